What follows belongs to an exercise in optimizing a design on an open flow for small area; a production flow would make more cautious choices.
Function was checked by simulation only, so behaviour that the tests miss may differ from the original.
The runs stand in the order in which they began. Some may have run side by side, so a run need not build on the results above it, and the first need not be the original design.
Some runs may be left out. An edit can pass the tests and still lose a function that they never use.

$ cat flow/config.mk
export PLATFORM = sky130hd
export DESIGN_NAME = pafc
export DESIGN_NICKNAME = pafc
export VERILOG_FILES = /design/flow/design.v
export SDC_FILE = /design/flow/constraint.sdc
export NUM_CORES = 4
export LEC_CHECK = 0
export CAP_MARGIN = 20
export CORE_MARGIN = 2
export CORE_UTILIZATION = 30
export PLACE_DENSITY = 0.4
export SLEW_MARGIN = 20
$ cat flow/constraint.sdc
create_clock -name core_clock -period 1000.0 [get_ports {clk}]
set_input_delay 200.0000 -clock core_clock [delete_from_list [all_inputs] [get_ports {clk}]]
set_output_delay 200.0000 -clock core_clock [all_outputs]
set_load 0.01 [all_outputs]
$ cat flow/design.v
module pafc (
  input  wire        clk,
  input  wire        rst,           
  input  wire        cmd_valid,
  input  wire [31:0] cmd,
  output reg         rsp_err,
  output reg  [31:0] rsp_data,
  input  wire        zc_pc_valid,
  input  wire [15:0] zc_pc_delay,
  input  wire        zc_cs_valid,
  input  wire [15:0] zc_cs_delay,
  output wire [15:0] pins
);
  localparam integer N_CH   = 2;
  localparam integer CW     = (N_CH > 1) ? $clog2(N_CH) : 1;
  localparam integer N_PINS = 16;
  localparam [15:0] T_MIN_DELAY = 16'd100;
  localparam [15:0] T_LATE_MAX  = 16'd50;
  localparam [16:0] ONE = 17'h10000;
  function automatic [15:0] lut_rom(input [6:0] i);
    case (i)
      7'd0: lut_rom = 16'hFFFF;
      7'd1: lut_rom = 16'hDFD3;
      7'd2: lut_rom = 16'hD735;
      7'd3: lut_rom = 16'hD10C;
      7'd4: lut_rom = 16'hCC11;
      7'd5: lut_rom = 16'hC7CB;
      7'd6: lut_rom = 16'hC402;
      7'd7: lut_rom = 16'hC093;
      7'd8: lut_rom = 16'hBD69;
      7'd9: lut_rom = 16'hBA77;
      7'd10: lut_rom = 16'hB7B1;
      7'd11: lut_rom = 16'hB511;
      7'd12: lut_rom = 16'hB290;
      7'd13: lut_rom = 16'hB02A;
      7'd14: lut_rom = 16'hADDC;
      7'd15: lut_rom = 16'hABA2;
      7'd16: lut_rom = 16'hA979;
      7'd17: lut_rom = 16'hA761;
      7'd18: lut_rom = 16'hA557;
      7'd19: lut_rom = 16'hA359;
      7'd20: lut_rom = 16'hA167;
      7'd21: lut_rom = 16'h9F7F;
      7'd22: lut_rom = 16'h9DA0;
      7'd23: lut_rom = 16'h9BC9;
      7'd24: lut_rom = 16'h99F9;
      7'd25: lut_rom = 16'h9831;
      7'd26: lut_rom = 16'h966E;
      7'd27: lut_rom = 16'h94B1;
      7'd28: lut_rom = 16'h92F8;
      7'd29: lut_rom = 16'h9144;
      7'd30: lut_rom = 16'h8F94;
      7'd31: lut_rom = 16'h8DE7;
      7'd32: lut_rom = 16'h8C3E;
      7'd33: lut_rom = 16'h8A97;
      7'd34: lut_rom = 16'h88F2;
      7'd35: lut_rom = 16'h874F;
      7'd36: lut_rom = 16'h85AE;
      7'd37: lut_rom = 16'h840D;
      7'd38: lut_rom = 16'h826E;
      7'd39: lut_rom = 16'h80CF;
      7'd40: lut_rom = 16'h7F30;
      7'd41: lut_rom = 16'h7D91;
      7'd42: lut_rom = 16'h7BF2;
      7'd43: lut_rom = 16'h7A51;
      7'd44: lut_rom = 16'h78B0;
      7'd45: lut_rom = 16'h770D;
      7'd46: lut_rom = 16'h7568;
      7'd47: lut_rom = 16'h73C1;
      7'd48: lut_rom = 16'h7218;
      7'd49: lut_rom = 16'h706B;
      7'd50: lut_rom = 16'h6EBB;
      7'd51: lut_rom = 16'h6D07;
      7'd52: lut_rom = 16'h6B4E;
      7'd53: lut_rom = 16'h6991;
      7'd54: lut_rom = 16'h67CE;
      7'd55: lut_rom = 16'h6606;
      7'd56: lut_rom = 16'h6436;
      7'd57: lut_rom = 16'h625F;
      7'd58: lut_rom = 16'h6080;
      7'd59: lut_rom = 16'h5E98;
      7'd60: lut_rom = 16'h5CA6;
      7'd61: lut_rom = 16'h5AA8;
      7'd62: lut_rom = 16'h589E;
      7'd63: lut_rom = 16'h5686;
      7'd64: lut_rom = 16'h545D;
      7'd65: lut_rom = 16'h5223;
      7'd66: lut_rom = 16'h4FD5;
      7'd67: lut_rom = 16'h4D6F;
      7'd68: lut_rom = 16'h4AEE;
      7'd69: lut_rom = 16'h484E;
      7'd70: lut_rom = 16'h4588;
      7'd71: lut_rom = 16'h4296;
      7'd72: lut_rom = 16'h3F6C;
      7'd73: lut_rom = 16'h3BFD;
      7'd74: lut_rom = 16'h3834;
      7'd75: lut_rom = 16'h33EE;
      7'd76: lut_rom = 16'h2EF3;
      7'd77: lut_rom = 16'h28CA;
      7'd78: lut_rom = 16'h202C;
      7'd79: lut_rom = 16'h0000;
      default: lut_rom = 16'h0000;
    endcase
  endfunction
  function automatic [16:0] clamp_op(input [23:0] v, input [16:0] lo, input [16:0] hi);
    logic signed [24:0] sv, slo, shi, r;
    begin
      sv  = {v[23], v};
      slo = {8'b0, lo};
      shi = {8'b0, hi};
      r   = (sv > shi) ? shi : sv;
      r   = (r < slo) ? slo : r;
      clamp_op = r[16:0];
    end
  endfunction
  function automatic [16:0] map_duty(input [16:0] d, input [16:0] mn, input [16:0] mx);
    logic [33:0] prod;
    begin
      prod = d * (mx - mn);
      map_duty = mn + prod[32:16];
    end
  endfunction
  function automatic [15:0] delay_of(input [16:0] f, input [15:0] s);
    logic [32:0] prod;
    begin
      prod = (ONE - f) * s;
      delay_of = prod[31:16];
    end
  endfunction
  function automatic [16:0] div_q17(input [31:0] n, input [15:0] s);
    logic [16:0] r;
    logic [16:0] q;
    begin
      r = {2'b0, n[31:17]};
      for (int i = 16; i >= 0; i--) begin
        r = {r[15:0], n[i]};
        if (r >= {1'b0, s}) begin
          r    = r - {1'b0, s};
          q[i] = 1'b1;
        end else begin
          q[i] = 1'b0;
        end
      end
      div_q17 = q;
    end
  endfunction
  function automatic [16:0] lut_fire(input [16:0] m, input [15:0] s);
    logic [22:0] slot;
    logic [6:0]  idx;
    logic [15:0] frac, a, b, v;
    logic [31:0] p1, p2, num;
    logic [15:0] dly;
    begin
      if (m == 17'd0) begin
        lut_fire = 17'd0;
      end else if (m >= ONE) begin
        lut_fire = ONE;
      end else begin
        slot = m[15:0] * 7'd79;
        idx  = slot[22:16];
        frac = slot[15:0];
        a    = lut_rom(idx);
        b    = lut_rom(idx + 7'd1);
        p1   = (a - b) * frac;
        v    = a - p1[31:16];
        p2   = v * s + 32'h8000;
        dly  = p2[31:16];
        num  = {dly, 16'b0} + {16'b0, s} - 32'd1;
        lut_fire = ONE - div_q17(num, s);
      end
    end
  endfunction
  function automatic [20:0] csu_decide(input [16:0] f, input [17:0] debt,
                                       input [1:0] bal, input pol);
    logic [18:0] sum;
    logic [17:0] d;
    logic        ok;
    begin
      if (f >= ONE) begin
        csu_decide = {1'b1, debt, bal};
      end else if (f == 17'd0) begin
        csu_decide = {1'b0, debt, bal};
      end else begin
        sum = debt + f;
        d   = (sum > 19'h3FFFF) ? 18'h3FFFF : sum[17:0];
        ok  = (bal == 2'b00) || (!pol && bal == 2'b11) || (pol && bal == 2'b01);
        if (d >= 18'h10000 && ok)
          csu_decide = {1'b1, d - 18'h10000, pol ? bal - 2'd1 : bal + 2'd1};
        else
          csu_decide = {1'b0, d, bal};
      end
    end
  endfunction
  function automatic [16:0] rearm_f(input [N_CH-1:0] en, input [N_CH-1:0] mode,
                                    input [N_CH-1:0] pnone,
                                    input [N_CH-1:0][15:0] pend);
    logic        found;
    logic [15:0] m;
    integer      k;
    begin
      found = 1'b0;
      m     = 16'd0;
      for (k = 0; k < N_CH; k = k + 1) begin
        if (en[k] && !mode[k] && !pnone[k]) begin
          if (!found || pend[k] < m) m = pend[k];
          found = 1'b1;
        end
      end
      rearm_f = {found, m};
    end
  endfunction
  logic [N_CH-1:0][16:0] duty_q, limit_q, min_q, max_q, mapped_q, fire_q;
  logic [N_CH-1:0]       en_q, online_q, luten_q, mode_q, pnone_q;
  logic [N_CH-1:0][7:0]  pinsel_q;
  logic [N_CH-1:0][15:0] pend_q;
  logic [N_CH-1:0][17:0] debt_q;
  logic [N_CH-1:0][1:0]  bal_q;
  logic [N_PINS-1:0]     pin_q;
  logic [15:0]           semi_pc_q, semi_cs_q;
  logic signed [31:0]    cnt_pc_q, cnt_cs_q;
  logic [15:0]           alarm_q;
  logic                  armed_q, pol_q;
  logic [3:0]            err_q;
  logic [N_CH-1:0][16:0] duty_d, limit_d, min_d, max_d, mapped_d, fire_d;
  logic [N_CH-1:0]       en_d, online_d, luten_d, mode_d, pnone_d;
  logic [N_CH-1:0][7:0]  pinsel_d;
  logic [N_CH-1:0][15:0] pend_d;
  logic [N_CH-1:0][17:0] debt_d;
  logic [N_CH-1:0][1:0]  bal_d;
  logic [N_PINS-1:0]     pin_d;
  logic [15:0]           semi_pc_d, semi_cs_d;
  logic signed [31:0]    cnt_pc_d, cnt_cs_d;
  logic [15:0]           alarm_d;
  logic                  armed_d, pol_d;
  logic [3:0]            err_d;
  assign pins = pin_q;
  always_ff @(posedge clk) begin
    duty_q    <= duty_d;
    limit_q   <= limit_d;
    min_q     <= min_d;
    max_q     <= max_d;
    mapped_q  <= mapped_d;
    fire_q    <= fire_d;
    en_q      <= en_d;
    online_q  <= online_d;
    luten_q   <= luten_d;
    mode_q    <= mode_d;
    pnone_q   <= pnone_d;
    pinsel_q  <= pinsel_d;
    pend_q    <= pend_d;
    debt_q    <= debt_d;
    bal_q     <= bal_d;
    pin_q     <= pin_d;
    semi_pc_q <= semi_pc_d;
    semi_cs_q <= semi_cs_d;
    cnt_pc_q  <= cnt_pc_d;
    cnt_cs_q  <= cnt_cs_d;
    alarm_q   <= alarm_d;
    armed_q   <= armed_d;
    pol_q     <= pol_d;
    err_q     <= err_d;
  end
  wire run_pc = |(en_q & ~mode_q);
  wire run_cs = |(en_q & mode_q);
  wire [N_CH-1:0] chans_pc = en_q & ~mode_q;
  wire [N_CH-1:0] chans_cs = en_q & mode_q;
  logic signed [31:0]    s1_cnt_pc, s1_cnt_cs;
  logic [N_CH-1:0]       s1_pnone;
  logic [N_PINS-1:0]     s1_pin;
  logic [N_CH-1:0][17:0] s1_debt;
  logic [N_CH-1:0][1:0]  s1_bal;
  logic                  s1_pol, s1_armed;
  logic [15:0]           s1_alarm;
  logic               t1_alarm, t1_bound;
  logic signed [31:0] t1_cnt_pc, t1_cnt_cs;
  logic [16:0]        t1_rr;
  logic [20:0]        t1_dec;
  always_comb begin
    s1_pnone = pnone_q;
    s1_pin   = pin_q;
    s1_debt  = debt_q;
    s1_bal   = bal_q;
    s1_pol   = pol_q;
    s1_armed = armed_q;
    s1_alarm = alarm_q;
    t1_rr    = 17'd0;
    t1_dec   = 21'd0;
    t1_cnt_pc = (cnt_pc_q != 32'sh7FFFFFFF) ? cnt_pc_q + 32'sd1 : cnt_pc_q;
    s1_cnt_pc = run_pc ? t1_cnt_pc : cnt_pc_q;
    t1_alarm  = run_pc && armed_q && (t1_cnt_pc >= $signed({16'b0, alarm_q}));
    if (t1_alarm) begin
      for (int c1 = 0; c1 < N_CH; c1++) begin
        if (chans_pc[c1] && !pnone_q[c1] && ($signed({16'b0, pend_q[c1]}) <= t1_cnt_pc)) begin
          for (int p1 = 0; p1 < N_PINS; p1++)
            if (pinsel_q[c1] == p1) s1_pin[p1] = 1'b1;
          s1_pnone[c1] = 1'b1;
        end
      end
      t1_rr    = rearm_f(en_q, mode_q, s1_pnone, pend_q);
      s1_armed = t1_rr[16];
      if (t1_rr[16]) s1_alarm = t1_rr[15:0];
    end
    t1_cnt_cs = cnt_cs_q + 32'sd1;
    t1_bound  = run_cs && (semi_cs_q != 16'd0) && (t1_cnt_cs >= $signed({16'b0, semi_cs_q}));
    if (!run_cs)                 s1_cnt_cs = cnt_cs_q;
    else if (semi_cs_q == 16'd0) s1_cnt_cs = 32'sd0;
    else if (t1_bound)           s1_cnt_cs = 32'sd0;
    else                         s1_cnt_cs = t1_cnt_cs;
    if (t1_bound) begin
      for (int c1 = 0; c1 < N_CH; c1++) begin
        if (chans_cs[c1]) begin
          t1_dec = csu_decide(fire_q[c1], debt_q[c1], bal_q[c1], pol_q);
          for (int p1 = 0; p1 < N_PINS; p1++)
            if (pinsel_q[c1] == p1) s1_pin[p1] = t1_dec[20];
          s1_debt[c1] = t1_dec[19:2];
          s1_bal[c1]  = t1_dec[1:0];
        end
      end
      s1_pol = ~pol_q;
    end
  end
  logic signed [31:0]    s2_cnt_pc;
  logic [N_CH-1:0]       s2_pnone;
  logic [N_CH-1:0][15:0] s2_pend;
  logic [N_PINS-1:0]     s2_pin;
  logic                  s2_armed, s2_timing;
  logic [15:0]           s2_alarm;
  logic               zc2;
  logic signed [31:0] t2_now;
  logic [16:0]        t2_rr;
  logic [15:0]        t2_dly;
  logic [N_CH-1:0]    t2_lvl;
  assign zc2    = zc_pc_valid && run_pc;
  assign t2_now = {{16{zc_pc_delay[15]}}, zc_pc_delay};
  always_comb begin
    s2_pnone  = s1_pnone;
    s2_pend   = pend_q;
    s2_pin    = s1_pin;
    s2_armed  = s1_armed;
    s2_alarm  = s1_alarm;
    s2_cnt_pc = s1_cnt_pc;
    s2_timing = 1'b0;
    t2_rr     = 17'd0;
    t2_dly    = 16'd0;
    t2_lvl    = '0;
    if (zc2) begin
      s2_cnt_pc = t2_now;
      for (int c2 = 0; c2 < N_CH; c2++) begin
        if (chans_pc[c2]) begin
          if (fire_q[c2] == ONE) begin
            t2_lvl[c2]   = 1'b1;
            s2_pnone[c2] = 1'b1;
          end else if (fire_q[c2] == 17'd0 || semi_pc_q == 16'd0) begin
            t2_lvl[c2]   = 1'b0;
            s2_pnone[c2] = 1'b1;
          end else begin
            t2_lvl[c2]   = 1'b0;
            t2_dly       = delay_of(fire_q[c2], semi_pc_q);
            s2_pend[c2]  = (t2_dly < T_MIN_DELAY) ? T_MIN_DELAY : t2_dly;
            s2_pnone[c2] = 1'b0;
          end
          if (!s2_pnone[c2] && ($signed({16'b0, s2_pend[c2]}) <= t2_now)) begin
            if ((t2_now - $signed({16'b0, s2_pend[c2]})) <= $signed({16'b0, T_LATE_MAX}))
              t2_lvl[c2] = 1'b1;
            else
              s2_timing = 1'b1;
            s2_pnone[c2] = 1'b1;
          end
          for (int p2 = 0; p2 < N_PINS; p2++)
            if (pinsel_q[c2] == p2) s2_pin[p2] = t2_lvl[c2];
        end
      end
      t2_rr    = rearm_f(en_q, mode_q, s2_pnone, s2_pend);
      s2_armed = t2_rr[16];
      if (t2_rr[16]) s2_alarm = t2_rr[15:0];
    end
  end
  logic signed [31:0]    s3_cnt_cs;
  logic [N_CH-1:0][17:0] s3_debt;
  logic [N_CH-1:0][1:0]  s3_bal;
  logic [N_PINS-1:0]     s3_pin;
  logic                  s3_pol;
  logic               zc3, t3_bound;
  logic signed [31:0] t3_t;
  logic [20:0]        t3_dec;
  assign zc3  = zc_cs_valid && run_cs && (semi_cs_q != 16'd0);
  assign t3_t = {{16{zc_cs_delay[15]}}, zc_cs_delay};
  always_comb begin
    s3_debt   = s1_debt;
    s3_bal    = s1_bal;
    s3_pin    = s2_pin;
    s3_pol    = s1_pol;
    s3_cnt_cs = s1_cnt_cs;
    t3_dec    = 21'd0;
    t3_bound  = 1'b0;
    if (zc3) begin
      if (s1_cnt_cs < $signed({17'b0, semi_cs_q[15:1]})) begin
        s3_cnt_cs = t3_t;                                 
      end else if (!t3_t[31]) begin
        t3_bound  = 1'b1;                                 
        s3_cnt_cs = t3_t;
      end else begin
        s3_cnt_cs = $signed({16'b0, semi_cs_q}) + t3_t;   
      end
    end
    if (t3_bound) begin
      for (int c3 = 0; c3 < N_CH; c3++) begin
        if (chans_cs[c3]) begin
          t3_dec = csu_decide(fire_q[c3], s1_debt[c3], s1_bal[c3], s1_pol);
          for (int p3 = 0; p3 < N_PINS; p3++)
            if (pinsel_q[c3] == p3) s3_pin[p3] = t3_dec[20];
          s3_debt[c3] = t3_dec[19:2];
          s3_bal[c3]  = t3_dec[1:0];
        end
      end
      s3_pol = ~s1_pol;
    end
  end
  wire [3:0]  op  = cmd[31:28];
  wire [3:0]  chn = cmd[27:24];
  wire [23:0] imm = cmd[23:0];
  wire [CW-1:0] ci = chn[CW-1:0];    
  logic illegal;
  always_comb begin
    case (op)
      4'h0: illegal = (cmd != 32'd0);
      4'h1: illegal = (chn >= N_CH) || (imm[23:9] != 15'd0);
      4'h2: illegal = (chn >= N_CH) || (imm != 24'd0);
      4'h3, 4'h4, 4'h5, 4'h6: illegal = (chn >= N_CH);
      4'h7, 4'h8: illegal = (chn >= N_CH) || (imm[23:1] != 23'd0);
      4'h9: illegal = (chn > 4'd1) || (imm[23:16] != 8'd0);
      4'hA: illegal = (chn >= N_CH) || (imm[23:8] != 16'd0) || (imm[7:0] > 8'd9);
      4'hB: illegal = (chn > 4'd1) || (imm[23:8] != 16'd0) || (imm[7:0] > 8'd5);
      4'hC: illegal = (chn != 4'd0) || (imm > 24'd79);
      4'hD: illegal = (chn != 4'd0) || (imm[23:8] != 16'd0);
      default: illegal = 1'b1;
    endcase
  end
  wire cmd_ok     = cmd_valid && !illegal;
  wire is_begin   = cmd_ok && op == 4'h1;
  wire is_end     = cmd_ok && op == 4'h2;
  wire is_setduty = cmd_ok && op == 4'h3;
  wire is_setlim  = cmd_ok && op == 4'h4;
  wire is_setmin  = cmd_ok && op == 4'h5;
  wire is_setmax  = cmd_ok && op == 4'h6;
  wire is_online  = cmd_ok && op == 4'h7;
  wire is_setlut  = cmd_ok && op == 4'h8;
  wire is_setsemi = cmd_ok && op == 4'h9;
  wire is_clrerr  = cmd_ok && op == 4'hD;
  wire        tc_en     = en_q[ci];
  wire        tc_mode   = mode_q[ci];
  wire        tc_luten  = luten_q[ci];
  wire [7:0]  tc_pinsel = pinsel_q[ci];
  logic begin_conflict;
  always_comb begin
    begin_conflict = 1'b0;
    for (int ck = 0; ck < N_CH; ck++)
      if (ck != ci && en_q[ck] && pinsel_q[ck] == imm[7:0]) begin_conflict = 1'b1;
  end
  wire begin_pin_err = is_begin && !tc_en && (imm[7:0] >= N_PINS || begin_conflict);
  wire begin_lut_err = is_begin && !tc_en && !begin_pin_err && tc_luten &&
                       ((imm[8] ? semi_cs_q : semi_pc_q) == 16'd0);
  wire begin_ok      = is_begin && !tc_en && !begin_pin_err && !begin_lut_err;
  wire end_do        = is_end && tc_en;
  wire lut_err       = is_setlut && imm[0] && ((tc_mode ? semi_cs_q : semi_pc_q) == 16'd0);
  wire setlut_ok     = is_setlut && !lut_err;
  logic semi_conflict;
  always_comb begin
    semi_conflict = 1'b0;
    for (int cs = 0; cs < N_CH; cs++)
      if (mode_q[cs] == chn[0] && luten_q[cs]) semi_conflict = 1'b1;
  end
  wire semi_err      = is_setsemi && imm[15:0] == 16'd0 && semi_conflict;
  wire setsemi_ok    = is_setsemi && !semi_err;
  assign semi_pc_d = rst ? 16'd0 : (setsemi_ok && !chn[0]) ? imm[15:0] : semi_pc_q;
  assign semi_cs_d = rst ? 16'd0 : (setsemi_ok &&  chn[0]) ? imm[15:0] : semi_cs_q;
  logic [N_CH-1:0] clr_pin;         
  genvar g;
  generate
    for (g = 0; g < N_CH; g = g + 1) begin : chan
      wire        t      = (ci == g);
      wire [16:0] lim_n  = (is_setlim && t) ? clamp_op(imm, 17'd0, ONE)       : limit_q[g];
      wire [16:0] min_n  = (is_setmin && t) ? clamp_op(imm, 17'd0, max_q[g])  : min_q[g];
      wire [16:0] max_n  = (is_setmax && t) ? clamp_op(imm, min_q[g], ONE)    : max_q[g];
      wire        onl_n  = (is_online && t) ? imm[0] : online_q[g];
      wire        lut_n  = (setlut_ok && t) ? imm[0] : luten_q[g];
      wire        mode_n = (begin_ok && t)  ? imm[8] : mode_q[g];
      wire [7:0]  psel_n = (begin_ok && t)  ? imm[7:0] : pinsel_q[g];
      wire        en_n   = (begin_ok && t) ? 1'b1 : (end_do && t) ? 1'b0 : en_q[g];
      wire        sd     = (t && (is_setduty || is_setlim || is_setmin || is_setmax ||
                                  (is_online && imm[0]) || setlut_ok || begin_ok)) ||
                           (setsemi_ok && mode_q[g] == chn[0]);
      wire [16:0] duty_n = sd ? clamp_op(is_setduty ? imm : {7'd0, duty_q[g]}, 17'd0, lim_n)
                              : duty_q[g];
      wire [16:0] map_n  = sd ? map_duty(duty_n, min_n, max_n) : mapped_q[g];
      wire [15:0] s_n    = mode_n ? semi_cs_d : semi_pc_d;
      wire [16:0] calc   = lut_n ? lut_fire(map_n, s_n) : map_n;
      wire        off1   = is_online && t && !imm[0];
      wire [16:0] fire_n = off1 ? 17'd0 : sd ? (onl_n ? calc : 17'd0) : fire_q[g];
      wire        applyoff = en_n && ((sd && onl_n && fire_n == 17'd0) || off1);
      assign clr_pin[g] = applyoff || (begin_ok && t) || (end_do && t);
      always_comb begin
        if (rst) begin
          duty_d[g]   = 17'd0;
          limit_d[g]  = ONE;
          min_d[g]    = 17'd0;
          max_d[g]    = ONE;
          mapped_d[g] = 17'd0;
          fire_d[g]   = 17'd0;
          en_d[g]     = 1'b0;
          online_d[g] = 1'b0;
          luten_d[g]  = 1'b0;
          mode_d[g]   = 1'b0;
          pinsel_d[g] = 8'd0;
          pnone_d[g]  = 1'b1;
          pend_d[g]   = 16'd0;
          debt_d[g]   = 18'd0;
          bal_d[g]    = 2'd0;
        end else begin
          duty_d[g]   = duty_n;
          limit_d[g]  = lim_n;
          min_d[g]    = min_n;
          max_d[g]    = max_n;
          mapped_d[g] = map_n;
          fire_d[g]   = fire_n;
          en_d[g]     = en_n;
          online_d[g] = onl_n;
          luten_d[g]  = lut_n;
          mode_d[g]   = mode_n;
          pinsel_d[g] = psel_n;
          pnone_d[g]  = s2_pnone[g] | clr_pin[g];
          pend_d[g]   = s2_pend[g];
          debt_d[g]   = s3_debt[g];
          bal_d[g]    = s3_bal[g];
        end
      end
    end
  endgenerate
  logic [16:0] rr4;
  always_comb begin
    pin_d = s3_pin;
    for (int c4 = 0; c4 < N_CH; c4++)
      for (int p4 = 0; p4 < N_PINS; p4++)
        if (clr_pin[c4] && pinsel_d[c4] == p4) pin_d[p4] = 1'b0;
    cnt_pc_d = s2_cnt_pc;
    cnt_cs_d = s3_cnt_cs;
    pol_d    = s3_pol;
    if (begin_ok && !imm[8] && !run_pc) cnt_pc_d = 32'sd0;             
    if (begin_ok &&  imm[8] && !run_cs) begin                           
      cnt_cs_d = 32'sd0;
      pol_d    = 1'b0;
    end
    if (end_do && !tc_mode && !(|(en_d & ~mode_d))) cnt_pc_d = 32'sd0;  
    if (end_do &&  tc_mode && !(|(en_d &  mode_d))) cnt_cs_d = 32'sd0;  
    if (setsemi_ok && chn[0] && imm[15:0] == 16'd0) cnt_cs_d = 32'sd0;
    rr4     = rearm_f(en_d, mode_d, pnone_d, pend_d);
    armed_d = rr4[16];
    alarm_d = rr4[16] ? rr4[15:0] : s2_alarm;
    err_d = err_q | {s2_timing, begin_lut_err | lut_err | semi_err, begin_pin_err,
                     cmd_valid && illegal};
    if (is_clrerr) err_d = err_d & ~imm[3:0];
    if (rst) begin
      pin_d    = '0;
      cnt_pc_d = 32'sd0;
      cnt_cs_d = 32'sd0;
      pol_d    = 1'b0;
      armed_d  = 1'b0;
      alarm_d  = 16'd0;
      err_d    = 4'd0;
    end
  end
  logic [1:0]  phase;
  logic        pinlvl;
  logic [31:0] ctrl;
  logic [16:0] r_duty, r_limit, r_min, r_max, r_mapped, r_fire;
  always_comb begin
    r_duty   = duty_q[ci];
    r_limit  = limit_q[ci];
    r_min    = min_q[ci];
    r_max    = max_q[ci];
    r_mapped = mapped_q[ci];
    r_fire   = fire_q[ci];
    pinlvl   = 1'b0;
    for (int p5 = 0; p5 < N_PINS; p5++)
      if (tc_pinsel == p5) pinlvl = s3_pin[p5];
    pinlvl = pinlvl & tc_en;
    if (!tc_en)              phase = 2'd0;
    else if (!s2_pnone[ci])  phase = 2'd1;
    else if (pinlvl)         phase = 2'd2;
    else                     phase = 2'd0;
    ctrl = {8'd0, tc_pinsel, 6'd0, phase, 1'b0, pinlvl,
            (r_duty >= r_max), (online_q[ci] && r_duty != 17'd0),
            tc_mode, tc_luten, online_q[ci], tc_en};
    rsp_err  = 1'b0;
    rsp_data = 32'd0;
    if (!rst && cmd_valid) begin
      if (illegal || begin_pin_err || begin_lut_err || lut_err || semi_err) begin
        rsp_err = 1'b1;
      end else begin
        case (op)
          4'h3: rsp_data = {31'd0, online_q[ci] & tc_en};                  
          4'hA: begin                                                      
            case (imm[3:0])
              4'd0: rsp_data = {15'd0, r_duty};
              4'd1: rsp_data = {15'd0, r_limit};
              4'd2: rsp_data = {15'd0, r_min};
              4'd3: rsp_data = {15'd0, r_max};
              4'd4: rsp_data = {15'd0, r_mapped};
              4'd5: rsp_data = {15'd0, r_fire};
              4'd6: rsp_data = ctrl;
              4'd7: rsp_data = s2_pnone[ci] ? 32'h00010000 : {16'd0, s2_pend[ci]};
              4'd8: rsp_data = {14'd0, s3_debt[ci]};
              default: rsp_data = {{30{s3_bal[ci][1]}}, s3_bal[ci]};
            endcase
          end
          4'hB: begin                                                      
            case (imm[2:0])
              3'd0: rsp_data = {16'd0, chn[0] ? semi_cs_q : semi_pc_q};
              3'd1: rsp_data = chn[0] ? s3_cnt_cs : s2_cnt_pc;
              3'd2: rsp_data = {16'd0, chn[0] ? semi_cs_q : s2_alarm};
              3'd3: rsp_data = chn[0] ? {29'd0, s3_pol, run_cs && semi_cs_q != 16'd0, run_cs}
                                      : {29'd0, 1'b0, s2_armed, run_pc};
              3'd4: rsp_data = {28'd0, err_q | {s2_timing, 3'b000}};
              default: rsp_data = {16'd0, s3_pin};
            endcase
          end
          4'hC: rsp_data = {16'd0, lut_rom(imm[6:0])};                     
          4'h0: rsp_data = 32'd0;                                          
          default: rsp_data = 32'd1;                                       
        endcase
      end
    end
  end
endmodule
$ cat flow/run.sh
#!/bin/bash
# synth_recipe.tcl (not shown) runs the flow's synth.tcl, then flattens the netlist and writes it again
# the make line also repeats each setting of config.mk as NAME=value (left out here)
make -C /OpenROAD-flow-scripts/flow DESIGN_CONFIG=/design/flow/config.mk WORK_HOME=/design/flow/orfs CLKGATE_MAP_FILE= SYNTH_SCRIPT=/design/flow/synth_recipe.tcl finish
==> results of run 1 <==
## cells by family (layout without fill, tap and decap cells)
group           after synthesis  after routing  share of synthesized area, %
flops                       436            436                         5.294
xor+xnor                    947            947                         5.031
compound gates             4444           4444                         17.46
fa+ha+maj                  4006           4006                         40.37
other cells                   0             19                             0
mux                         536            536                         3.453
simple gates               6891           6891                         19.12
buf+inv                    4022           4007                         9.268
## worst max-delay path, delay by kind of cell
family                   cells  cell delay, ns
AND/OR/NAND/NOR              8            1.72
buffers and inverters        4            1.57
AO/OA/AOI/OAI               25            5.38
adder cells (fa/ha/maj)      3            0.91
## layout make-up
type,instances,area [um^2],area share [%]
multi-input combinational,16820,141900,78.89
inverter,3096,11620,6.464
tap,7261,9085,5.051
sequential,436,8746,4.863
timing repair buffer,796,6257,3.479
clock buffer,79,1725,0.9594
clock inverter,36,488.0,0.2713
antenna,19,47.55,0.02644
## metal layers
metal / track usage, % / routed length, um
met1: 38.15 / 358800
met2: 43.58 / 345500
met4: 8.639 / 29460
met3: 3.010 / 39440
met5: 0 / 82
## stage by stage
step,instances,utilization (%),hold WS [ns]
finish,28550,32.82,0.4603
detailed placement,28410,32.40,0.4477
global placement,28410,32.40,0.4568
CTS,28530,32.81,0.4565
floorplan,21280,-,0.4436
global route,28540,32.82,0.4965
## path summary, 6_finish.rpt
path,from,endpoint,slack [ns],cells after the start
max,zc_pc_delay[0],rsp_data[5],590.37,40
min,fire_q[14],fire_q[14],0.46,2
max reg2reg,min_q[1],alarm_q[14],874.17,530
min reg2reg,fire_q[14],fire_q[14],0.46,2
## state kept, by name, indices dropped and copies added (netlist names), 2 cells and up
register   cells
duty_q        34
err_q          4
semi_pc_q     16
pinsel_q      16
mode_q         2
max_q         34
min_q         34
debt_q        36
en_q           2
limit_q       34
fire_q        34
mapped_q      34
pend_q        32
luten_q        2
online_q       2
semi_cs_q     16
cnt_pc_q      32
pin_q         16
cnt_cs_q      32
pnone_q        2
bal_q          4
alarm_q       16
## cell usage after synthesis, drive strengths merged (22+ instances only)
master / n / share of area, %
o22ai: 106 / 0.41
or4: 32 / 0.15
and3: 96 / 0.37
buf: 114 / 0.37
ha: 1816 / 14
o221ai: 41 / 0.22
mux2: 223 / 1.5
o21a: 159 / 0.72
a21boi: 83 / 0.39
or3: 66 / 0.25
o21ai: 1009 / 3.1
nor3: 330 / 1.0
xnor2: 651 / 3.5
xor2: 296 / 1.6
nand2b: 285 / 1.1
dfxtp: 436 / 5.3
nor2b: 256 / 0.97
nand4: 232 / 0.88
o311ai: 34 / 0.19
and2: 489 / 1.9
nand3: 264 / 0.81
a21o: 484 / 2.2
clkbuf: 812 / 1.9
o22a: 44 / 0.23
o31a: 50 / 0.27
a311oi: 33 / 0.19
or2: 83 / 0.32
o41ai: 22 / 0.13
mux2i: 310 / 1.9
a31oi: 164 / 0.62
a22oi: 86 / 0.39
nor2: 1878 / 4.3
fa: 2189 / 27
a21oi: 1162 / 3.6
a2111oi: 49 / 0.28
inv: 3081 / 7.0
nand2: 2647 / 6.0
nor4: 139 / 0.60
a22o: 39 / 0.21
a211oi: 179 / 0.83
o21bai: 175 / 0.80
o211ai: 122 / 0.56
a221oi: 46 / 0.25
o31ai: 140 / 0.65
==> impl_results.md, run 1 <==
- Slew @ Worst Pin: 1.293 ns
- Max stage delay on crit path: 0.91 ns
- DRC violations left: 0
- Clock sink count: between 400 and 500
- Reg clk slew, reported paths: 0.06 ns
- Syn_area_per_cell: 7.746 um^2
- Hold_buf cts: 0
- Die area: 555500 um^2
- Final instance area: 179800 um^2
- CP Max Fanout: 18
- Status: finished clean
- Flip-flop and latch count after synthesis: roughly 440
- CP startpoint kind: primary input
- Max frequency: 2.441 MHz
- Initial core utilization: 30.09%
- Mapped Cells: ~21000
- Largest net degree at the start of global routing: between 70 and 80
- Die width: 745.3 um
- Synth warn: 1
- Layout Skew: 0.03739 ns
- Tcrit/Tclk final: between 40% and 50%
- Vias in the first global route: 155100
- Layout area overhead: 9.093%
- Resized cells post-CTS: 0
- WP data required: roughly 800 ns
- Via Count: 152700
- Routed WL per cell: 27.09 um
- Setup CP Type: primary input to primary output
- Clock Tree Root: clkbuf_16
- Fillers: between 50000 and 60000
- Commonest non-fill, non-tap cell in the layout: inv_1
- Tmin final: between 400 and 500 ns
- EDFF count, synth: 0
- Global Route Usage Sum: approximately 27%
- Rel. slew slack: about an eighth
- Nets@finish: between 20000 and 30000
- Hpwl dp: ~620000 um
- Main synth FF type: dfxtp_1
- Drt pass-1 iters: 6
- CTS tree: built
- Clock Tree Buf Depth: 3
- Slack of the critical path: slightly below 600 ns
- Grt ovf: 0
- Setup TNS Final: 0 ns
- 1st-iter DRT viols: between 10000 and 15000
- RSZ-0062 raised after global routing: no
- Synthesized area: roughly 160000 um^2
- Synth unique cells: 140
- CP dominant cell by count: a21o_1
- Max-Cap Viols: 0
- CTS buffer count: 61
- Cell Rows: 272
- Clock latency on the worst-skew pair: between 0.7 and 0.8 ns
- Core ar.: 547900 um^2
- Detailed Route WL: between 700000 and 800000 um
- Vias per cell: between 5 and 6
- Slowest CP cell: o41ai_1
- Hold Crit Class: flip-flop to flip-flop
- Hold violation total from the final report: 0
- Highest-count cells in the layout ignoring fill and taps: inv_1 (3068), nand2_1 (2646), fa_1 (2189)
- Setup crit end kind: primary output
- Post-CTS setup-driven buffer insertion count: 0
- Dpl cell area: ~180000 um^2
- Asr flop ratio synth: 0%
- Arr. time, crit path: 209.63 ns
- DP Worst Slack: about 590 ns
- # H-tree levels: 2
- Final antenna-violating net count: 0
- Sequential area share after synthesis: approximately 5.3%
- Gpl congestion: around 0.98
- First-pass GRT wire length: between 1000000 and 1500000 um
- I/O Buffers: between 100 and 150
- Die Y: 745.3 um
- Final setup viols: 0
- Share of post-route cells with drive strength above 1: around 6.5%
- Initial antenna violation count: 55
- I/O Pins: ~120
- Max-slew violations: 0
Power of run 1 is left out: the tool's default activity adds up to more than one toggle a clock period on the data nets, which glitch-free logic cannot reach.
==> inputs of run 2 (changes only) <==
--- a/flow/config.mk
+++ b/flow/config.mk
@@ -6,4 +6,6 @@
 export NUM_CORES = 4
 export LEC_CHECK = 0
+export ABC_AREA = 1
+export ABC_CLOCK_PERIOD_IN_PS = 1000000
 export CAP_MARGIN = 20
 export CORE_MARGIN = 2
==> impl_results.md, run 2 <==
- Synth unique cells: 85
- 1st-iter DRT viols: 12600
- WL met3: 38310 um
- Synthesized area: between 150000 and 200000 um^2
- Max stage delay on crit path: between 0.6 and 0.7 ns
- Metal2 WL: roughly 320000 um
- Detailed Route WL: about 740000 um
- Commonest non-fill, non-tap cell in the layout: nand2_1
- Syn_area_per_cell: about 7 um^2
- Nets@finish: 27000
- Final setup viols: 0
- Initial core utilization: roughly 30%
- Hold violation total from the final report: 0
- Die area: approximately 540000 um^2
- Hold_buf cts: 0
- Routed WL per cell: between 20 and 25 um
- Sequential area share after synthesis: 5.399%
- CP dominant cell by count: nand2_1
- Grt ovf: 0
- Asr flop ratio synth: 0%
- Mapped Cells: between 20000 and 25000
- Reg clk slew, reported paths: ~0.060 ns
- CP Max Fanout: 15
- Global Route Usage Sum: 26.73%
- Top sig layer: met5
- Critical R2R Launch: max_q[11]
- Setup crit end kind: primary output
- Largest Register: debt_q
- Max reg flops: 36
- Vias in the first global route: around 150k
- Synth area leaders: fa_1 (27%), ha_1 (14%), nand2_1 (11%)
- Core ar.: ~540000 um^2
- R2R Path End: alarm_q[2]
- # H-tree levels: 2
- Resized cells post-CTS: 0
- Slew @ Worst Pin: 1.300 ns
- Leading area contributor after synthesis: fa_1
- Flip-flop and latch count after synthesis: ~440
- R2R depth: 580
- Cell Rows: approximately 270
- Family with the most delay on the worst path: compound AO/OA/AOI/OAI gates
- Post-CTS setup-driven buffer insertion count: 0
- Initial antenna violation count: 35
- Tmin final: between 400 and 500 ns
- I/O Pins: between 100 and 150
- WHS Path Cells: 2
- Synth cell count leaders: nand2_1 (4649), inv_1 (4545), fa_1 (2189), nor2_1 (2141), ha_1 (1816)
- Share of post-route cells with drive strength above 1: 3.917%
- WP data required: approximately 800 ns
- Die width: around 740 um
- CTS buffer count: 61
- Reg2reg setup slack: 890.49 ns
- Layout area overhead: 7.890%
- M1 WL: 347900 um
- Gpl congestion: 0.9887
- Largest net degree at the start of global routing: between 80 and 90
- Hold Crit Class: flip-flop to flip-flop
- CTS tree: built
- Max-Cap Viols: 0
- DRC violations left: 0
- Worst path depth: 40
- Setup CP Type: primary input to primary output
- Status: finished clean
- Critical Path Sink: rsp_data[12]
- Drt pass-1 iters: 8
- Final antenna-violating net count: 0
- Clock Tree Root: clkbuf_16
- Worst setup path start: zc_pc_delay[2]
- Synth warn: 1
- RSZ-0062 raised after global routing: no
- Max-slew violations: 0
- CP startpoint kind: primary input
- Highest-count cells in the layout ignoring fill and taps: nand2_1 (4634), inv_1 (4541), fa_1 (2189)
- Die Y: between 700 and 800 um
- Clock sink count: between 400 and 500
- Clock latency on the worst-skew pair: 0.78 ns
- Clock Tree Buf Depth: 3
- Hpwl dp: just over 600000 um
- Fillers: about 59000
- Arr. time, crit path: around 210 ns
- Rel. slew slack: 12.83%
- Slowest CP cell: clkdlybuf4s50_1
- Max frequency: approximately 2.4 MHz
- Vias per cell: slightly above 5
- Share of Yosys cell area claimed by the top area cell type: between 20 and 30%
- EDFF count, synth: 0
- Main synth FF type: dfxtp_1
- I/O Buffers: 117
- Via Count: 154000
- Count leader, synth: nand2_1
- Worst path bufs/invs: 9
- First-pass GRT wire length: roughly 1100000 um
- Setup TNS Final: 0 ns
- Layout Skew: around 0.062 ns
- Tcrit/Tclk final: 40.86%
==> run 2: cell types whose count changed after synthesis, moves of 256 or more <==
cell	before	now
nand2_1	2646	4649
inv_1	3073	4545
nand3_1	260	812
and2_1	484	34
a21o_1	484	36
o21ai_0	991	1291
xnor2_1	651	361
nand2b_1	285	0
mux2i_1	308	33
xor2_1	296	571
nor2_1	1873	2141
nor2b_1	256	0
==> run 2: metal layers <==
layer | vias up | GRT usage [%]
met4 | 14 | 8.498
met2 | 4548 | 42.21
met3 | 802 | 2.509
met1 | 75970 | 38.33
li1 | 72650 | -
met5 | - | 0
==> run 2: tightest hold or removal path: stages (launching register included) <==
cell	delay [ns]
dfxtp_1	0.32
nand2_1	0.08
a21oi_1	0.06
==> run 2: kinds of logic after synthesis <==
kind of cell	Yosys count	share of synthesized area (%)
adder cells (fa/ha/maj)	4005	41.16
AO/OA/AOI/OAI	3904	14.10
multiplexers	34	0.2113
buffers and inverters	5397	12.70
AND/OR/NAND/NOR	8350	21.37
XOR/XNOR	932	5.049
flip-flops	436	5.399
==> run 2: how the worst min path moves through the flow <==
stage	startpoint	to	slack, ns
global route	max_q[23]	max_q[23]	0.54
global placement	max_q[23]	max_q[23]	0.50
finish	max_q[27]	max_q[27]	0.52
CTS	max_q[27]	max_q[27]	0.51
floorplan	err_q[2]	err_q[2]	0.44
detailed placement	max_q[27]	max_q[27]	0.50
==> run 2: stage by stage <==
step           util, %  area (um^2)  setup slack (ns)  hold slack [ns]  instances
2_1_floorplan        -       161700            594.94           0.4415      23060
3_3_place_gp     32.07       172200            591.44           0.4969      30040
3_5_place_dp     32.07       172200            591.47           0.5024      30040
4_1_cts          32.49       174400            591.47           0.5119      30160
5_1_grt          32.49       174400            590.95           0.5423      30160
6_report         32.49       174400            591.39           0.5161      30160
==> run 2: cell type report <==
cell class              count  area [um^2]  share of cell area (%)
diodes                      3        7.507                0.004304
clock buffers              74         1667                  0.9555
clock inverters            39        543.0                  0.3113
inverters                4664        17510                   10.04
multi-input cells       17230       132600                   76.04
flip-flops and latches    436         8730                   5.005
well taps                7181         8985                   5.151
repair buffers            538         4334                   2.485
Power of run 2 is left out for the same reason.
==> inputs of run 3 (changes only) <==
==> flow/design.v (replaced) <==
module pafc_add #(parameter W = 16) (
  input  wire [W-1:0] a,
  input  wire [W-1:0] b,
  input  wire         ci,
  output logic [W-1:0] s,
  output logic         co
);
  always_comb begin
    co = ci;
    for (int i = 0; i < W; i++) begin
      s[i] = a[i] ^ b[i] ^ co;
      co   = (a[i] & b[i]) | (co & (a[i] ^ b[i]));
    end
  end
endmodule
module pafc_mul16 (
  input  wire  [15:0] a,
  input  wire  [15:0] b,
  input  wire  [15:0] k,
  output logic [15:0] hi
);
  logic [31:0] s, c, pp, t;
  logic        cy;
  always_comb begin
    s = {16'd0, k};
    c = 32'd0;
    for (int j = 0; j < 16; j++) begin
      pp = {16'd0, a & {16{b[j]}}} << j;
      t  = s ^ c ^ pp;
      c  = ((s & c) | (pp & (s ^ c))) << 1;
      s  = t;
    end
    cy = 1'b0;
    for (int i = 16; i < 32; i++) begin
      hi[i-16] = s[i] ^ c[i] ^ cy;
      cy       = (s[i] & c[i]) | (cy & (s[i] ^ c[i]));
    end
  end
endmodule
module pafc_div16 (
  input  wire  [15:0] n,
  input  wire  [15:0] s,
  output logic [15:0] q
);
  logic [15:0] r;
  logic [16:0] t, d, ns;
  logic        cy;
  always_comb begin
    r  = n;
    ns = ~{1'b0, s};
    for (int i = 15; i >= 0; i--) begin
      t  = {r, 1'b0};
      cy = 1'b1;
      for (int k = 0; k < 17; k++) begin
        d[k] = t[k] ^ ns[k] ^ cy;
        cy   = (t[k] & ns[k]) | (cy & (t[k] ^ ns[k]));
      end
      q[i] = cy;
      r    = cy ? d[15:0] : t[15:0];
    end
  end
endmodule
module pafc (
  input  wire        clk,
  input  wire        rst,           
  input  wire        cmd_valid,
  input  wire [31:0] cmd,
  output reg         rsp_err,
  output reg  [31:0] rsp_data,
  input  wire        zc_pc_valid,
  input  wire [15:0] zc_pc_delay,
  input  wire        zc_cs_valid,
  input  wire [15:0] zc_cs_delay,
  output wire [15:0] pins
);
  localparam [16:0] ONE = 17'h10000;
  function automatic [15:0] lut_rom(input [6:0] i);
    case (i)
      7'd0: lut_rom = 16'hFFFF;
      7'd1: lut_rom = 16'hDFD3;
      7'd2: lut_rom = 16'hD735;
      7'd3: lut_rom = 16'hD10C;
      7'd4: lut_rom = 16'hCC11;
      7'd5: lut_rom = 16'hC7CB;
      7'd6: lut_rom = 16'hC402;
      7'd7: lut_rom = 16'hC093;
      7'd8: lut_rom = 16'hBD69;
      7'd9: lut_rom = 16'hBA77;
      7'd10: lut_rom = 16'hB7B1;
      7'd11: lut_rom = 16'hB511;
      7'd12: lut_rom = 16'hB290;
      7'd13: lut_rom = 16'hB02A;
      7'd14: lut_rom = 16'hADDC;
      7'd15: lut_rom = 16'hABA2;
      7'd16: lut_rom = 16'hA979;
      7'd17: lut_rom = 16'hA761;
      7'd18: lut_rom = 16'hA557;
      7'd19: lut_rom = 16'hA359;
      7'd20: lut_rom = 16'hA167;
      7'd21: lut_rom = 16'h9F7F;
      7'd22: lut_rom = 16'h9DA0;
      7'd23: lut_rom = 16'h9BC9;
      7'd24: lut_rom = 16'h99F9;
      7'd25: lut_rom = 16'h9831;
      7'd26: lut_rom = 16'h966E;
      7'd27: lut_rom = 16'h94B1;
      7'd28: lut_rom = 16'h92F8;
      7'd29: lut_rom = 16'h9144;
      7'd30: lut_rom = 16'h8F94;
      7'd31: lut_rom = 16'h8DE7;
      7'd32: lut_rom = 16'h8C3E;
      7'd33: lut_rom = 16'h8A97;
      7'd34: lut_rom = 16'h88F2;
      7'd35: lut_rom = 16'h874F;
      7'd36: lut_rom = 16'h85AE;
      7'd37: lut_rom = 16'h840D;
      7'd38: lut_rom = 16'h826E;
      7'd39: lut_rom = 16'h80CF;
      7'd40: lut_rom = 16'h7F30;
      7'd41: lut_rom = 16'h7D91;
      7'd42: lut_rom = 16'h7BF2;
      7'd43: lut_rom = 16'h7A51;
      7'd44: lut_rom = 16'h78B0;
      7'd45: lut_rom = 16'h770D;
      7'd46: lut_rom = 16'h7568;
      7'd47: lut_rom = 16'h73C1;
      7'd48: lut_rom = 16'h7218;
      7'd49: lut_rom = 16'h706B;
      7'd50: lut_rom = 16'h6EBB;
      7'd51: lut_rom = 16'h6D07;
      7'd52: lut_rom = 16'h6B4E;
      7'd53: lut_rom = 16'h6991;
      7'd54: lut_rom = 16'h67CE;
      7'd55: lut_rom = 16'h6606;
      7'd56: lut_rom = 16'h6436;
      7'd57: lut_rom = 16'h625F;
      7'd58: lut_rom = 16'h6080;
      7'd59: lut_rom = 16'h5E98;
      7'd60: lut_rom = 16'h5CA6;
      7'd61: lut_rom = 16'h5AA8;
      7'd62: lut_rom = 16'h589E;
      7'd63: lut_rom = 16'h5686;
      7'd64: lut_rom = 16'h545D;
      7'd65: lut_rom = 16'h5223;
      7'd66: lut_rom = 16'h4FD5;
      7'd67: lut_rom = 16'h4D6F;
      7'd68: lut_rom = 16'h4AEE;
      7'd69: lut_rom = 16'h484E;
      7'd70: lut_rom = 16'h4588;
      7'd71: lut_rom = 16'h4296;
      7'd72: lut_rom = 16'h3F6C;
      7'd73: lut_rom = 16'h3BFD;
      7'd74: lut_rom = 16'h3834;
      7'd75: lut_rom = 16'h33EE;
      7'd76: lut_rom = 16'h2EF3;
      7'd77: lut_rom = 16'h28CA;
      7'd78: lut_rom = 16'h202C;
      7'd79: lut_rom = 16'h0000;
      default: lut_rom = 16'h0000;
    endcase
  endfunction
  function automatic [13:0] lut_dif(input [6:0] i);
    case (i)
      7'd0: lut_dif = 14'h202C;
      7'd1: lut_dif = 14'h089E;
      7'd2: lut_dif = 14'h0629;
      7'd3: lut_dif = 14'h04FB;
      7'd4: lut_dif = 14'h0446;
      7'd5: lut_dif = 14'h03C9;
      7'd6: lut_dif = 14'h036F;
      7'd7: lut_dif = 14'h032A;
      7'd8: lut_dif = 14'h02F2;
      7'd9: lut_dif = 14'h02C6;
      7'd10: lut_dif = 14'h02A0;
      7'd11: lut_dif = 14'h0281;
      7'd12: lut_dif = 14'h0266;
      7'd13: lut_dif = 14'h024E;
      7'd14: lut_dif = 14'h023A;
      7'd15: lut_dif = 14'h0229;
      7'd16: lut_dif = 14'h0218;
      7'd17: lut_dif = 14'h020A;
      7'd18: lut_dif = 14'h01FE;
      7'd19: lut_dif = 14'h01F2;
      7'd20: lut_dif = 14'h01E8;
      7'd21: lut_dif = 14'h01DF;
      7'd22: lut_dif = 14'h01D7;
      7'd23: lut_dif = 14'h01D0;
      7'd24: lut_dif = 14'h01C8;
      7'd25: lut_dif = 14'h01C3;
      7'd26: lut_dif = 14'h01BD;
      7'd27: lut_dif = 14'h01B9;
      7'd28: lut_dif = 14'h01B4;
      7'd29: lut_dif = 14'h01B0;
      7'd30: lut_dif = 14'h01AD;
      7'd31: lut_dif = 14'h01A9;
      7'd32: lut_dif = 14'h01A7;
      7'd33: lut_dif = 14'h01A5;
      7'd34: lut_dif = 14'h01A3;
      7'd35: lut_dif = 14'h01A1;
      7'd36: lut_dif = 14'h01A1;
      7'd37: lut_dif = 14'h019F;
      7'd38: lut_dif = 14'h019F;
      7'd39: lut_dif = 14'h019F;
      7'd40: lut_dif = 14'h019F;
      7'd41: lut_dif = 14'h019F;
      7'd42: lut_dif = 14'h01A1;
      7'd43: lut_dif = 14'h01A1;
      7'd44: lut_dif = 14'h01A3;
      7'd45: lut_dif = 14'h01A5;
      7'd46: lut_dif = 14'h01A7;
      7'd47: lut_dif = 14'h01A9;
      7'd48: lut_dif = 14'h01AD;
      7'd49: lut_dif = 14'h01B0;
      7'd50: lut_dif = 14'h01B4;
      7'd51: lut_dif = 14'h01B9;
      7'd52: lut_dif = 14'h01BD;
      7'd53: lut_dif = 14'h01C3;
      7'd54: lut_dif = 14'h01C8;
      7'd55: lut_dif = 14'h01D0;
      7'd56: lut_dif = 14'h01D7;
      7'd57: lut_dif = 14'h01DF;
      7'd58: lut_dif = 14'h01E8;
      7'd59: lut_dif = 14'h01F2;
      7'd60: lut_dif = 14'h01FE;
      7'd61: lut_dif = 14'h020A;
      7'd62: lut_dif = 14'h0218;
      7'd63: lut_dif = 14'h0229;
      7'd64: lut_dif = 14'h023A;
      7'd65: lut_dif = 14'h024E;
      7'd66: lut_dif = 14'h0266;
      7'd67: lut_dif = 14'h0281;
      7'd68: lut_dif = 14'h02A0;
      7'd69: lut_dif = 14'h02C6;
      7'd70: lut_dif = 14'h02F2;
      7'd71: lut_dif = 14'h032A;
      7'd72: lut_dif = 14'h036F;
      7'd73: lut_dif = 14'h03C9;
      7'd74: lut_dif = 14'h0446;
      7'd75: lut_dif = 14'h04FB;
      7'd76: lut_dif = 14'h0629;
      7'd77: lut_dif = 14'h089E;
      7'd78: lut_dif = 14'h202C;
      default: lut_dif = 14'h0000;
    endcase
  endfunction
  function automatic [20:0] csu_step(input [15:0] f, input [17:0] debt,
                                     input [1:0] bal, input pol, input [18:0] sum);
    logic [17:0] d;
    logic        ok;
    begin
      d  = sum[18] ? 18'h3FFFF : sum[17:0];
      ok = (bal == 2'b00) || (!pol && bal == 2'b11) || (pol && bal == 2'b01);
      if (d[17:16] != 2'b00 && ok)
        csu_step = {1'b1, d[17:16] - 2'd1, d[15:0], pol ? bal - 2'd1 : bal + 2'd1};
      else
        csu_step = {1'b0, d, bal};
    end
  endfunction
  logic [1:0][16:0] duty_q, limit_q, min_q, max_q, mapped_q, fire_q;
  logic [1:0]       en_q, online_q, luten_q, mode_q, pnone_q;
  logic [1:0][3:0]  psel_q;
  logic [1:0][15:0] pend_q, dly_q;
  logic [15:0]      w1_q;                  
  logic [1:0][17:0] debt_q;
  logic [1:0][1:0]  bal_q;
  logic [15:0]      pin_q;
  logic [15:0]      semi_pc_q, semi_cs_q;
  logic [31:0]      cnt_pc_q;
  logic [17:0]      cnt_cs_q;              
  logic [15:0]      alarm_q;
  logic             pol_q;
  logic [3:0]       err_q;
  logic [1:0][16:0] duty_d, limit_d, min_d, max_d, mapped_d, fire_d;
  logic [1:0]       en_d, online_d, luten_d, mode_d, pnone_d;
  logic [1:0][3:0]  psel_d;
  logic [1:0][15:0] pend_d, dly_d;
  logic [15:0]      w1_d;
  logic [1:0][17:0] debt_d;
  logic [1:0][1:0]  bal_d;
  logic [15:0]      pin_d;
  logic [15:0]      semi_pc_d, semi_cs_d;
  logic [31:0]      cnt_pc_d;
  logic [17:0]      cnt_cs_d;
  logic [15:0]      alarm_d;
  logic             pol_d;
  logic [3:0]       err_d;
  assign pins = pin_q;
  always_ff @(posedge clk) begin
    duty_q    <= duty_d;
    limit_q   <= limit_d;
    min_q     <= min_d;
    max_q     <= max_d;
    mapped_q  <= mapped_d;
    fire_q    <= fire_d;
    en_q      <= en_d;
    online_q  <= online_d;
    luten_q   <= luten_d;
    mode_q    <= mode_d;
    pnone_q   <= pnone_d;
    psel_q    <= psel_d;
    pend_q    <= pend_d;
    dly_q     <= dly_d;
    w1_q      <= w1_d;
    debt_q    <= debt_d;
    bal_q     <= bal_d;
    pin_q     <= pin_d;
    semi_pc_q <= semi_pc_d;
    semi_cs_q <= semi_cs_d;
    cnt_pc_q  <= cnt_pc_d;
    cnt_cs_q  <= cnt_cs_d;
    alarm_q   <= alarm_d;
    pol_q     <= pol_d;
    err_q     <= err_d;
  end
  wire [1:0] pc_ch  = en_q & ~mode_q;
  wire [1:0] cs_ch  = en_q & mode_q;
  wire       run_pc = |pc_ch;
  wire       run_cs = |cs_ch;
  wire [1:0][15:0] psel_oh;
  assign psel_oh[0] = 16'd1 << psel_q[0];
  assign psel_oh[1] = 16'd1 << psel_q[1];
  wire [31:0] cnt_pc_inc;
  wire        cnt_pc_co;
  pafc_add #(32) u_cinc (.a(cnt_pc_q), .b(32'd0), .ci(1'b1), .s(cnt_pc_inc), .co(cnt_pc_co));
  wire        cnt_pc_max = (cnt_pc_q == 32'h7FFFFFFF);
  wire [31:0] t1_cnt_pc  = cnt_pc_max ? cnt_pc_q : cnt_pc_inc;
  wire [31:0] s1_cnt_pc  = run_pc ? t1_cnt_pc : cnt_pc_q;
  wire [1:0] pend_le;
  genvar g;
  generate
    for (g = 0; g < 2; g = g + 1) begin : t1c
      wire [15:0] dd;
      wire        ge;
      pafc_add #(16) cmpa (.a(t1_cnt_pc[15:0]), .b(~pend_q[g]), .ci(1'b1), .s(dd), .co(ge));
      assign pend_le[g] = !t1_cnt_pc[31] && ((|t1_cnt_pc[30:16]) || ge);
    end
  endgenerate
  wire [1:0]  fire1    = pc_ch & ~pnone_q & pend_le;
  wire        t1_alarm = |fire1;
  wire [1:0]  s1_pnone = pnone_q | fire1;
  wire [1:0]  rem1     = pc_ch & ~s1_pnone;      
  wire [15:0] s1_alarm = (t1_alarm && |rem1) ? (rem1[0] ? pend_q[0] : pend_q[1]) : alarm_q;
  wire [17:0] t1_cnt_cs;
  wire        cnt_cs_co;
  pafc_add #(18) u_csinc (.a(cnt_cs_q), .b(18'd0), .ci(1'b1), .s(t1_cnt_cs), .co(cnt_cs_co));
  wire        semi_cs_nz = |semi_cs_q;
  wire [16:0] t1_cs_d;
  wire        t1_cs_ge;
  pafc_add #(17) u_cscmp (.a(t1_cnt_cs[16:0]), .b(~{1'b0, semi_cs_q}), .ci(1'b1), .s(t1_cs_d), .co(t1_cs_ge));
  wire        t1_bound  = run_cs && semi_cs_nz && !t1_cnt_cs[17] && t1_cs_ge;
  wire [17:0] s1_cnt_cs = !run_cs ? cnt_cs_q : (!semi_cs_nz || t1_bound) ? 18'd0 : t1_cnt_cs;
  logic [1:0][17:0] s1_debt;
  logic [1:0][1:0]  s1_bal;
  logic [1:0]       dec1_on;      
  logic [1:0]       dec1_pin;
  wire              s1_pol = pol_q ^ t1_bound;
  generate
    for (g = 0; g < 2; g = g + 1) begin : t1d
      wire [17:0] sm;
      wire        sco;
      pafc_add #(18) ad (.a(debt_q[g]), .b({2'b00, fire_q[g][15:0]}), .ci(1'b0), .s(sm), .co(sco));
      wire [20:0] r = csu_step(fire_q[g][15:0], debt_q[g], bal_q[g], pol_q, {sco, sm});
      wire        fz = (fire_q[g] == 17'd0);
      wire        act = t1_bound && cs_ch[g];
      assign dec1_on[g]  = act;
      assign dec1_pin[g] = fire_q[g][16] ? 1'b1 : fz ? 1'b0 : r[20];
      assign s1_debt[g]  = (act && !fire_q[g][16] && !fz) ? r[19:2] : debt_q[g];
      assign s1_bal[g]   = (act && !fire_q[g][16] && !fz) ? r[1:0]  : bal_q[g];
    end
  endgenerate
  logic [15:0] s1_pin;
  always_comb begin
    s1_pin = pin_q;
    for (int c = 0; c < 2; c++) begin
      if (fire1[c])   s1_pin = s1_pin | psel_oh[c];
      if (dec1_on[c]) s1_pin = dec1_pin[c] ? (s1_pin | psel_oh[c]) : (s1_pin & ~psel_oh[c]);
    end
  end
  wire        zc2   = zc_pc_valid && run_pc;
  wire        pc_s0 = (semi_pc_q == 16'd0);
  wire [1:0]  z2_act;
  wire [1:0]  z2_lvl, z2_pn, z2_tim, z2_set;
  wire [1:0][15:0] z2_pend;
  generate
    for (g = 0; g < 2; g = g + 1) begin : z2c
      wire        f1   = fire_q[g][16];
      wire        f0   = (fire_q[g] == 17'd0) || pc_s0;
      wire        lo   = (dly_q[g] < 16'd100);
      wire [15:0] pv   = lo ? 16'd100 : dly_q[g];
      wire [15:0] df;
      wire        ge;
      pafc_add #(16) sb (.a({1'b0, zc_pc_delay[14:0]}), .b(~pv), .ci(1'b1), .s(df), .co(ge));
      wire        over = !zc_pc_delay[15] && ge;
      wire        late_ok = (df[15:6] == 10'd0) && (df[5:0] <= 6'd50);
      assign z2_act[g]  = zc2 && pc_ch[g];
      assign z2_set[g]  = !f1 && !f0;
      assign z2_pend[g] = pv;
      assign z2_lvl[g]  = f1 || (z2_set[g] && over && late_ok);
      assign z2_pn[g]   = f1 || f0 || over;
      assign z2_tim[g]  = z2_set[g] && over && !late_ok;
    end
  endgenerate
  logic [1:0][15:0] s2_pend;
  logic [1:0]       s2_pnone;
  logic [15:0]      s2_pin;
  logic             s2_timing;
  always_comb begin
    s2_pin    = s1_pin;
    s2_timing = 1'b0;
    for (int c = 0; c < 2; c++) begin
      s2_pend[c]  = (z2_act[c] && z2_set[c]) ? z2_pend[c] : pend_q[c];
      s2_pnone[c] = z2_act[c] ? z2_pn[c] : s1_pnone[c];
      if (z2_act[c]) begin
        s2_pin    = z2_lvl[c] ? (s2_pin | psel_oh[c]) : (s2_pin & ~psel_oh[c]);
        s2_timing = s2_timing | z2_tim[c];
      end
    end
  end
  wire [31:0] s2_cnt_pc = zc2 ? {{16{zc_pc_delay[15]}}, zc_pc_delay} : s1_cnt_pc;
  wire [15:0] p2_df;
  wire        p1_ge_p0;
  pafc_add #(16) u_pcmp (.a(s2_pend[1]), .b(~s2_pend[0]), .ci(1'b1), .s(p2_df), .co(p1_ge_p0));
  wire [1:0]  pend2    = pc_ch & ~s2_pnone;
  wire [15:0] min2     = (pend2 == 2'b11) ? (p1_ge_p0 ? s2_pend[0] : s2_pend[1])
                                          : (pend2[0] ? s2_pend[0] : s2_pend[1]);
  wire        s2_armed = |pend2;
  wire [15:0] s2_alarm = (zc2 && s2_armed) ? min2 : s1_alarm;
  wire        zc3  = zc_cs_valid && run_cs && semi_cs_nz;
  wire [16:0] h3_d;
  wire        h3_ge;
  pafc_add #(17) u_hcmp (.a(s1_cnt_cs[16:0]), .b(~{2'b00, semi_cs_q[15:1]}), .ci(1'b1), .s(h3_d), .co(h3_ge));
  wire        early3 = s1_cnt_cs[17] || !h3_ge;
  wire        t3_bound = zc3 && !early3 && !zc_cs_delay[15];
  wire [17:0] ahead3;
  wire        ahead3_co;
  pafc_add #(18) u_ahead (.a({2'b00, semi_cs_q}), .b({{2{zc_cs_delay[15]}}, zc_cs_delay}), .ci(1'b0),
                          .s(ahead3), .co(ahead3_co));
  wire [17:0] t3_t = {{2{zc_cs_delay[15]}}, zc_cs_delay};
  wire [17:0] s3_cnt_cs = !zc3 ? s1_cnt_cs : (early3 || !zc_cs_delay[15]) ? t3_t : ahead3;
  logic [1:0][17:0] s3_debt;
  logic [1:0][1:0]  s3_bal;
  logic [1:0]       dec3_on, dec3_pin;
  wire              s3_pol = s1_pol ^ t3_bound;
  generate
    for (g = 0; g < 2; g = g + 1) begin : t3d
      wire [17:0] sm;
      wire        sco;
      pafc_add #(18) ad (.a(s1_debt[g]), .b({2'b00, fire_q[g][15:0]}), .ci(1'b0), .s(sm), .co(sco));
      wire [20:0] r = csu_step(fire_q[g][15:0], s1_debt[g], s1_bal[g], s1_pol, {sco, sm});
      wire        fz = (fire_q[g] == 17'd0);
      wire        act = t3_bound && cs_ch[g];
      assign dec3_on[g]  = act;
      assign dec3_pin[g] = fire_q[g][16] ? 1'b1 : fz ? 1'b0 : r[20];
      assign s3_debt[g]  = (act && !fire_q[g][16] && !fz) ? r[19:2] : s1_debt[g];
      assign s3_bal[g]   = (act && !fire_q[g][16] && !fz) ? r[1:0]  : s1_bal[g];
    end
  endgenerate
  logic [15:0] s3_pin;
  always_comb begin
    s3_pin = s2_pin;
    for (int c = 0; c < 2; c++)
      if (dec3_on[c]) s3_pin = dec3_pin[c] ? (s3_pin | psel_oh[c]) : (s3_pin & ~psel_oh[c]);
  end
  wire [3:0]  op  = cmd[31:28];
  wire [3:0]  chn = cmd[27:24];
  wire [23:0] imm = cmd[23:0];
  wire        ci  = chn[0];
  logic illegal;
  always_comb begin
    case (op)
      4'h0: illegal = (cmd != 32'd0);
      4'h1: illegal = (chn[3:1] != 3'd0) || (imm[23:9] != 15'd0);
      4'h2: illegal = (chn[3:1] != 3'd0) || (imm != 24'd0);
      4'h3, 4'h4, 4'h5, 4'h6: illegal = (chn[3:1] != 3'd0);
      4'h7, 4'h8: illegal = (chn[3:1] != 3'd0) || (imm[23:1] != 23'd0);
      4'h9: illegal = (chn[3:1] != 3'd0) || (imm[23:16] != 8'd0);
      4'hA: illegal = (chn[3:1] != 3'd0) || (imm[23:8] != 16'd0) || (imm[7:0] > 8'd9);
      4'hB: illegal = (chn[3:1] != 3'd0) || (imm[23:8] != 16'd0) || (imm[7:0] > 8'd5);
      4'hC: illegal = (chn != 4'd0) || (imm > 24'd79);
      4'hD: illegal = (chn != 4'd0) || (imm[23:8] != 16'd0);
      default: illegal = 1'b1;
    endcase
  end
  wire cmd_ok     = cmd_valid && !illegal;
  wire is_begin   = cmd_ok && op == 4'h1;
  wire is_end     = cmd_ok && op == 4'h2;
  wire is_setduty = cmd_ok && op == 4'h3;
  wire is_setlim  = cmd_ok && op == 4'h4;
  wire is_setmin  = cmd_ok && op == 4'h5;
  wire is_setmax  = cmd_ok && op == 4'h6;
  wire is_online  = cmd_ok && op == 4'h7;
  wire is_setlut  = cmd_ok && op == 4'h8;
  wire is_setsemi = cmd_ok && op == 4'h9;
  wire is_clrerr  = cmd_ok && op == 4'hD;
  wire        tc_en     = en_q[ci];
  wire        tc_mode   = mode_q[ci];
  wire        tc_luten  = luten_q[ci];
  wire        tc_online = online_q[ci];
  wire [3:0]  tc_psel   = psel_q[ci];
  wire [16:0] tc_duty   = duty_q[ci];
  wire [16:0] tc_limit  = limit_q[ci];
  wire [16:0] tc_min    = min_q[ci];
  wire [16:0] tc_max    = max_q[ci];
  wire        oc        = ~ci;            
  wire begin_conflict = en_q[oc] && (psel_q[oc] == imm[3:0]);
  wire begin_pin_err  = is_begin && !tc_en && ((imm[7:4] != 4'd0) || begin_conflict);
  wire begin_lut_err  = is_begin && !tc_en && !begin_pin_err && tc_luten &&
                        ((imm[8] ? semi_cs_q : semi_pc_q) == 16'd0);
  wire begin_ok       = is_begin && !tc_en && !begin_pin_err && !begin_lut_err;
  wire end_do         = is_end && tc_en;
  wire lut_err        = is_setlut && imm[0] && ((tc_mode ? semi_cs_q : semi_pc_q) == 16'd0);
  wire setlut_ok      = is_setlut && !lut_err;
  wire semi_conflict  = (mode_q[0] == chn[0] && luten_q[0]) || (mode_q[1] == chn[0] && luten_q[1]);
  wire semi_err       = is_setsemi && imm[15:0] == 16'd0 && semi_conflict;
  wire setsemi_ok     = is_setsemi && !semi_err;
  assign semi_pc_d = rst ? 16'd0 : (setsemi_ok && !chn[0]) ? imm[15:0] : semi_pc_q;
  assign semi_cs_d = rst ? 16'd0 : (setsemi_ok &&  chn[0]) ? imm[15:0] : semi_cs_q;
  wire [16:0] c0 = imm[23] ? 17'd0 : (imm[22:16] != 7'd0) ? ONE : imm[16:0];
  wire [16:0] cy = is_setmin ? tc_max : is_setmax ? tc_min : is_setduty ? tc_limit : tc_duty;
  wire [16:0] cl_d;
  wire        c0_ge;
  pafc_add #(17) u_clamp (.a(c0), .b(~cy), .ci(1'b1), .s(cl_d), .co(c0_ge));
  wire [16:0] c_lo = c0_ge ? cy : c0;      
  wire [16:0] c_hi = c0_ge ? c0 : cy;      
  wire [16:0] nt_duty = (is_setduty || is_setlim) ? c_lo : tc_duty;
  wire [16:0] nt_min  = is_setmin ? c_lo : tc_min;
  wire [16:0] nt_max  = is_setmax ? c_hi : tc_max;
  wire [16:0] nt_lim  = is_setlim ? c0 : tc_limit;
  wire [16:0] mdiff;
  wire        mdiff_co;
  pafc_add #(17) u_mdiff (.a(nt_max), .b(~nt_min), .ci(1'b1), .s(mdiff), .co(mdiff_co));
  wire        slot_b = setsemi_ok;
  wire [15:0] sB_y;
  wire [15:0] sB_k;
  wire [15:0] m1_a = slot_b ? sB_y : nt_duty[15:0];
  wire [15:0] m1_b = slot_b ? imm[15:0] : mdiff[15:0];
  wire [15:0] m1_k = slot_b ? sB_k : 16'd0;
  wire [15:0] m1_hi;
  pafc_mul16 u_m1 (.a(m1_a), .b(m1_b), .k(m1_k), .hi(m1_hi));
  wire [16:0] map_sum;
  wire        map_co;
  pafc_add #(17) u_madd (.a(nt_min), .b({1'b0, m1_hi}), .ci(1'b0), .s(map_sum), .co(map_co));
  wire [16:0] map_res = nt_duty[16] ? nt_max : mdiff[16] ? nt_duty : map_sum;
  wire [16:0] sA_m   = slot_b ? mapped_q[0] : map_res;
  wire        sA_lut = slot_b ? luten_q[0] : (setlut_ok ? imm[0] : tc_luten);
  wire        nt_mode = begin_ok ? imm[8] : tc_mode;
  wire [15:0] sA_s   = slot_b ? imm[15:0] : (nt_mode ? semi_cs_q : semi_pc_q);
  wire [15:0] sl_lo;
  wire [6:0]  sl_hi;
  wire [22:0] sl_a = {1'b0, sA_m[15:0], 6'd0};
  wire [22:0] sl_b = {3'd0, sA_m[15:0], 4'd0};
  wire [22:0] sl_ab;
  wire        sl_co1, sl_co2;
  pafc_add #(23) u_sl1 (.a(sl_a), .b(sl_b), .ci(1'b0), .s(sl_ab), .co(sl_co1));
  wire [22:0] slot;
  pafc_add #(23) u_sl2 (.a(sl_ab), .b(~{7'd0, sA_m[15:0]}), .ci(1'b1), .s(slot), .co(sl_co2));
  wire [6:0]  idx  = slot[22:16];
  wire [15:0] frac = slot[15:0];
  wire        is_getlut = (op == 4'hC);
  wire [15:0] rom_a = lut_rom(is_getlut ? imm[6:0] : idx);
  wire [13:0] rom_d = lut_dif(idx);
  wire [15:0] ip_hi;
  pafc_mul16 u_m2 (.a({2'b00, rom_d}), .b(frac), .k(16'd0), .hi(ip_hi));
  wire [15:0] sA_w;
  wire        sA_wco;
  pafc_add #(16) u_wadd (.a(~rom_a), .b(ip_hi), .ci(1'b1), .s(sA_w), .co(sA_wco));
  wire [15:0] sA_y = sA_lut ? sA_w : sA_m[15:0];
  wire [15:0] sA_k = {~sA_lut, 15'h7FFF};
  wire [15:0] sA_h;
  pafc_mul16 u_m3 (.a(sA_y), .b(sA_s), .k(sA_k), .hi(sA_h));
  wire [15:0] sA_dly;
  wire        sA_dco;
  pafc_add #(16) u_sAd (.a(sA_s), .b(~sA_h), .ci(1'b1), .s(sA_dly), .co(sA_dco));
  wire [15:0] sA_q;
  pafc_div16 u_dA (.n(sA_h), .s(sA_s), .q(sA_q));
  wire [16:0] sA_fire = !sA_lut ? sA_m :
                        (sA_m == 17'd0) ? 17'd0 :
                        sA_m[16] ? ONE :
                        (sA_dly == 16'd0) ? ONE : {1'b0, sA_q};
  wire        sB_lut = luten_q[1];
  assign sB_y = sB_lut ? w1_q : mapped_q[1][15:0];
  assign sB_k = {~sB_lut, 15'h7FFF};
  wire [15:0] sB_h = m1_hi;
  wire [15:0] sB_dly;
  wire        sB_dco;
  pafc_add #(16) u_sBd (.a(imm[15:0]), .b(~sB_h), .ci(1'b1), .s(sB_dly), .co(sB_dco));
  wire [15:0] sB_q;
  pafc_div16 u_dB (.n(sB_h), .s(imm[15:0]), .q(sB_q));
  wire [16:0] sB_fire = !sB_lut ? mapped_q[1] :
                        (mapped_q[1] == 17'd0) ? 17'd0 :
                        mapped_q[1][16] ? ONE :
                        (sB_dly == 16'd0) ? ONE : {1'b0, sB_q};
  assign w1_d = (!slot_b && !is_getlut && ci) ? sA_w : w1_q;
  logic [1:0] clr_pin;
  generate
    for (g = 0; g < 2; g = g + 1) begin : chan
      wire        t      = (ci == g);
      wire        sdt    = t && (is_setduty || is_setlim || is_setmin || is_setmax ||
                                 (is_online && imm[0]) || setlut_ok || begin_ok);
      wire        sds    = setsemi_ok && (mode_q[g] == chn[0]);
      wire        sd     = sdt || sds;
      wire        onl_n  = (is_online && t) ? imm[0] : online_q[g];
      wire        lut_n  = (setlut_ok && t) ? imm[0] : luten_q[g];
      wire        mode_n = (begin_ok && t)  ? imm[8] : mode_q[g];
      wire [3:0]  psel_n = (begin_ok && t)  ? imm[3:0] : psel_q[g];
      wire        en_n   = (begin_ok && t) ? 1'b1 : (end_do && t) ? 1'b0 : en_q[g];
      wire [16:0] calc   = (sds && g == 1) ? sB_fire : sA_fire;
      wire [15:0] cdly   = (sds && g == 1) ? sB_dly  : sA_dly;
      wire        off1   = is_online && t && !imm[0];
      wire [16:0] fire_n = off1 ? 17'd0 : sd ? (onl_n ? calc : 17'd0) : fire_q[g];
      wire        applyoff = en_n && ((sd && onl_n && fire_n == 17'd0) || off1);
      assign clr_pin[g] = applyoff || (begin_ok && t) || (end_do && t);
      always_comb begin
        if (rst) begin
          duty_d[g]   = 17'd0;
          limit_d[g]  = ONE;
          min_d[g]    = 17'd0;
          max_d[g]    = ONE;
          mapped_d[g] = 17'd0;
          fire_d[g]   = 17'd0;
          en_d[g]     = 1'b0;
          online_d[g] = 1'b0;
          luten_d[g]  = 1'b0;
          mode_d[g]   = 1'b0;
          psel_d[g]   = 4'd0;
          pnone_d[g]  = 1'b1;
          pend_d[g]   = 16'd0;
          dly_d[g]    = dly_q[g];
          debt_d[g]   = 18'd0;
          bal_d[g]    = 2'd0;
        end else begin
          duty_d[g]   = t ? nt_duty : duty_q[g];
          limit_d[g]  = t ? nt_lim  : limit_q[g];
          min_d[g]    = t ? nt_min  : min_q[g];
          max_d[g]    = t ? nt_max  : max_q[g];
          mapped_d[g] = sdt ? map_res : mapped_q[g];
          fire_d[g]   = fire_n;
          en_d[g]     = en_n;
          online_d[g] = onl_n;
          luten_d[g]  = lut_n;
          mode_d[g]   = mode_n;
          psel_d[g]   = psel_n;
          pnone_d[g]  = s2_pnone[g] | clr_pin[g];
          pend_d[g]   = s2_pend[g];
          dly_d[g]    = sd ? cdly : dly_q[g];
          debt_d[g]   = s3_debt[g];
          bal_d[g]    = s3_bal[g];
        end
      end
    end
  endgenerate
  wire [1:0] pend4 = pc_ch & ~s2_pnone & ~clr_pin;
  always_comb begin
    pin_d = s3_pin;
    for (int c = 0; c < 2; c++)
      if (clr_pin[c]) pin_d = pin_d & ~(16'd1 << psel_d[c]);
    cnt_pc_d = s2_cnt_pc;
    cnt_cs_d = s3_cnt_cs;
    pol_d    = s3_pol;
    if (begin_ok && !imm[8] && !run_pc) cnt_pc_d = 32'd0;               
    if (begin_ok &&  imm[8] && !run_cs) begin                           
      cnt_cs_d = 18'd0;
      pol_d    = 1'b0;
    end
    if (end_do && !tc_mode && !(|(en_d & ~mode_d))) cnt_pc_d = 32'd0;   
    if (end_do &&  tc_mode && !(|(en_d &  mode_d))) cnt_cs_d = 18'd0;   
    if (setsemi_ok && chn[0] && imm[15:0] == 16'd0) cnt_cs_d = 18'd0;
    if (pend4 == 2'b11)  alarm_d = p1_ge_p0 ? s2_pend[0] : s2_pend[1];
    else if (pend4[0])   alarm_d = s2_pend[0];
    else if (pend4[1])   alarm_d = s2_pend[1];
    else                 alarm_d = s2_alarm;
    err_d = err_q | {s2_timing, begin_lut_err | lut_err | semi_err, begin_pin_err,
                     cmd_valid && illegal};
    if (is_clrerr) err_d = err_d & ~imm[3:0];
    if (rst) begin
      pin_d    = 16'd0;
      cnt_pc_d = 32'd0;
      cnt_cs_d = 18'd0;
      pol_d    = 1'b0;
      alarm_d  = 16'd0;
      err_d    = 4'd0;
    end
  end
  logic [1:0]  phase;
  logic        pinlvl;
  logic [31:0] ctrl;
  always_comb begin
    pinlvl = s3_pin[tc_psel] & tc_en;
    if (!tc_en)              phase = 2'd0;
    else if (!s2_pnone[ci])  phase = 2'd1;
    else if (pinlvl)         phase = 2'd2;
    else                     phase = 2'd0;
    ctrl = {12'd0, tc_psel, 6'd0, phase, 1'b0, pinlvl,
            (tc_duty >= tc_max), (tc_online && tc_duty != 17'd0),
            tc_mode, tc_luten, tc_online, tc_en};
    rsp_err  = 1'b0;
    rsp_data = 32'd0;
    if (!rst && cmd_valid) begin
      if (illegal || begin_pin_err || begin_lut_err || lut_err || semi_err) begin
        rsp_err = 1'b1;
      end else begin
        case (op)
          4'h3: rsp_data = {31'd0, tc_online & tc_en};                     
          4'hA: begin                                                      
            case (imm[3:0])
              4'd0: rsp_data = {15'd0, tc_duty};
              4'd1: rsp_data = {15'd0, tc_limit};
              4'd2: rsp_data = {15'd0, tc_min};
              4'd3: rsp_data = {15'd0, tc_max};
              4'd4: rsp_data = {15'd0, mapped_q[ci]};
              4'd5: rsp_data = {15'd0, fire_q[ci]};
              4'd6: rsp_data = ctrl;
              4'd7: rsp_data = s2_pnone[ci] ? 32'h00010000 : {16'd0, s2_pend[ci]};
              4'd8: rsp_data = {14'd0, s3_debt[ci]};
              default: rsp_data = {{30{s3_bal[ci][1]}}, s3_bal[ci]};
            endcase
          end
          4'hB: begin                                                      
            case (imm[2:0])
              3'd0: rsp_data = {16'd0, chn[0] ? semi_cs_q : semi_pc_q};
              3'd1: rsp_data = chn[0] ? {{14{s3_cnt_cs[17]}}, s3_cnt_cs} : s2_cnt_pc;
              3'd2: rsp_data = {16'd0, chn[0] ? semi_cs_q : s2_alarm};
              3'd3: rsp_data = chn[0] ? {29'd0, s3_pol, run_cs && semi_cs_nz, run_cs}
                                      : {29'd0, 1'b0, s2_armed, run_pc};
              3'd4: rsp_data = {28'd0, err_q | {s2_timing, 3'b000}};
              default: rsp_data = {16'd0, s3_pin};
            endcase
          end
          4'hC: rsp_data = {16'd0, rom_a};                                 
          4'h0: rsp_data = 32'd0;                                          
          default: rsp_data = 32'd1;                                       
        endcase
      end
    end
  end
endmodule
==> impl_results.md, run 3 <==
- Status: finished clean
- Vias per cell: just over 5
- Synth unique cells: 82
- Commonest non-fill, non-tap cell in the layout: nand2_1
- Hold Crit Class: flip-flop to flip-flop
- Layout area overhead: 9.149%
- Synth cell count leaders: nand2_1 (2850), inv_1 (1586), nor2_1 (1298), fa_1 (1233), o21ai_0 (765)
- WP data required: approximately 800 ns
- Synth area leaders: fa_1 (31%), nand2_1 (13%), dfxtp_1 (10%)
- Rel. slew slack: roughly 22%
- Tmin final: around 430 ns
- Clock Tree Buf Depth: 3
- DRC violations left: 0
- Flip-flop and latch count after synthesis: approximately 460
- Final Hold Slack: about 0.47 ns
- Setup TNS Final: 0 ns
- CP dominant cell by count: nand2_1
- Tcrit/Tclk final: between 40% and 50%
- Synth warn: 8
- Slowest CP cell: clkdlybuf4s50_1
- Largest Register: debt_q
- Max stage delay on crit path: slightly below 0.7 ns
- CP Max Fanout: 40
- Initial antenna violation count: 16
- Die area: approximately 270000 um^2
- Grt ovf: 0
- Arr. time, crit path: 231.26 ns
- Placed Instances: between 10000 and 15000
- Final setup viols: 0
- CP startpoint kind: primary input
- # H-tree levels: 2
- Hold_buf cts: 0
- Routed WL per cell: approximately 25 um
- Hold violation total from the final report: 0
- Final Instance Count excl. Fillers: around 15000
- 1st-iter DRT viols: between 6000 and 7000
- Vias in the first global route: 76690
- Drt pass-1 iters: 6
- Nets@finish: approximately 13000
- Global Route Usage Sum: 27.20%
- Via Count: ~77000
- Layout Skew: between 0.02 and 0.03 ns
- Asr flop ratio synth: 0%
- Layout Utilization: approximately a third
- Main synth FF type: dfxtp_1
- EDFF count, synth: 48
- Clock Tree Root: clkbuf_16
- Share of Yosys cell area claimed by the top area cell type: 30.63%
- Die width: between 500 and 600 um
- RSZ-0062 raised after global routing: no
- First-pass GRT wire length: between 500000 and 600000 um
- Setup CP Type: primary input to primary output
- Clock sink count: between 400 and 500
- Max-Cap Viols: 0
- Mapped Cells: 11330
- Hpwl dp: 305900 um
- I/O Pins: around 120
- Largest net degree at the start of global routing: 180
- CTS tree: built
- Max-slew violations: 0
- Clock latency on the worst-skew pair: about 0.72 ns
- Final antenna-violating net count: 0
- Max frequency: 2.319 MHz
- Max reg flops: 36
- Cell Rows: between 150 and 200
- Post-CTS setup-driven buffer insertion count: 0
- Setup crit end kind: primary output
- Initial core utilization: between 30% and 40%
- Gpl congestion: 0.9743
- Sequential area share after synthesis: approximately 12%
- Die Y: around 520 um
- Core ar.: approximately 270000 um^2
- Slew @ Worst Pin: 1.165 ns
- Count leader, synth: nand2_1
- Highest-count cells in the layout ignoring fill and taps: nand2_1 (2848), inv_1 (1579), nor2_1 (1283)
- Synthesized area: 80580 um^2
- Resized cells post-CTS: 0
- Detailed Route WL: ~370000 um
- Syn_area_per_cell: between 7 and 8 um^2
- Share of post-route cells with drive strength above 1: 5.882%
- I/O Buffers: 117
- Leading area contributor after synthesis: fa_1
- Reg clk slew, reported paths: 0.06 ns
- CTS buffer count: about 60
[run 3: cell count changes in the layout (fill, tap and decap cells not counted), moves of 849 or more]
cell / before / now
ha_1: 1816 / 384
a21oi_1: 1323 / 404
inv_1: 4541 / 1579
fa_1: 2189 / 1233
nor2_1: 2132 / 1283
nand2_1: 4634 / 2848
[run 3: worst paths after layout]
kind | from | endpoint | slack [ns] | cells past startpoint
worst min register to register | limit_q[33] | limit_q[33] | 0.47 | 2
worst max-delay path | cmd[1] | rsp_data[1] | 568.74 | 121
worst min-delay path | limit_q[33] | limit_q[33] | 0.47 | 2
worst max register to register | max_q[2] | alarm_q[15] | 835.67 | 549
[run 3: stage by stage]
| step | cell area, um^2 | worst slack (ns) |
|---|---|---|
| 6_report | 87950 | 568.74 |
| 5_1_grt | 87940 | 566.80 |
| 4_1_cts | 87920 | 569.07 |
| 3_5_place_dp | 85870 | 569.09 |
| 3_3_place_gp | 85850 | 569.21 |
| 2_1_floorplan | 80580 | 575.34 |
[run 3: area by class of cell]
cell class | count | area (um^2)
fillers | 29140 | 179500
multi-input cells | 8651 | 62270
flip-flops and latches | 461 | 9709
inverters | 1643 | 6186
well taps | 3552 | 4444
repair buffers | 405 | 3274
clock buffers | 83 | 1700
clock inverters | 28 | 351.6
diodes | 6 | 15.01
[run 3: per-layer routing]
| layer | GRT usage (%) | part of all wire, % | vias up |
|---|---|---|---|
| met5 | 0 | 0.0086 | - |
| met4 | 9.597 | 4.2 | 6 |
| met3 | 2.986 | 5.6 | 509 |
| met2 | 42.54 | 44 | 2438 |
| met1 | 38.67 | 46 | 38420 |
| li1 | - | - | 35610 |
[run 3: cell families (layout without fill, tap and decap cells)]
family / count (synthesis) / after routing / synth area share, %
AND/OR/NAND/NOR: 5187 / 5187 / 26.83
buffers and inverters: 2222 / 2159 / 10.86
AO/OA/AOI/OAI: 1785 / 1785 / 12.96
adder cells (fa/ha/maj): 1617 / 1617 / 36.60
flip-flops: 461 / 461 / 12.05
XOR/XNOR: 47 / 47 / 0.5109
multiplexers: 15 / 15 / 0.1863
other: 0 / 6 / 0
[run 3: worst max-delay path: cells and delay by family]
family                   cells  cell delay, ns
adder cells (fa/ha/maj)     37           15.74
AND/OR/NAND/NOR             51            6.97
buffers and inverters       22            5.02
AO/OA/AOI/OAI               11            3.35
Power of run 3 is left out for the same reason.
==> inputs of run 4 (changes only) <==
--- a/flow/design.v
+++ b/flow/design.v
@@ -625,5 +625,5 @@
           psel_d[g]   = 4'd0;
           pnone_d[g]  = 1'b1;
-          pend_d[g]   = 16'd0;
+          pend_d[g]   = s2_pend[g];         
           dly_d[g]    = dly_q[g];
           debt_d[g]   = 18'd0;
==> flow/flow/run.sh (new file) <==
#!/bin/bash
# Own layout flow: the standard synthesis, then the combinational cells
# and half adders are re-mapped by ABC with an area-oriented script
# (registers, full adders and tie cells are kept as the standard synthesis
# made them), then the standard layout from floorplan to finish.
# Each tool writes its full output to a log file of its own in the work folder.
set -euo pipefail
W=$(pwd)
F=$W/flow
R=$W/orfs/results/$FLOW_PLATFORM/pafc/base
LIB=$FLOW_HOME/platforms/$FLOW_PLATFORM/lib/sky130_fd_sc_hd__tt_025C_1v80.lib
YOSYS=$FLOW_HOME/../tools/install/yosys/bin/yosys
[[ -x $YOSYS ]] || YOSYS=$(command -v yosys)

# 1. the standard synthesis, unchanged
bash standard.sh synth > $W/flow_synth.log 2>&1

# 2. re-map the combinational logic
python3 $F/genmodels.py $LIB > $W/cellmodels.v 2> $W/flow_genmodels.log
# the half adders are re-mapped too
cat >> $W/cellmodels.v <<'EOV'
module sky130_fd_sc_hd__ha_1(A, B, COUT, SUM);
  input A, B;
  output COUT, SUM;
  assign SUM = A ^ B;
  assign COUT = A & B;
endmodule
EOV
cp $R/1_2_yosys.v $W/std_1_2_yosys.v
DU=""
for c in probe_p_8 probec_p_8 lpflow_bleeder_1 lpflow_clkbufkapwr_1 lpflow_clkbufkapwr_16 \
  lpflow_clkbufkapwr_2 lpflow_clkbufkapwr_4 lpflow_clkbufkapwr_8 lpflow_clkinvkapwr_1 \
  lpflow_clkinvkapwr_16 lpflow_clkinvkapwr_2 lpflow_clkinvkapwr_4 lpflow_clkinvkapwr_8 \
  lpflow_decapkapwr_12 lpflow_decapkapwr_3 lpflow_decapkapwr_4 lpflow_decapkapwr_6 \
  lpflow_decapkapwr_8 lpflow_inputiso0n_1 lpflow_inputiso0p_1 lpflow_inputiso1n_1 \
  lpflow_inputiso1p_1 lpflow_inputisolatch_1 lpflow_isobufsrc_1 lpflow_isobufsrc_16 \
  lpflow_isobufsrc_2 lpflow_isobufsrc_4 lpflow_isobufsrc_8 lpflow_isobufsrckapwr_16 \
  lpflow_lsbuf_lh_hl_isowell_tap_1 lpflow_lsbuf_lh_hl_isowell_tap_2 \
  lpflow_lsbuf_lh_hl_isowell_tap_4 lpflow_lsbuf_lh_isowell_4 lpflow_lsbuf_lh_isowell_tap_1 \
  lpflow_lsbuf_lh_isowell_tap_2 lpflow_lsbuf_lh_isowell_tap_4; do
  DU="$DU -dont_use sky130_fd_sc_hd__$c"
done
cat > $W/reabc.ys <<EOS
read_liberty -lib $LIB
read_verilog -overwrite $W/cellmodels.v
read_verilog $W/std_1_2_yosys.v
hierarchy -check -top $FLOW_TOP
flatten
techmap
opt -fast -purge
tee -o $W/reabc_before.txt stat -liberty $LIB
abc -liberty $LIB $DU -script $F/area.abc
opt_clean -purge
write_verilog -noattr -nohex -nodec $W/reabc_mapped.v
EOS
$YOSYS -s $W/reabc.ys > $W/flow_reabc.log 2>&1
# second pass on the mapped netlist, every cell read from the library
cat > $W/reabc2.ys <<EOS
read_liberty -lib $LIB
read_verilog $W/reabc_mapped.v
hierarchy -check -top $FLOW_TOP
splitnets
opt_clean -purge
hilomap -singleton -hicell sky130_fd_sc_hd__conb_1 HI -locell sky130_fd_sc_hd__conb_1 LO
insbuf -buf sky130_fd_sc_hd__buf_4 A X
tee -o $W/reabc_after.txt stat -liberty $LIB
check -assert -mapped
write_verilog -noattr -nohex -nodec $W/reabc_1_2_yosys.v
EOS
$YOSYS -s $W/reabc2.ys > $W/flow_reabc2.log 2>&1
cp $W/reabc_1_2_yosys.v $R/1_2_yosys.v
rm -f $R/1_synth.odb

# 3. the standard layout from the new netlist
bash standard.sh finish > $W/flow_finish.log 2>&1
==> flow/flow/area.abc (new file) <==
&get -n
&st
&deepsyn -T 90
&put
amap
topo
==> flow/flow/genmodels.py (new file) <==
#!/usr/bin/env python3
# Writes Verilog models (assign statements) of the single-output combinational
# cells of a liberty file, from their function attributes.
import re, sys
lib = open(sys.argv[1]).read()
skip = re.compile(r'(fa_|ha_|fah|dfxtp|dfrtp|dfstp|dfbbn|dfbbp|dfrbp|dfrtn|dfsbp|dfxbp|edf|sdf|dlx|dlr|dlc|sdlc|conb|tap|fill|decap|diode|probe|lpflow|macro|ebuf|einv|bufbuf|clkdlybuf)')
out = []
for m in re.finditer(r'\n\s*cell\s*\(\s*"?(\w+)"?\s*\)\s*\{', lib):
    name = m.group(1)
    start = m.end()
    depth = 1; i = start
    while depth:
        c = lib[i]
        if c == '{': depth += 1
        elif c == '}': depth -= 1
        i += 1
    body = lib[start:i]
    short = name.split('__')[-1]
    if skip.match(short): continue
    pins = []
    for pm in re.finditer(r'\n\s*pin\s*\(\s*"?(\w+)"?\s*\)\s*\{', body):
        pn = pm.group(1); j = pm.end(); d = 1
        while d:
            c = body[j]
            if c == '{': d += 1
            elif c == '}': d -= 1
            j += 1
        pb = body[pm.end():j]
        dirm = re.search(r'direction\s*:\s*"?(\w+)"?', pb)
        fm = re.search(r'\bfunction\s*:\s*"([^"]*)"', pb)
        pins.append((pn, dirm.group(1) if dirm else None, fm.group(1) if fm else None))
    outs = [p for p in pins if p[1] == 'output']
    ins = [p for p in pins if p[1] == 'input']
    if len(outs) != 1 or outs[0][2] is None: continue
    f = outs[0][2]
    f = f.replace('!', '~').replace('*', '&').replace('+', '|')
    # implicit AND by juxtaposition ("A B") -> "&"
    f = re.sub(r'(\w|\))\s+(?=[\w(~])', r'\1&', f)
    out.append('module %s(%s);\n' % (name, ', '.join([p[0] for p in ins] + [outs[0][0]])) +
               ''.join('  input %s;\n' % p[0] for p in ins) +
               '  output %s;\n  assign %s = %s;\nendmodule\n' % (outs[0][0], outs[0][0], f))
sys.stdout.write(''.join(out))
==> flow/standard.sh (new file) <==
#!/bin/bash
# synth_recipe.tcl (not shown) runs the flow's synth.tcl, then flattens the netlist and writes it again
# the make line also repeats each setting of config.mk as NAME=value (left out here)
make -C /OpenROAD-flow-scripts/flow DESIGN_CONFIG=/design/flow/config.mk WORK_HOME=/design/flow/orfs CLKGATE_MAP_FILE= SYNTH_SCRIPT=/design/flow/synth_recipe.tcl "${@:-finish}"
--- a/flow/config.mk
+++ b/flow/config.mk
@@ -6,5 +6,4 @@
 export NUM_CORES = 4
 export LEC_CHECK = 0
-export ABC_AREA = 1
 export ABC_CLOCK_PERIOD_IN_PS = 1000000
 export CAP_MARGIN = 20
removed: flow/run.sh
==> impl_results.md, run 4 <==
- Cell Rows: 171
- Die Y: 471.3 um
- Max stage delay on crit path: ~0.99 ns
- Reg clk slew, reported paths: 0.06 ns
- Layout area overhead: 13.62%
- Setup TNS Final: 0 ns
- CP startpoint kind: primary input
- Setup CP Type: primary input to primary output
- Routed WL per cell: between 30 and 40 um
- Tmin final: between 400 and 500 ns
- Clock sink count: approximately 460
- Max frequency: 2.299 MHz
- Synth warn: 8
- Mapped Cells: roughly 7600
- I/O Buffers: between 100 and 150
- Nets@finish: 9378
- Arr. time, crit path: ~230 ns
- Share of post-route cells with drive strength above 1: 5.393%
- Vias in the first global route: approximately 65000
- # H-tree levels: 2
- Final antenna-violating net count: 0
- WP data required: 800.00 ns
- Hpwl dp: ~290000 um
- I/O Pins: roughly 120
- Max-slew violations: 0
- Hold Crit Class: flip-flop to flip-flop
- Status: finished clean
- CP Max Fanout: 37
- Slowest CP cell: fa_1
- Layout Skew: 0.05952 ns
- Via Count: 64660
- RSZ-0062 raised after global routing: no
- Core ar.: between 200000 and 250000 um^2
- Vias per cell: 5.889
- Global Route Usage Sum: a little under a third
- Initial antenna violation count: 14
- Commonest non-fill, non-tap cell in the layout: nor2_1
- Clock latency on the worst-skew pair: slightly above 0.7 ns
- CTS tree: built
- Synthesized area: 65510 um^2
- Highest-count cells in the layout ignoring fill and taps: nor2_1 (1360), clkinv_1 (1252), fa_1 (1233)
- Detailed Route WL: 350000 um
- Syn_area_per_cell: 8.583 um^2
- 1st-iter DRT viols: 6964
- Final setup viols: 0
- Initial core utilization: 30.17%
- Slew @ Worst Pin: ~1.4 ns
- Gpl congestion: about 1.0
- Post-CTS setup-driven buffer insertion count: 0
- Drt pass-1 iters: 9
- Largest net degree at the start of global routing: just over 70
- Max reg flops: 36
- Clock Tree Root: clkbuf_16
- Largest Register: debt_q
- First-pass GRT wire length: 501100 um
- Max-Cap Viols: 0
- Hold_buf cts: 0
- Worst setup path start: cmd[17]
- Die area: 222100 um^2
- Clock Tree Buf Depth: 3
- Hold violation total from the final report: 0
- DRC violations left: 0
- Worst hold start: err_q[2]
- Grt ovf: 0
- CTS buffer count: 57
- Tcrit/Tclk final: a little over two fifths
- Setup crit end kind: primary output
- CP dominant cell by count: fa_1
- Critical R2R Launch: duty_q[0]
- Die width: between 400 and 500 um
- Rel. slew slack: 4.948%
- Fillers: about 23000
- Resized cells post-CTS: 0
[run 4: metrics by stage]
stage / std cells / util, % / area, um^2 / hold slack, ns / worst slack (ns)
floorplan: 7634 / - / 65520 / 0.4167 / 568.89
global placement: 10870 / 33.34 / 72390 / 0.4256 / 565.33
detailed placement: 10870 / 33.35 / 72420 / 0.4347 / 565.59
CTS: 10980 / 34.27 / 74420 / 0.4449 / 565.55
global route: 10980 / 34.27 / 74430 / 0.4642 / 563.69
finish: 10980 / 34.28 / 74440 / 0.4440 / 565.10
[run 4: cell type report]
type,count,area [um^2],share of cell area (%)
timing repair buffer,399,3201,4.300
sequential,461,9709,13.04
tap,2854,3571,4.797
inverter,1258,4725,6.347
multi-input combinational,5899,51220,68.80
antenna,4,10.01,0.01345
clock inverter,25,370.4,0.4975
clock buffer,80,1635,2.197
[run 4: worst paths after layout]
check / end / cells after the start / slack [ns]
min: err_q[2] / 2 / 0.44
max: rsp_data[2] / 100 / 565.10
min reg2reg: err_q[2] / 2 / 0.44
max reg2reg: alarm_q[8] / 470 / 832.43
[run 4: critical path: cells and delay by family]
| kind | cells | cell delay (ns) |
|---|---|---|
| adder cells (fa/ha/maj) | 32 | 15.56 |
| AO/OA/AOI/OAI | 28 | 8.35 |
| AND/OR/NAND/NOR | 13 | 3.80 |
| buffers and inverters | 27 | 7.11 |
[run 4: metal layers]
metal  track usage [%]  part of all wire, %  vias up
met3             4.286                  6.5      585
met1             43.10                   44    33520
met2             47.94                   44     2688
li1                  -                    -    27870
met4             14.33                  5.6        4
met5                 0               0.0060        -
Power of run 4 is left out for the same reason.
==> inputs of run 5 (changes only) <==
--- a/flow/design.v
+++ b/flow/design.v
@@ -38,4 +38,33 @@
   end
 endmodule
+module pafc_mul_ip (
+  input  wire  [9:0]  d,
+  input  wire  [1:0]  sh,
+  input  wire  [15:0] f,
+  output logic [15:0] hi
+);
+  logic [31:0] s, c, pp, t;
+  logic        cy;
+  always_comb begin
+    case (sh)
+      2'd1:    s = {16'd0, f} << 10;
+      2'd2:    s = {16'd0, f} << 11;
+      2'd3:    s = {16'd0, f} << 13;
+      default: s = 32'd0;
+    endcase
+    c = 32'd0;
+    for (int j = 0; j < 10; j++) begin
+      pp = {16'd0, f & {16{d[j]}}} << j;
+      t  = s ^ c ^ pp;
+      c  = ((s & c) | (pp & (s ^ c))) << 1;
+      s  = t;
+    end
+    cy = 1'b0;
+    for (int i = 0; i < 32; i++) begin
+      if (i >= 16) hi[i-16] = s[i] ^ c[i] ^ cy;
+      cy = (s[i] & c[i]) | (cy & (s[i] ^ c[i]));
+    end
+  end
+endmodule
 module pafc_div16 (
   input  wire  [15:0] n,
@@ -160,86 +189,101 @@
     endcase
   endfunction
-  function automatic [13:0] lut_dif(input [6:0] i);
+  function automatic [9:0] lut_d1(input [6:0] i);
+    case (i)
+      7'd0: lut_d1 = 10'h02C;
+      7'd1: lut_d1 = 10'h09E;
+      7'd2: lut_d1 = 10'h229;
+      7'd3: lut_d1 = 10'h0FB;
+      7'd4: lut_d1 = 10'h046;
+      7'd5: lut_d1 = 10'h3C9;
+      7'd6: lut_d1 = 10'h36F;
+      7'd7: lut_d1 = 10'h32A;
+      7'd8: lut_d1 = 10'h2F2;
+      7'd9: lut_d1 = 10'h2C6;
+      7'd10: lut_d1 = 10'h2A0;
+      7'd11: lut_d1 = 10'h281;
+      7'd12: lut_d1 = 10'h266;
+      7'd13: lut_d1 = 10'h24E;
+      7'd14: lut_d1 = 10'h23A;
+      7'd15: lut_d1 = 10'h229;
+      7'd16: lut_d1 = 10'h218;
+      7'd17: lut_d1 = 10'h20A;
+      7'd18: lut_d1 = 10'h1FE;
+      7'd19: lut_d1 = 10'h1F2;
+      7'd20: lut_d1 = 10'h1E8;
+      7'd21: lut_d1 = 10'h1DF;
+      7'd22: lut_d1 = 10'h1D7;
+      7'd23: lut_d1 = 10'h1D0;
+      7'd24: lut_d1 = 10'h1C8;
+      7'd25: lut_d1 = 10'h1C3;
+      7'd26: lut_d1 = 10'h1BD;
+      7'd27: lut_d1 = 10'h1B9;
+      7'd28: lut_d1 = 10'h1B4;
+      7'd29: lut_d1 = 10'h1B0;
+      7'd30: lut_d1 = 10'h1AD;
+      7'd31: lut_d1 = 10'h1A9;
+      7'd32: lut_d1 = 10'h1A7;
+      7'd33: lut_d1 = 10'h1A5;
+      7'd34: lut_d1 = 10'h1A3;
+      7'd35: lut_d1 = 10'h1A1;
+      7'd36: lut_d1 = 10'h1A1;
+      7'd37: lut_d1 = 10'h19F;
+      7'd38: lut_d1 = 10'h19F;
+      7'd39: lut_d1 = 10'h19F;
+      7'd40: lut_d1 = 10'h19F;
+      7'd41: lut_d1 = 10'h19F;
+      7'd42: lut_d1 = 10'h1A1;
+      7'd43: lut_d1 = 10'h1A1;
+      7'd44: lut_d1 = 10'h1A3;
+      7'd45: lut_d1 = 10'h1A5;
+      7'd46: lut_d1 = 10'h1A7;
+      7'd47: lut_d1 = 10'h1A9;
+      7'd48: lut_d1 = 10'h1AD;
+      7'd49: lut_d1 = 10'h1B0;
+      7'd50: lut_d1 = 10'h1B4;
+      7'd51: lut_d1 = 10'h1B9;
+      7'd52: lut_d1 = 10'h1BD;
+      7'd53: lut_d1 = 10'h1C3;
+      7'd54: lut_d1 = 10'h1C8;
+      7'd55: lut_d1 = 10'h1D0;
+      7'd56: lut_d1 = 10'h1D7;
+      7'd57: lut_d1 = 10'h1DF;
+      7'd58: lut_d1 = 10'h1E8;
+      7'd59: lut_d1 = 10'h1F2;
+      7'd60: lut_d1 = 10'h1FE;
+      7'd61: lut_d1 = 10'h20A;
+      7'd62: lut_d1 = 10'h218;
+      7'd63: lut_d1 = 10'h229;
+      7'd64: lut_d1 = 10'h23A;
+      7'd65: lut_d1 = 10'h24E;
+      7'd66: lut_d1 = 10'h266;
+      7'd67: lut_d1 = 10'h281;
+      7'd68: lut_d1 = 10'h2A0;
+      7'd69: lut_d1 = 10'h2C6;
+      7'd70: lut_d1 = 10'h2F2;
+      7'd71: lut_d1 = 10'h32A;
+      7'd72: lut_d1 = 10'h36F;
+      7'd73: lut_d1 = 10'h3C9;
+      7'd74: lut_d1 = 10'h046;
+      7'd75: lut_d1 = 10'h0FB;
+      7'd76: lut_d1 = 10'h229;
+      7'd77: lut_d1 = 10'h09E;
+      7'd78: lut_d1 = 10'h02C;
+      default: lut_d1 = 10'h000;
+    endcase
+  endfunction
+  function automatic [1:0] lut_d2(input [6:0] i);
     case (i)
-      7'd0: lut_dif = 14'h202C;
-      7'd1: lut_dif = 14'h089E;
-      7'd2: lut_dif = 14'h0629;
-      7'd3: lut_dif = 14'h04FB;
-      7'd4: lut_dif = 14'h0446;
-      7'd5: lut_dif = 14'h03C9;
-      7'd6: lut_dif = 14'h036F;
-      7'd7: lut_dif = 14'h032A;
-      7'd8: lut_dif = 14'h02F2;
-      7'd9: lut_dif = 14'h02C6;
-      7'd10: lut_dif = 14'h02A0;
-      7'd11: lut_dif = 14'h0281;
-      7'd12: lut_dif = 14'h0266;
-      7'd13: lut_dif = 14'h024E;
-      7'd14: lut_dif = 14'h023A;
-      7'd15: lut_dif = 14'h0229;
-      7'd16: lut_dif = 14'h0218;
-      7'd17: lut_dif = 14'h020A;
-      7'd18: lut_dif = 14'h01FE;
-      7'd19: lut_dif = 14'h01F2;
-      7'd20: lut_dif = 14'h01E8;
-      7'd21: lut_dif = 14'h01DF;
-      7'd22: lut_dif = 14'h01D7;
-      7'd23: lut_dif = 14'h01D0;
-      7'd24: lut_dif = 14'h01C8;
-      7'd25: lut_dif = 14'h01C3;
-      7'd26: lut_dif = 14'h01BD;
-      7'd27: lut_dif = 14'h01B9;
-      7'd28: lut_dif = 14'h01B4;
-      7'd29: lut_dif = 14'h01B0;
-      7'd30: lut_dif = 14'h01AD;
-      7'd31: lut_dif = 14'h01A9;
-      7'd32: lut_dif = 14'h01A7;
-      7'd33: lut_dif = 14'h01A5;
-      7'd34: lut_dif = 14'h01A3;
-      7'd35: lut_dif = 14'h01A1;
-      7'd36: lut_dif = 14'h01A1;
-      7'd37: lut_dif = 14'h019F;
-      7'd38: lut_dif = 14'h019F;
-      7'd39: lut_dif = 14'h019F;
-      7'd40: lut_dif = 14'h019F;
-      7'd41: lut_dif = 14'h019F;
-      7'd42: lut_dif = 14'h01A1;
-      7'd43: lut_dif = 14'h01A1;
-      7'd44: lut_dif = 14'h01A3;
-      7'd45: lut_dif = 14'h01A5;
-      7'd46: lut_dif = 14'h01A7;
-      7'd47: lut_dif = 14'h01A9;
-      7'd48: lut_dif = 14'h01AD;
-      7'd49: lut_dif = 14'h01B0;
-      7'd50: lut_dif = 14'h01B4;
-      7'd51: lut_dif = 14'h01B9;
-      7'd52: lut_dif = 14'h01BD;
-      7'd53: lut_dif = 14'h01C3;
-      7'd54: lut_dif = 14'h01C8;
-      7'd55: lut_dif = 14'h01D0;
-      7'd56: lut_dif = 14'h01D7;
-      7'd57: lut_dif = 14'h01DF;
-      7'd58: lut_dif = 14'h01E8;
-      7'd59: lut_dif = 14'h01F2;
-      7'd60: lut_dif = 14'h01FE;
-      7'd61: lut_dif = 14'h020A;
-      7'd62: lut_dif = 14'h0218;
-      7'd63: lut_dif = 14'h0229;
-      7'd64: lut_dif = 14'h023A;
-      7'd65: lut_dif = 14'h024E;
-      7'd66: lut_dif = 14'h0266;
-      7'd67: lut_dif = 14'h0281;
-      7'd68: lut_dif = 14'h02A0;
-      7'd69: lut_dif = 14'h02C6;
-      7'd70: lut_dif = 14'h02F2;
-      7'd71: lut_dif = 14'h032A;
-      7'd72: lut_dif = 14'h036F;
-      7'd73: lut_dif = 14'h03C9;
-      7'd74: lut_dif = 14'h0446;
-      7'd75: lut_dif = 14'h04FB;
-      7'd76: lut_dif = 14'h0629;
-      7'd77: lut_dif = 14'h089E;
-      7'd78: lut_dif = 14'h202C;
-      default: lut_dif = 14'h0000;
+      7'd0: lut_d2 = 2'd3;
+      7'd1: lut_d2 = 2'd2;
+      7'd2: lut_d2 = 2'd1;
+      7'd3: lut_d2 = 2'd1;
+      7'd4: lut_d2 = 2'd1;
+      7'd74: lut_d2 = 2'd1;
+      7'd75: lut_d2 = 2'd1;
+      7'd76: lut_d2 = 2'd1;
+      7'd77: lut_d2 = 2'd2;
+      7'd78: lut_d2 = 2'd3;
+      default: lut_d2 = 2'd0;
     endcase
   endfunction
@@ -559,7 +603,8 @@
   wire        is_getlut = (op == 4'hC);
   wire [15:0] rom_a = lut_rom(is_getlut ? imm[6:0] : idx);
-  wire [13:0] rom_d = lut_dif(idx);
+  wire [9:0]  rom_d1 = lut_d1(idx);
+  wire [1:0]  rom_d2 = lut_d2(idx);
   wire [15:0] ip_hi;
-  pafc_mul16 u_m2 (.a({2'b00, rom_d}), .b(frac), .k(16'd0), .hi(ip_hi));
+  pafc_mul_ip u_m2 (.d(rom_d1), .sh(rom_d2), .f(frac), .hi(ip_hi));
   wire [15:0] sA_w;
   wire        sA_wco;
--- a/flow/flow/run.sh
+++ b/flow/flow/run.sh
@@ -72,4 +72,9 @@
 rm -f $R/1_synth.odb
 
-# 3. the standard layout from the new netlist
-bash standard.sh finish > $W/flow_finish.log 2>&1
+# 3. the standard layout from the new netlist; the port buffers are the
+#    smallest buffer cell, and the clock tree's leaf clusters are larger
+#    and carry no dummy loads
+bash standard.sh finish \
+  "BUFFER_PORTS_ARGS=-buffer_cell sky130_fd_sc_hd__buf_1" \
+  "CTS_ARGS=-sink_clustering_enable -repair_clock_nets -sink_clustering_size 20 -sink_clustering_max_diameter 100 -dont_use_dummy_load" \
+  > $W/flow_finish.log 2>&1
==> impl_results.md, run 5 <==
- RSZ-0062 raised after global routing: no
- Max-Cap Viols: 0
- Layout area overhead: 11.09%
- Clock Tree Buf Depth: 3
- Max-slew violations: 0
- Hold Crit Class: flip-flop to flip-flop
- Setup crit end kind: primary output
- Initial core utilization: about 30%
- Setup CP Type: primary input to primary output
- Slowest CP cell: o32ai_1
- Via Count: approximately 64000
- Post-CTS setup-driven buffer insertion count: 0
- CP startpoint kind: primary input
- Final Hold Slack: around 0.46 ns
- WP data required: about 800 ns
- Final instance area: just over 70000 um^2
- CTS tree: built
- Largest net degree at the start of global routing: 63
- R2R Path End: alarm_q[5]
- R2R depth: 472
- Tmin final: 431.53 ns
- Layout Utilization: 33.51%
- Slew @ Worst Pin: between 1 and 1.5 ns
- Nets@finish: slightly above 9000
- Routed WL per cell: around 32 um
- Syn_area_per_cell: ~8.6 um^2
- CP Max Fanout: 27
- Clock Tree Root: clkbuf_16
- Die area: between 200000 and 250000 um^2
- Max reg flops: 36
- Highest-count cells in the layout ignoring fill and taps: nor2_1 (1373), clkinv_1 (1217), fa_1 (1205)
- Synth warn: 9
- Hold Path Sink: min_q[4]
- Tcrit/Tclk final: 43.15%
- Hpwl dp: approximately 280000 um
- Vias per cell: roughly 5.9
- Largest Register: debt_q
- Max stage delay on crit path: between 1 and 1.5 ns
- Commonest non-fill, non-tap cell in the layout: nor2_1
- First-pass GRT wire length: roughly 490000 um
- Arr. time, crit path: 231.53 ns
- Final antenna-violating net count: 0
- Cell Rows: 170
- Status: finished clean
- Grt ovf: 0
- I/O Buffers: between 100 and 150
- Clock latency on the worst-skew pair: about 0.64 ns
- Drt pass-1 iters: 12
- Critical R2R Launch: max_q[1]
- Mapped Cells: 7532
- 1st-iter DRT viols: between 7000 and 8000
- I/O Pins: around 120
- Gpl congestion: ~1.0
- Worst hold start: min_q[4]
- Final setup viols: 0
- Rel. slew slack: about 17%
- Hold_buf cts: 0
- DRC violations left: 0
- Detailed Route WL: ~340000 um
- Dpl cell area: 70940 um^2
- Vias in the first global route: approximately 63000
- Initial antenna violation count: 10
- Layout Skew: 0.09098 ns
- CP dominant cell by count: fa_1
- Setup TNS Final: 0 ns
- Share of post-route cells with drive strength above 1: under 10%
- Clock sink count: 461
- Max frequency: approximately 2.3 MHz
- Synthesized area: approximately 65000 um^2
- Reg clk slew, reported paths: ~0.07 ns
- Die width: 468.3 um
- Core ar.: between 200000 and 250000 um^2
- # H-tree levels: 2
- Resized cells post-CTS: 0
- Die Y: 468.3 um
- Global Route Usage Sum: between 30% and 40%
- Reg2reg setup slack: 834.28 ns
- Hold violation total from the final report: 0
- CTS buffer count: 35
- WHS Path Cells: 2
## run 5: critical path, delay by kind of cell
kind,cells,cell delay [ns]
AND/OR/NAND/NOR,18,4.01
buffers and inverters,24,5.82
adder cells (fa/ha/maj),33,15.18
AO/OA/AOI/OAI,20,6.42
## run 5: routing by layer
metal | track usage [%] | part of all wire (%)
met1 | 43.39 | 44
met2 | 47.14 | 44
met3 | 4.317 | 7.2
met4 | 12.36 | 4.8
met5 | 0 | 0.0088
## run 5: final cells by class
| class | count | area, um^2 |
|---|---|---|
| fillers | 22870 | 142600 |
| diodes | 4 | 10.01 |
| multi-input cells | 5834 | 50510 |
| inverters | 1221 | 4586 |
| repair buffers | 403 | 2604 |
| clock buffers | 35 | 875.8 |
| flip-flops and latches | 461 | 9709 |
| well taps | 2838 | 3551 |
## run 5: through the flow
step	setup WS, ns	cells
2_1_floorplan	567.05	7532
6_report	568.47	10800
4_1_cts	568.99	10790
3_5_place_dp	569.06	10760
3_3_place_gp	569.39	10750
5_1_grt	566.83	10790
## run 5: worst max-delay path by stage
stage	end	startpoint	slack (ns)	cells past startpoint
2_1_floorplan	rsp_data[7]	cmd[24]	567.05	73
3_3_place_gp	rsp_data[2]	cmd[28]	569.39	94
3_5_place_dp	rsp_data[2]	cmd[28]	569.06	93
4_1_cts	rsp_data[2]	cmd[28]	568.99	93
5_1_grt	rsp_data[2]	cmd[28]	566.83	93
6_report	rsp_data[2]	cmd[28]	568.47	95
Power of run 5 is left out for the same reason.
==> inputs of run 6 (changes only) <==
==> flow/design.v: back to that of run 4 <==
==> flow/flow/run.sh (replaced) <==
#!/bin/bash
# Own layout flow: the standard synthesis and layout, unchanged except
# that the port buffers are the smallest buffer cell and the clock tree's
# leaf clusters are larger and carry no dummy loads.
# Each tool writes its full output to a log file of its own in the work folder.
set -euo pipefail
W=$(pwd)
bash standard.sh synth > $W/flow_synth.log 2>&1
bash standard.sh finish \
  "BUFFER_PORTS_ARGS=-buffer_cell sky130_fd_sc_hd__buf_1" \
  "CTS_ARGS=-sink_clustering_enable -repair_clock_nets -sink_clustering_size 20 -sink_clustering_max_diameter 100 -dont_use_dummy_load" \
  > $W/flow_finish.log 2>&1
removed: flow/flow/area.abc
removed: flow/flow/genmodels.py
==> impl_results.md, run 6 <==
- Status: finished clean
- Die Y: between 500 and 600 um
- Fillers: roughly 28000
- Drt pass-1 iters: 6
- Final Hold Slack: between 0.4 and 0.5 ns
- CTS tree: built
- Vias in the first global route: a little over 70000
- Leading area contributor after synthesis: fa_1
- Layout area overhead: 7.713%
- Synth unique cells: 120
- Max stage delay on crit path: 0.88 ns
- Highest-count cells in the layout ignoring fill and taps: nor2_1 (1458), fa_1 (1233), nand2_1 (988)
- Hold Path Sink: duty_q[16]
- Critical R2R Launch: duty_q[20]
- Layout Skew: roughly 0.12 ns
- Synth warn: 8
- Grt ovf: 0
- Setup CP Type: primary input to primary output
- Gpl congestion: slightly below 1
- Max reg flops: 36
- Sequential area share after synthesis: 12.30%
- R2R depth: about 490
- Max-slew violations: 0
- Final antenna-violating net count: 0
- Hold violation total from the final report: 0
- Die width: about 520 um
- Initial core utilization: between 30% and 40%
- DRC violations left: 0
- Die area: 267200 um^2
- Tmin final: between 400 and 500 ns
- Clock Tree Root: clkbuf_16
- CTS buffer count: 34
- Setup crit end kind: primary output
- Synth area leaders: fa_1 (31%), dfxtp_1 (10%), nor2_1 (7.0%)
- Detailed Route WL: 369300 um
- I/O Buffers: approximately 120
- Final instance area: 85030 um^2
- Max-Cap Viols: 0
- Largest Register: debt_q
- Worst hold start: duty_q[16]
- Dpl cell area: 84130 um^2
- Initial antenna violation count: 27
- Hold Crit Class: flip-flop to flip-flop
- Arr. time, crit path: between 200 and 250 ns
- CP Max Fanout: between 70 and 80
- Worst setup path start: cmd[1]
- Clock latency on the worst-skew pair: about 0.7 ns
- I/O Pins: 118
- Tcrit/Tclk final: ~43%
- Post-CTS setup-driven buffer insertion count: 0
- Clock sink count: between 400 and 500
- Hold_buf cts: 0
- First-pass GRT wire length: about 530000 um
- Resized cells post-CTS: 0
- R2R Path End: alarm_q[2]
- WP data required: around 800 ns
- Hpwl dp: a little under 300000 um
- Asr flop ratio synth: 0%
- Cell Rows: roughly 190
- Setup TNS Final: 0 ns
- Rel. slew slack: 15.29%
- Count leader, synth: nor2_1
- Clock Tree Buf Depth: 3
- Max frequency: 2.316 MHz
- Synth cell count leaders: nor2_1 (1463), fa_1 (1233), nand2_1 (990), inv_1 (808), a21oi_1 (733)
- CP dominant cell by count: fa_1
- Largest net degree at the start of global routing: 120
- # H-tree levels: 2
- Global Route Usage Sum: a little over a quarter
- Core ar.: ~260000 um^2
- Reg clk slew, reported paths: around 0.080 ns
- Reg2reg setup slack: 830.98 ns
- Share of Yosys cell area claimed by the top area cell type: around 31%
- Final setup viols: 0
- Via Count: just over 70000
- Nets@finish: about 11000
- WHS Path Cells: 2
- EDFF count, synth: 48
- Flip-flop and latch count after synthesis: between 400 and 500
- 1st-iter DRT viols: between 6000 and 7000
- CP startpoint kind: primary input
- RSZ-0062 raised after global routing: no
- Slowest CP cell: nor4_1
- Slew @ Worst Pin: 1.261 ns
- Main synth FF type: dfxtp_1
- Synthesized area: ~79000 um^2
- Routed WL per cell: 28.69 um
- Vias per cell: ~5.6
- Commonest non-fill, non-tap cell in the layout: nor2_1
- Share of post-route cells with drive strength above 1: a little under a tenth
- Syn_area_per_cell: 8.326 um^2
- Mapped Cells: 9481
==> run 6: layer usage <==
layer	wire length [um]	vias to the layer above	share of wire, %	GRT usage [%]
li1	-	31950	-	-
met1	161700	37020	44	37.11
met2	168000	2628	45	43.82
met3	23540	537	6.4	3.964
met4	15890	26	4.3	9.826
met5	165	-	0.045	0.01802
==> run 6: critical path, delay by kind of cell <==
kind / cells / cell delay [ns]
AOI/OAI and AO/OA: 23 / 6.88
xor gates and xnor gates: 1 / 0.15
adders and majority gates: 37 / 15.03
buffers and inverters: 17 / 4.66
muxes: 3 / 0.71
and+or+nand+nor: 14 / 4.14
==> run 6: layout make-up <==
class / instances / area [um^2] / share of cell area (%)
multi-input cells: 7626 / 64280 / 75.61
flip-flops and latches: 461 / 9709 / 11.42
well taps: 3515 / 4398 / 5.173
inverters: 821 / 3089 / 3.633
repair buffers: 409 / 2674 / 3.145
clock buffers: 34 / 850.8 / 1.001
diodes: 8 / 20.02 / 0.02354
==> run 6: logic make-up after synthesis <==
family	count (synthesis)	synth area share, %
xor gates and xnor gates	47	0.5453
DFF	461	12.30
adders and majority gates	1617	37.36
AOI/OAI and AO/OA	2197	18.07
buffers and inverters	1394	6.711
muxes	503	7.082
and+or+nand+nor	3262	17.93
==> run 6: worst max path at each step <==
stage                    to  slack, ns  cells past startpoint
2_1_floorplan   rsp_data[4]     572.13                     97
3_3_place_gp    rsp_data[9]     568.25                     95
3_5_place_dp    rsp_data[9]     568.40                     97
4_1_cts         rsp_data[9]     568.41                     97
5_1_grt         rsp_data[9]     566.58                     98
6_report       rsp_data[11]     568.25                     95
==> run 6: through the flow <==
step | util, % | setup slack (ns) | instances
6_report | 32.45 | 568.25 | 12870
5_1_grt | 32.44 | 566.58 | 12870
4_1_cts | 32.43 | 568.41 | 12870
3_5_place_dp | 32.11 | 568.40 | 12830
3_3_place_gp | 32.09 | 568.25 | 12830
2_1_floorplan | - | 572.13 | 9481
Power of run 6 is left out for the same reason.

separate check: timing with driven ports:
No port has a modelled driver above. Below, the same layouts with a new extraction and two added sets of constraints. Step 1 assumes that a clkbuf_16 drives the clock port and a buf_2 every other input. Step 2 moves the port delays by t, midway between the first and last clock arrival at a register: inputs arrive t later, outputs are due t later. That takes back most of the time a late clock gives input paths. Slacks: ideal ports / drivers / drivers and shift; pairs: ideal ports / drivers.
| run | t, ns | setup WS [ns] | hold slack, ns | worst setup path after step 2 |
|---|---|---|---|---|
| run 1 | 0.836 | 590.374 / 590.335 / 590.335 | 0.460 / 0.460 / 0.460 | input to output |
| run 2 | 0.865 | 591.394 / 591.368 / 591.368 | 0.516 / 0.516 / 0.516 | input to output |
| run 3 | 0.798 | 568.739 / 568.710 / 568.710 | 0.470 / 0.470 / 0.470 | input to output |
| run 4 | 0.774 | 565.096 / 565.073 / 565.073 | 0.444 / 0.444 / 0.444 | input to output |
| run 5 | 0.677 | 568.474 / 568.383 / 568.383 | 0.457 / 0.457 / 0.457 | input to output |
| run 6 | 0.775 | 568.250 / 568.226 / 568.226 | 0.469 / 0.469 / 0.469 | input to output |
After both steps setup and hold are still met in every run listed. For run 5, which loses most, drivers alone change the setup slack by -0.091 ns; drivers and shift together by -0.091 ns.
